This design comes from an exercise in tuning for small area and a short achievable clock period on the open sky130 flow, not from production work.
At most, simulation tests tie the RTL to the original design; equivalence was not proved.
Runs are listed by start time; runs that overlapped did not see each other's results, and the first one shown may already differ from the original design.
Some runs may be left out. An edit can pass the tests and still lose a function that they never use.
No functional check of the RTL was part of runs 1 and 2.
Power and IR drop assume default switching activity.

### config.mk
export PLATFORM = sky130hd
export DESIGN_NAME = fx2_core
export DESIGN_NICKNAME = fx2_core
export VERILOG_FILES = /design/flow/design.v
export SDC_FILE = /design/flow/constraint.sdc
export NUM_CORES = 4
export LEC_CHECK = 0
export CAP_MARGIN = 20
export CORE_MARGIN = 2
export CORE_UTILIZATION = 22
export CTS_BUF_LIST = sky130_fd_sc_hd__clkbuf_4 sky130_fd_sc_hd__clkbuf_8
export PLACE_DENSITY = 0.28
export SETUP_SLACK_MARGIN = 5
export SLEW_MARGIN = 20
### design.v
module fx2_core (
    input  wire        clk,
    input  wire        rst,
    input  wire        d_req,
    input  wire        d_we,
    input  wire [15:0] d_adr,
    input  wire [7:0]  d_dat_w,
    output wire [7:0]  d_dat_r,
    output wire        d_ack,
    output wire        d_err,
    input  wire        i_req,
    input  wire [15:0] i_adr,
    output wire [31:0] i_dat_r,
    output wire        i_ack,
    output wire        i_err
);
    localparam integer ROWS = 64;
    wire [15:0] bus_adr = d_req ? d_adr : i_adr;
    wire        acc_d   = d_req;
    wire        acc_i   = !d_req && i_req;
    wire        wr      = acc_d && d_we;
    wire        sel_main = (bus_adr[15:8] == 8'h00);
    wire        sel_bank = (bus_adr[15:8] == 8'hE6);
    wire        is_e600  = sel_bank && (bus_adr[7:0] == 8'h00);
    wire        is_tog   = sel_bank && (bus_adr[7:0] == 8'h83);
    wire        wr_main   = wr && sel_main;
    wire        wr_e600   = wr && is_e600;
    wire        wr_togctl = wr && is_tog;
    wire [5:0]  word_adr  = bus_adr[7:2];
    wire [1:0]  byte_lane = bus_adr[1:0];
    wire [ROWS-1:0] row_dec;
    genvar r, j;
    generate
        for (r = 0; r < ROWS; r = r + 1) begin : g_dec
            assign row_dec[r] = (word_adr == r);
        end
    endgenerate
    wire [3:0] lane_dec = 4'b0001 << byte_lane;
    wire [7:0] wdata = rst ? 8'h00 : d_dat_w;
    wire [7:0] bank_val [0:3];
    generate
        for (j = 0; j < 4; j = j + 1) begin : g_bank
            wire c = (byte_lane > j);
            wire [ROWS-1:0] rsel;
            wire [7:0] terms [0:ROWS-1];
            for (r = 0; r < ROWS; r = r + 1) begin : g_row
                wire we = rst | (wr_main & lane_dec[j] & row_dec[r]);
                reg [7:0] mem;
                always @(posedge clk)
                    if (we)
                        mem <= wdata;
                if (r == 0)
                    assign rsel[r] = !c && row_dec[r];
                else
                    assign rsel[r] = c ? row_dec[r-1] : row_dec[r];
                assign terms[r] = {8{rsel[r]}} & mem;
            end
            reg [7:0] acc;
            integer k;
            always @* begin
                acc = 8'h00;
                for (k = 0; k < ROWS; k = k + 1)
                    acc = acc | terms[k];
            end
            assign bank_val[j] = acc;
        end
    endgenerate
    reg [31:0] ram_val;
    always @* begin
        case (byte_lane)
            2'd0: ram_val = {bank_val[3], bank_val[2], bank_val[1], bank_val[0]};
            2'd1: ram_val = {bank_val[0], bank_val[3], bank_val[2], bank_val[1]};
            2'd2: ram_val = {bank_val[1], bank_val[0], bank_val[3], bank_val[2]};
            default: ram_val = {bank_val[2], bank_val[1], bank_val[0], bank_val[3]};
        endcase
    end
    reg [7:0] csr_e600;      
    reg       tog_set;       
    reg       tog_rst;       
    reg       tog_dir;       
    reg [3:0] tog_ep;        
    reg [6:0] tog;           
    reg       sel_ok;
    reg [2:0] sel_idx;
    always @* begin
        sel_ok  = 1'b1;
        sel_idx = 3'd0;
        case (tog_ep)
            4'd0: sel_idx = 3'd0;
            4'd1: sel_idx = tog_dir ? 3'd2 : 3'd1;
            4'd2: sel_idx = 3'd3;
            4'd4: sel_idx = 3'd4;
            4'd6: sel_idx = 3'd5;
            4'd8: sel_idx = 3'd6;
            default: sel_ok = 1'b0;
        endcase
    end
    wire tog_q = sel_ok && tog[sel_idx];
    always @(posedge clk) begin
        if (rst) begin
            csr_e600 <= 8'h00;
            tog_set  <= 1'b0;
            tog_rst  <= 1'b0;
            tog_dir  <= 1'b0;
            tog_ep   <= 4'h0;
            tog      <= 7'h00;
        end else begin
            if (wr_e600)
                csr_e600 <= d_dat_w;
            tog_set <= wr_togctl ? d_dat_w[6] : 1'b0;
            tog_rst <= wr_togctl ? d_dat_w[5] : 1'b0;
            if (wr_togctl) begin
                tog_dir <= d_dat_w[4];
                tog_ep  <= d_dat_w[3:0];
            end
            if (sel_ok && tog_set)
                tog[sel_idx] <= 1'b1;
            else if (sel_ok && tog_rst)
                tog[sel_idx] <= 1'b0;
        end
    end
    wire [7:0] csr_val = ({8{is_e600}} & csr_e600) |
                         ({8{is_tog}}  & {tog_q, tog_set, tog_rst, tog_dir, tog_ep});
    wire [31:0] read_val = ({32{sel_main}} & ram_val) | {24'h0, csr_val};
    reg [31:0] resp;
    reg        ack_d;
    reg        ack_i;
    always @(posedge clk) begin
        if (rst) begin
            resp  <= 32'h0;
            ack_d <= 1'b0;
            ack_i <= 1'b0;
        end else begin
            resp  <= read_val;
            ack_d <= acc_d;
            ack_i <= acc_i;
        end
    end
    assign d_dat_r = resp[7:0];
    assign i_dat_r = resp;
    assign d_ack   = ack_d;
    assign i_ack   = ack_i;
    assign d_err   = 1'b0;
    assign i_err   = 1'b0;
endmodule
### constraint.sdc
create_clock -name core_clock -period 10.0 [get_ports {clk}]
set_input_delay 2.0000 -clock core_clock [delete_from_list [all_inputs] [get_ports {clk}]]
set_output_delay 2.0000 -clock core_clock [all_outputs]
set_load 0.01 [all_outputs]
### run.sh
#!/bin/bash
# synth_recipe.tcl (not shown) runs the flow's synth.tcl, then flattens the netlist and writes it again
# the make line also repeats each setting of config.mk as NAME=value (left out here)
make -C /OpenROAD-flow-scripts/flow DESIGN_CONFIG=/design/flow/config.mk WORK_HOME=/design/flow/orfs CLKGATE_MAP_FILE= SYNTH_SCRIPT=/design/flow/synth_recipe.tcl finish
==> run summary, run 1 <==
* Final wirelength at 467 mm
* PwrDens at around 210 nW/um2
* Worst Hold Class: flip-flop to flip-flop
* Vias per cell at 5.16
* Global-route wire length before repair at between 500 and 600 mm
* Residual DRC at 0
* Synth area leaders: edfxtp_1, a22oi_1, a222oi_1
* Die width at between 600 and 700 um
* Rows at 224
* Period utilisation layout at 0.531
* Initial antenna violation count at between 50 and 60
* Leakage at 33.1 nW
* Post-synth cell types at 100
* Count leader, synth: edfxtp_1
* Hold slack at ~0.47 ns
* Pin count of the biggest net entering global routing at around 140
* Power Total at about 21 mW
* Slew Limit Fails at 0
* Fin cells at approximately 11000
* Global Route met2 Usage at 0.389
* Fraction of layout cells with a size suffix above 1 at 0.242
* Fill cell count at about 38000
* Setup WS pre-CTS at 1.71 ns
* Total gr overflow at 0
* Fmax at 0.188 GHz
* H-tree depth at 5
* GP Congestion at roughly 0.86
* M3 GR Usage at 0.0373
* Vias in the first global route at between 50000 and 60000
* Max-cap viol count at 0
* Initial Utilization at 0.221
* Worst Tran Pin Value at approximately 1.4 ns
* Seq/Total Area, Yosys at 0.760
* DR vias at approximately 56000
* RSZ-0062 raised after global routing: true
* Seq cells post-synth at 2104
* Avg Inst Size Synth at ~16 um2
* Main synth FF type: edfxtp_1
* Area leader, netlist: edfxtp_1
* Relative slew slack at 0.0986
* Status: finished clean
* Commonest cells in the netlist: edfxtp_1, a22oi_1, nand2_1
* Final min period at about 5.3 ns
* Final WS setup at between 4 and 5 ns
* Core area at approximately 370000 um2
* Grt peak-use layer: met2
* Buffers on Ports at 86
* Synth warnings at 1
* Layout area overhead at 22.4%
* Final instance area at slightly above 100000 um2
* Register area at roughly 63000 um2
* Worst EP required at between 10 and 15 ns
* Fin Setup TNS at 0 ns
* Post-synth EDFFs at around 2000
* Max Root-Sink Buffers at 4
* Placed cell count at approximately 10000
* Placed Area at 91000 um2
* Critical path startpoint: i_adr[3]
* GR Util All Layers at 0.239
* Num CTS Buffers at 401
* WP data arrival at ~6.3 ns
* Crit Path Class: input pin to flip-flop
* Crit. End Element: flip-flop
* Reg2reg start: g_bank[3].g_row[31].mem[6]$_DFFE_PP_
* Synth async-reset ratio at 0
* Dpl hpwl at between 300 and 400 mm
* # setup viols final at 0
* Sink Count at about 2100
* I/O pins at roughly 90
* Worst setup SP type: input pin
* Crit Path Max Fanout at 16
* TritonCTS clock tree: done
* Antenna-violating nets left at 0
* Final Core Density at 0.271
* Root Buffer: clkbuf_8
* Cell Area, Synth at around 80000 um2
* Maximum VDD drop at ~94 uV
* Skew-Pair Late Insertion Delay at around 1.2 ns
* Area of the multi-input gates at around 20000 um2
* DIE HEIGHT at approximately 620 um
* Die Area at approximately 380000 um2
* Wire length per cell at 42.9 um
* Reg clk slew, reported paths at roughly 0.05 ns
* DRT iter0 DRCs at 7390
* Nets at ~5600
* Clock Skew at 0.0853 ns
* Final hold vios at 0
* Met1 Resource Use GR at 0.329
* DR pass1 iterations at 12
* Mapped Cells at 5038
* Post-synth top area share at 0.747
-- logic make-up (layout without fill, tap and decap cells) --
logic type	count (synthesis)	in the layout	synth area share
AOI/OAI and AO/OA	1721	1721	0.162
xor gates and xnor gates	5	5	0.000532
adders and majority gates	3	3	0.000456
buffers and inverters	419	1267	0.0226
DFF	2104	2104	0.760
muxes	62	63	0.00822
other	1	25	0.0000455
and+or+nand+nor	723	730	0.0459
-- worst max-delay path, stage by stage --
cell	delay, ns
clkdlybuf4s15_2	0.45
or3b_4	0.59
a222oi_1	1.15
buf_4	0.47
nand2_1	0.18
o2111ai_1	0.30
nor4_1	0.11
and4_1	0.32
nand2_1	0.15
a222oi_1	0.19
a311oi_1	0.36
-- final cells by class --
class	instances	area share
multi-input cells	2524	0.193
repair buffers	539	0.0467
well taps	4972	0.0617
clock inverters	145	0.00864
inverters	14	0.000521
diodes	23	0.000571
flip-flops and latches	2104	0.621
clock buffers	569	0.0676
-- layer usage --
layer,share of wire,vias up,routed length [um]
li1,-,22400,-
met1,0.44,30700,207000
met2,0.47,2415,217000
met3,0.058,625,27100
met4,0.032,8,14700
met5,0.00011,-,50
-- report_power, final --
| group | switching, mW | internal (mW) | total [mW] |
|---|---|---|---|
| combinational | 1.56 | 0.464 | 2.02 |
| clock | 3.97 | 4.53 | 8.50 |
| sequential | 0.186 | 10.4 | 10.6 |
| total | 5.72 | 15.4 | 21.2 |
-- placed cells by master (no fill, tap or decap), types with 51 or more instances in the layout --
cell	count
a21o_1	105
a21o_2	91
a21oi_1	107
a221oi_1	51
a222oi_1	176
a22o_1	115
a22oi_1	444
a32oi_1	86
buf_4	398
clkbuf_4	162
clkbuf_8	407
clkdlybuf4s50_1	70
clkinv_1	94
dfxtp_1	56
edfxtp_1	2048
nand2_1	195
nand3_1	114
nand4_1	57
nor2_1	94
o21ai_0	101
-- path summary, 6_finish.rpt --
check / to / slack, ns / depth (start not counted)
min reg2reg: flip-flop / 0.47 / 2
min: flip-flop / 0.47 / 2
max: resp[3]$_SDFF_PP0_ / 4.69 / 11
max reg2reg: resp[6]$_SDFF_PP0_ / 6.57 / 9
-- what timing repair did --
item                                    4_1_cts  5_1_grt
gates cloned                                  8        0
setup buffers                                97       25
gates resized for setup                     202      105
endpoints found under the setup margin     1425     1075
pin swaps                                    51       17
hold buffers                                  0        0
-- state kept, by name, summed over array words and instances, names as in the netlist, named ones only --
register          cells
g_bank.g_row.mem   2048
resp                 32
csr_e600              8
tog_ep                4
ack_d                 1
ack_i                 1
tog_dir               1
tog_rst               1
tog_set               1
==> run 2: changes to the inputs <==
==> flow/run.sh (new file) <==
#!/bin/bash
set -euo pipefail
cd "$(dirname "$0")/.."
bash standard.sh SETUP_SLACK_MARGIN=6.5 finish > flow_standard.log 2>&1
==> standard.sh (new file) <==
#!/bin/bash
# synth_recipe.tcl (not shown) runs the flow's synth.tcl, then flattens the netlist and writes it again
# the make line also repeats each setting of config.mk as NAME=value (left out here)
make -C /OpenROAD-flow-scripts/flow DESIGN_CONFIG=/design/flow/config.mk WORK_HOME=/design/flow/orfs CLKGATE_MAP_FILE= SYNTH_SCRIPT=/design/flow/synth_recipe.tcl "${@:-finish}"
--- a/config.mk
+++ b/config.mk
@@ -10,5 +10,4 @@
 export CORE_UTILIZATION = 22
 export CTS_BUF_LIST = sky130_fd_sc_hd__clkbuf_4 sky130_fd_sc_hd__clkbuf_8
 export PLACE_DENSITY = 0.28
-export SETUP_SLACK_MARGIN = 5
 export SLEW_MARGIN = 20
removed: run.sh
==> run 2 against run 1 <==
  * Highest routed layer unchanged
  * Clock power about the same
  * Worst hold slack improved by 0.00081 ns
  * Synthesized cell count unchanged
  * Worst setup slack improved by 0.89 ns
  * Synthesized area unchanged
  * Sequential share of layout area decreased by 6.3 points
  * Still clean on timing, DRC and antenna
  * Wire length increased by 8.5%
  * Count of clock-buffer cells in the layout unchanged
  * Final cell count increased by 5.2%
  * Via count increased by 7.3%
  * Fmax increased by 20%
  * Global-route usage increased by 1.9 points
  * Largest power group unchanged
==> run summary, run 2 <==
* Die width at a little over 600 um
* Sink Count at approximately 2100
* CP cell instances: buf_16, or3b_4, nand2_1, buf_12, o21ai_2, buf_4, a31oi_4, nor3_4, nand4_1, nor4_1, buf_4, a221o_1, a211oi_4
* Count leader, synth: edfxtp_1
* Synth warnings at 1
* Reg clk slew, reported paths at 0.05 ns
* Core area at about 370000 um2
* Vias in the first global route at roughly 60000
* Max reg flops at about 2000
* Num CTS Buffers at between 400 and 500
* Worst Tran Pin Value at ~1.4 ns
* Area leader, netlist: edfxtp_1
* Post-synth top area share at 0.747
* Leakage at roughly 38 nW
* Post-synth EDFFs at 2048
* Biggest regs: g_bank.g_row.mem: 2048 flops, resp: 32 flops, csr_e600: 8 flops
* Cell Area, Synth at a little over 80000 um2
* GR Util All Layers at 0.258
* Die Area at between 300000 and 400000 um2
* Worst EP required at around 11 ns
* Fmax at between 0.2 and 0.25 GHz
* H-tree depth at 5
* RSZ-0062 raised after global routing: true
* Fin cells at ~11000
* Dpl hpwl at just over 300 mm
* Residual DRC at 0
* Synth async-reset ratio at 0
* Crit Path Class: input pin to flip-flop
* DRT iter0 DRCs at slightly above 8000
* Root Buffer: clkbuf_8
* Fraction of layout cells with a size suffix above 1 at 0.380
* Wire length per cell at 44.2 um
* Total gr overflow at 0
* Initial antenna violation count at 56
* Power Total at 21.7 mW
* Placed cell count at around 10000
* I/O pins at 89
* Most common cell after layout, fill and taps aside: edfxtp_1
* Slowest CP cell: or3b_4
* Slew Limit Fails at 0
* Synth area leaders: edfxtp_1, a22oi_1, a222oi_1
* Commonest cells in the netlist: edfxtp_1, a22oi_1, nand2_1
* Largest stage delay on the critical path at about 0.52 ns
* Initial Utilization at 0.221
* Max-cap viol count at 0
* TritonCTS clock tree: done
* Worst setup SP type: input pin
* WP data arrival at between 5 and 6 ns
* Status: finished clean
* Crit Path Max Fanout at 25
* Nets at slightly above 6000
* Maximum VDD drop at approximately 94 uV
* Final WS setup at about 5.6 ns
* Vias per cell at between 5 and 6
* DR vias at between 60000 and 70000
* Main synth FF type: edfxtp_1
* Avg Inst Size Synth at between 15 and 20 um2
* Pin count of the biggest net entering global routing at about 140
* Most frequent cells in the layout: edfxtp_1, buf_4, a22oi_1, clkbuf_8, buf_12
* PwrDens at between 150 and 200 nW/um2
* Setup WS pre-CTS at 1.71 ns
* Layout area overhead at 36.5%
* Cell family with most CP delay: simple AND/OR/NAND/NOR gates
* Buffers on Ports at 86
* Rows at about 220
* Skew-Pair Late Insertion Delay at between 1 and 1.5 ns
* DR pass1 iterations at 13
* Relative slew slack at 0.0932
* Hold slack at approximately 0.47 ns
* Final hold vios at 0
* Crit. End Element: flip-flop
* Final instance area at about 110000 um2
* Largest register by flop count: g_bank.g_row.mem
* Max Root-Sink Buffers at 4
* Fin Setup TNS at 0 ns
* Crit path buf inv count at 4
* Seq/Total Area, Yosys at 0.760
* DIE HEIGHT at approximately 620 um
* Most numerous cell on the critical path: buf_4
* Global-route wire length before repair at between 600 and 700 mm
* Worst Hold Class: flip-flop to flip-flop
* Mapped Cells at around 5000
* GP Congestion at approximately 0.86
* Post-synth cell types at 100
* Antenna-violating nets left at 0
* Final Core Density at 0.302
* Final wirelength at 506 mm
* Placed Area at between 90000 and 100000 um2
* Final min period at ~4.4 ns
* Period utilisation layout at 0.442
* Seq cells post-synth at 2104
* Clock Skew at just over 0.09 ns
* # setup viols final at 0
[run 2: area by class of cell]
class | count | area, um2
well taps | 4972 | 6220
multi-input cells | 2536 | 23000
repair buffers | 1097 | 12700
clock buffers | 569 | 6820
flip-flops and latches | 2104 | 62700
diodes | 22 | 55.1
clock inverters | 145 | 871
inverters | 14 | 52.6
fillers | 36900 | 260000
[run 2: what timing repair did]
action / in CTS / in global routing
hold buffers: 0 / 0
setup buffers: 553 / 91
endpoints found under the setup margin: 2357 / 990
pin swaps: 284 / 122
gates resized for setup: 1569 / 211
cloned: 49 / 7
[run 2: logic make-up (layout without fill, tap and decap cells)]
logic type | count (synthesis) | after routing | share of synthesized area
flops | 2104 | 2104 | 0.760
compound gates | 1721 | 1721 | 0.162
simple gates | 723 | 739 | 0.0459
buf+inv | 419 | 1825 | 0.0226
mux | 62 | 66 | 0.00822
xor+xnor | 5 | 5 | 0.000532
fa+ha+maj | 3 | 3 | 0.000456
other cells | 1 | 24 | 0.0000455
[run 2: where the power goes]
part | switching, mW | total, mW | internal [mW]
logic | 1.77 | 2.56 | 0.785
registers | 0.195 | 10.6 | 10.4
clock network | 4.01 | 8.53 | 4.53
total | 5.98 | 21.7 | 15.7
[run 2: final timing paths]
kind | start | slack [ns] | depth (start not counted) | endpoint
hold / removal | flip-flop | 0.47 | 2 | flip-flop
setup / recovery | d_req | 5.58 | 13 | resp[18]$_SDFF_PP0_
hold reg to reg | flip-flop | 0.47 | 2 | flip-flop
setup reg to reg | g_bank[2].g_row[45].mem[5]$_DFFE_PP_ | 6.96 | 7 | resp[5]$_SDFF_PP0_
[run 2: worst min-delay path: stages, from the launching register on]
cell	delay, ns
dfxtp_1	0.31
nand2_1	0.05
a21oi_1	0.05
[run 2: per-layer routing]
metal | vias to the layer above | share of wire | global-route usage
met4 | 12 | 0.047 | 0.108
met2 | 3007 | 0.46 | 0.411
li1 | 23600 | - | -
met3 | 893 | 0.064 | 0.0445
met5 | - | 0.00015 | 0.000126
met1 | 32700 | 0.43 | 0.346
==> run 3: changes to the inputs <==
--- a/design.v
+++ b/design.v
@@ -23,9 +23,10 @@
     wire        sel_bank = (bus_adr[15:8] == 8'hE6);
     wire        is_e600  = sel_bank && (bus_adr[7:0] == 8'h00);
     wire        is_tog   = sel_bank && (bus_adr[7:0] == 8'h83);
-    wire        wr_main   = wr && sel_main;
-    wire        wr_e600   = wr && is_e600;
-    wire        wr_togctl = wr && is_tog;
+    wire        wr_bank   = wr && (d_adr[15:8] == 8'hE6);
+    wire        wr_main   = wr && (d_adr[15:8] == 8'h00);
+    wire        wr_e600   = wr_bank && (d_adr[7:0] == 8'h00);
+    wire        wr_togctl = wr_bank && (d_adr[7:0] == 8'h83);
     wire [5:0]  word_adr  = bus_adr[7:2];
     wire [1:0]  byte_lane = bus_adr[1:0];
     wire [ROWS-1:0] row_dec;
@@ -35,7 +36,13 @@
             assign row_dec[r] = (word_adr == r);
         end
     endgenerate
-    wire [3:0] lane_dec = 4'b0001 << byte_lane;
+    wire [ROWS-1:0] wrow;
+    generate
+        for (r = 0; r < ROWS; r = r + 1) begin : g_wdec
+            assign wrow[r] = rst | (d_adr[7:2] == r);
+        end
+    endgenerate
+    wire [3:0] wlane = {4{rst}} | ({4{wr_main}} & (4'b0001 << d_adr[1:0]));
     wire [7:0] wdata = rst ? 8'h00 : d_dat_w;
     wire [7:0] bank_val [0:3];
     generate
@@ -44,7 +51,7 @@
             wire [ROWS-1:0] rsel;
             wire [7:0] terms [0:ROWS-1];
             for (r = 0; r < ROWS; r = r + 1) begin : g_row
-                wire we = rst | (wr_main & lane_dec[j] & row_dec[r]);
+                wire we = wlane[j] & wrow[r];
                 reg [7:0] mem;
                 always @(posedge clk)
                     if (we)
==> run.sh (new file) <==
#!/bin/bash
# synth_recipe.tcl (not shown) runs the flow's synth.tcl, then flattens the netlist and writes it again
# the make line also repeats each setting of config.mk as NAME=value (left out here)
make -C /OpenROAD-flow-scripts/flow DESIGN_CONFIG=/design/flow/config.mk WORK_HOME=/design/flow/orfs CLKGATE_MAP_FILE= SYNTH_SCRIPT=/design/flow/synth_recipe.tcl finish
--- a/config.mk
+++ b/config.mk
@@ -7,7 +7,10 @@
 export LEC_CHECK = 0
 export CAP_MARGIN = 20
 export CORE_MARGIN = 2
-export CORE_UTILIZATION = 22
-export CTS_BUF_LIST = sky130_fd_sc_hd__clkbuf_4 sky130_fd_sc_hd__clkbuf_8
-export PLACE_DENSITY = 0.28
+export CORE_UTILIZATION = 50
+export CTS_BUF_LIST = sky130_fd_sc_hd__clkbuf_8 sky130_fd_sc_hd__clkbuf_16
+export CTS_CLUSTER_DIAMETER = 80
+export CTS_CLUSTER_SIZE = 30
+export PLACE_DENSITY = 0.62
+export SETUP_SLACK_MARGIN = 5
 export SLEW_MARGIN = 20
removed: flow/run.sh
removed: standard.sh
==> run 3 against run 2 <==
  * Worst setup slack worse by 0.64 ns
  * Synthesized area is 2.3% lower
  * First-iteration DRC count is 37% higher
  * Worst hold slack worse by 0.00059 ns
  * Sequential cell count stayed put
  * Wire length is 39% lower
  * Global-route usage is 11 points higher
  * Clock skew is 0.050 ns lower
  * Combinational power is 29% lower
==> run summary, run 3 <==
* Status: finished clean
* Maximum VDD drop at roughly 130 uV
* Num CTS Buffers at 97
* Synth async-reset ratio at 0
* Area leader, netlist: edfxtp_1
* Sink Count at approximately 2100
* Fill cell count at between 10000 and 15000
* Largest stage delay on the critical path at about 0.6 ns
* Residual DRC at 0
* I/O pins at 89
* Part of the power in registers at 0.605
* Pin count of the biggest net entering global routing at slightly above 200
* Hold path depth at 2
* DIE HEIGHT at between 400 and 500 um
* CP cell instances: clkdlybuf4s15_2, nor2b_2, buf_4, a22oi_2, nor2_1, a32o_1, nand4b_1, or4_1, nor4_4, buf_4, a221oi_1, and3_1
* Initial Utilization at 0.502
* Final WS setup at 4.95 ns
* Seq/Total Area, Yosys at 0.778
* Slew Limit Fails at 0
* Final wirelength at between 300 and 400 mm
* Rows at around 150
* Vias in the first global route at 47700
* Commonest cells in the netlist: edfxtp_1, a22oi_1, nor2_1
* Multiplexer share of the synthesized area at 0.00630
* Crit. End Element: flip-flop
* Core area at 160000 um2
* CTS Hold Buffers Added at 0
* GR Util All Layers at 0.365
* Final min period at ~5.1 ns
* DRT iter0 DRCs at between 10000 and 15000
* Buffers on Ports at 86
* Clock Skew at 0.0428 ns
* Setup WS pre-CTS at 2.85 ns
* Worst Tran Pin Value at about 1.3 ns
* # setup viols final at 0
* Synth warnings at 1
* Share of total power in combinational logic at 0.105
* Adder-cell share of the synthesized area at 0.000467
* Crit Path Max Fanout at 23
* Worst EP required at 10.67 ns
* Synth area leaders: edfxtp_1, a22oi_1, a22o_1
* RSZ-0062 raised after global routing: false
* Final instance area at approximately 90000 um2
* Wire length per cell at 42.5 um
* Post-synth top area share at 0.764
* Power Total at ~17 mW
* Leakage at 27.0 nW
* Worst Hold Class: flip-flop to flip-flop
* Most numerous cell on the critical path: buf_4
* Die Area at approximately 160000 um2
* P_int at roughly 13 mW
* Largest family of logic cells by synthesized area: compound AO/OA/AOI/OAI gates
* Post-synth EDFFs at ~2000
* Final Core Density at 0.563
* Total gr overflow at 0
* Final hold vios at 0
* Fin Setup TNS at 0 ns
* Biggest regs: g_bank.g_row.mem: 2048 flops, resp: 32 flops, csr_e600: 8 flops
* Mapped Cells at a little under 5000
* Fmax at between 0.15 and 0.2 GHz
* Post-synthesis compound-gate area fraction at 0.141
* Relative slew slack at 0.101
* Placed Area at around 85000 um2
* Max Root-Sink Buffers at 3
* WP data arrival at 5.73 ns
* Switching power at about 4.5 mW
* Max-cap viol count at 0
* Cell Area, Synth at about 80000 um2
* GP Congestion at 1.02
* Avg Inst Size Synth at ~17 um2
* Nets at about 5100
* Root Buffer: clkbuf_16
* DR pass1 iterations at 9
* Period utilisation layout at 0.505
* TritonCTS clock tree: done
* Simple-Gate Fraction of Synth Area at 0.0543
* Count leader, synth: edfxtp_1
* H-tree depth at 3
* Clock power share at 0.290
* Seq cells post-synth at roughly 2100
* Flop2flop setup slack at ~7.0 ns
* Initial antenna violation count at 28
* DR vias at about 53000
* Reg clk slew, reported paths at between 0.1 and 0.15 ns
* Crit Path Class: input pin to flip-flop
* Fraction of layout cells with a size suffix above 1 at 0.151
* R2R depth at 8
* Antenna-violating nets left at 0
* Largest register by flop count: g_bank.g_row.mem
* Worst setup SP type: input pin
* Most common cell after layout, fill and taps aside: edfxtp_1
* Max reg flops at just over 2000
* Dpl hpwl at approximately 190 mm
* Skew-Pair Late Insertion Delay at a little under 0.8 ns
* Most frequent cells in the layout: edfxtp_1, a22oi_1, nor2_1
* XOR/XNOR share of the synthesized area at 0.000327
* Post-synth cell types at 94
* Global-route wire length before repair at ~410 mm
* Layout area overhead at 12.1%
* Vias per cell at between 7 and 8
* PwrDens at about 190 nW/um2
* Reg2reg start: tog_ep[0]$_SDFFE_PP0P_
* Die width at a little over 400 um
* Slowest CP cell: a22oi_2
* Switching Share at 0.259
* Main synth FF type: edfxtp_1
## run 3: metal layers
metal  track usage  part of all wire  vias to the layer above
met5             0           0.00048                        -
met3        0.0919              0.15                      751
met1         0.521              0.37                    27300
li1              -                 -                    20600
met2         0.529              0.43                     4615
met4         0.170             0.060                       24
## run 3: timing repair
| item | CTS | global route |
|---|---|---|
| pin swaps | 23 | 20 |
| endpoints found under the setup margin | 32 | 32 |
| cloned | 3 | 7 |
| setup buffers | 22 | 29 |
| resized for setup | 171 | 60 |
## run 3: worst max path at each step
stage,end,start,cells past startpoint
floorplan,g_bank[0].g_row[0].mem[0]$_DFFE_PP_,rst,3
global placement,resp[3]$_SDFF_PP0_,d_adr[5],11
detailed placement,resp[3]$_SDFF_PP0_,d_adr[5],11
CTS,resp[0]$_SDFF_PP0_,d_req,14
global route,resp[6]$_SDFF_PP0_,d_adr[4],13
finish,resp[29]$_SDFF_PP0_,d_adr[6],12
## run 3: through the flow
stage / cells / hold WS, ns
after floorplan: 4861 / 0.433
after detailed placement: 7040 / 0.453
after global routing: 7265 / 0.491
after CTS: 7224 / 0.468
after global placement: 7030 / 0.445
final: 7272 / 0.468
## run 3: area by class of cell
| cell class | instances | area (um2) | share of cell area |
|---|---|---|---|
| diodes | 8 | 20.0 | 0.000222 |
| clock buffers | 101 | 2530 | 0.0280 |
| clock inverters | 58 | 791 | 0.00877 |
| inverters | 7 | 26.3 | 0.000291 |
| multi-input cells | 2419 | 17600 | 0.195 |
| flip-flops and latches | 2104 | 62600 | 0.695 |
| well taps | 2160 | 2700 | 0.0300 |
| repair buffers | 415 | 3860 | 0.0428 |
## run 3: cell families after synthesis
kind of cell             count (synthesis)
flip-flops                            2104
AO/OA/AOI/OAI                         1473
AND/OR/NAND/NOR                        890
buffers and inverters                  340
multiplexers                            46
adder cells (fa/ha/maj)                  3
XOR/XNOR                                 3
other                                    1
## run 3: power by group through the flow
stage | clock [mW] | sequential [mW] | combinational, mW
after floorplan | 0 | 10.6 | 0.763
after global placement | 0 | 10.7 | 1.61
after detailed placement | 0 | 10.7 | 1.63
after CTS | 5.02 | 10.5 | 1.70
after global routing | 5.32 | 10.5 | 1.83
final | 5.03 | 10.5 | 1.83
## run 3: critical path: cells and delay by family
kind | cells | cell delay [ns]
compound gates | 3 | 1.00
simple gates | 6 | 1.82
buf+inv | 3 | 0.84
==> run 4: changes to the inputs <==
--- a/config.mk
+++ b/config.mk
@@ -9,8 +9,8 @@
 export CORE_MARGIN = 2
 export CORE_UTILIZATION = 50
 export CTS_BUF_LIST = sky130_fd_sc_hd__clkbuf_8 sky130_fd_sc_hd__clkbuf_16
-export CTS_CLUSTER_DIAMETER = 80
-export CTS_CLUSTER_SIZE = 30
+export CTS_CLUSTER_DIAMETER = 60
+export CTS_CLUSTER_SIZE = 24
 export PLACE_DENSITY = 0.62
 export SETUP_SLACK_MARGIN = 5
 export SLEW_MARGIN = 20
==> run 4 against run 3 <==
  * Still clean on timing, DRC and antenna
  * Clock power rose by 22%
  * Non-clock buffer count is 8 lower
  * Combinational power about the same
==> run summary, run 4 <==
* Most numerous cell on the critical path: buf_4
* WP data arrival at just under 6 ns
* Flop2flop setup slack at around 7 ns
* Final hold vios at 0
* Nets at 5123
* Crit path buf inv count at 4
* Fill cell count at about 12000
* DIE HEIGHT at between 400 and 500 um
* Synth warnings at 1
* R2R depth at 8
* Status: finished clean
* Max-cap viol count at 0
* Largest family of logic cells by synthesized area: compound AO/OA/AOI/OAI gates
* Largest register by flop count: g_bank.g_row.mem
* Fin cells at between 7000 and 8000
* Global-route wire length before repair at 413 mm
* Rows at about 150
* Multiplexer share of the synthesized area at 0.00630
* Area of the multi-input gates at around 18000 um2
* Most frequent cells in the layout: edfxtp_1, a22oi_1, nor2_1
* Initial antenna violation count at 22
* Post-synth cell types at between 90 and 100
* GR Util All Layers at 0.369
* DR pass1 iterations at 9
* Relative slew slack at 0.0656
* Post-synth EDFFs at 2048
* Crit. End Element: flip-flop
* Largest stage delay on the critical path at about 0.53 ns
* Slew Limit Fails at 0
* Max reg flops at about 2000
* Worst Hold Class: flip-flop to flip-flop
* Crit Path Class: input pin to flip-flop
* Commonest cells in the netlist: edfxtp_1, a22oi_1, nor2_1
* Clock power share at 0.333
* CTS Hold Buffers Added at 0
* Wire length per cell at about 42 um
* Initial Utilization at 0.502
* Post-synthesis compound-gate area fraction at 0.141
* Die Area at between 150000 and 200000 um2
* Total gr overflow at 0
* Die width at between 400 and 500 um
* Seq cells post-synth at 2104
* Vias per cell at between 7 and 8
* Root Buffer: clkbuf_16
* Mapped Cells at 4860
* Adder-cell share of the synthesized area at 0.000467
* Skew-Pair Late Insertion Delay at roughly 0.83 ns
* Switching Share at 0.256
* Max Root-Sink Buffers at 3
* Core area at 160000 um2
* Placed cell count at 7040
* Dpl hpwl at roughly 190 mm
* Fraction of layout cells with a size suffix above 1 at 0.160
* Worst setup path end: resp[3]$_SDFF_PP0_
* CP cell instances: clkdlybuf4s15_2, and2_1, buf_4, a22oi_2, buf_4, nor2_1, a22oi_1, nand4_1, nor4_4, o211ai_1, buf_4, o21ai_0, o22ai_1
* RSZ-0062 raised after global routing: true
* Fmax at just under 0.2 GHz
* Synth async-reset ratio at 0
* Worst EP required at approximately 11 ns
* Power Total at between 15 and 20 mW
* Maximum VDD drop at between 150 and 200 uV
* Crit Path Max Fanout at 18
* H-tree depth at 4
* XOR/XNOR share of the synthesized area at 0.000327
* Final wirelength at roughly 310 mm
* Count leader, synth: edfxtp_1
* Synth area leaders: edfxtp_1, a22oi_1, a22o_1
* Antenna-violating nets left at 0
* Biggest regs: g_bank.g_row.mem: 2048 flops, resp: 32 flops, csr_e600: 8 flops
* GP Congestion at 1.02
* Final WS setup at 4.92 ns
* Layout area overhead at 13.7%
* Pin count of the biggest net entering global routing at 205
* Worst Tran Pin Value at approximately 1.4 ns
* Residual DRC at 0
* Area leader, netlist: edfxtp_1
* Part of the power in registers at 0.569
* Fin Setup TNS at 0 ns
* Most common cell after layout, fill and taps aside: edfxtp_1
* # setup viols final at 0
* Simple-Gate Fraction of Synth Area at 0.0543
* Sink Count at between 2000 and 2500
* Cell family with most CP delay: compound AO/OA/AOI/OAI gates
* Reg clk slew, reported paths at ~0.080 ns
* Critical path startpoint: d_adr[7]
* Main synth FF type: edfxtp_1
* Switching power at about 4.7 mW
* DRT iter0 DRCs at between 10000 and 15000
* Critical Path Stages at 13
* Vias in the first global route at between 40000 and 50000
* Leakage at about 28 nW
* Share of total power in combinational logic at 0.098
* Slowest CP cell: a22oi_2
* Num CTS Buffers at roughly 140
* TritonCTS clock tree: done
* Buffers on Ports at 86
* Clock Skew at between 0.03 and 0.04 ns
* PwrDens at 202 nW/um2
* I/O pins at approximately 90
* Register area at about 63000 um2
* Seq/Total Area, Yosys at 0.778
* Final min period at between 5 and 6 ns
* Reg2reg start: tog_ep[0]$_SDFFE_PP0P_
* Cell Area, Synth at around 80000 um2
* Worst setup SP type: input pin
* Period utilisation layout at 0.508
* Setup WS pre-CTS at 2.85 ns
* P_int at 13.7 mW
* Avg Inst Size Synth at 16.6 um2
* Post-synth top area share at 0.764
* DR vias at approximately 53000
==> run 4: cell types whose count changed in the layout (fill, tap and decap cells not counted), sizes merged, moves of 2 or more <==
cell      delta
clkbuf      +41
clkinv      +23
diode        +2
clkinvlp     +3
buf          -7
bufinv       +4
inv         +15
==> run 4: kinds of logic after synthesis <==
family,Yosys count
AO/OA/AOI/OAI,1473
XOR/XNOR,3
adder cells (fa/ha/maj),3
buffers and inverters,340
flip-flops,2104
multiplexers,46
other,1
AND/OR/NAND/NOR,890
==> run 4: worst min-delay path: cells and delay by family (launching register included) <==
kind             cells  cell delay, ns
AO/OA/AOI/OAI        1            0.05
AND/OR/NAND/NOR      1            0.05
flip-flops           1            0.31
==> run 4: final cells by class <==
cell class	count	share of cell area
antenna	10	0.000274
clock buffer	144	0.0394
clock inverter	103	0.0118
inverter	7	0.000287
multi-input combinational	2419	0.192
sequential	2104	0.685
tap	2160	0.0296
timing repair buffer	407	0.0419
==> run 4: timing repair <==
action,in CTS,in global routing
setup endpoints to repair,32,32
pin swaps,24,20
cloned,4,3
setup buffers,23,25
resized for setup,166,56
==> run 4: worst min-delay path by stage <==
stage	endpoint	slack, ns	cells after the start
after floorplan	flip-flop	0.43	2
after global placement	flip-flop	0.44	2
after detailed placement	flip-flop	0.45	2
after CTS	flip-flop	0.46	2
after global routing	flip-flop	0.49	2
final	flip-flop	0.46	2
==> run 4: routing by layer <==
layer / track usage / wire, um / vias up
li1: - / - / 20700
met1: 0.519 / 113000 / 27000
met2: 0.529 / 131000 / 4627
met3: 0.104 / 44800 / 825
met4: 0.183 / 18600 / 26
met5: 0 / 170 / -
==> run 4: power groups by stage <==
stage	logic, mW	clock network (mW)	registers [mW]
3_3_place_gp	1.61	0	10.7
4_1_cts	1.71	6.13	10.5
3_5_place_dp	1.63	0	10.7
6_report	1.81	6.13	10.5
2_1_floorplan	0.763	0	10.6
5_1_grt	1.82	6.45	10.5
==> run 4: through the flow <==
stage           util  cell area, um2  hold WS, ns
3_5_place_dp   0.532           85300        0.453
6_report       0.571           91500        0.460
2_1_floorplan      -           80600        0.433
5_1_grt        0.571           91400        0.486
3_3_place_gp   0.531           85000        0.445
4_1_cts        0.567           90900        0.463
==> run 5: changes to the inputs <==
--- a/design.v
+++ b/design.v
@@ -29,13 +29,9 @@
     wire        wr_togctl = wr_bank && (d_adr[7:0] == 8'h83);
     wire [5:0]  word_adr  = bus_adr[7:2];
     wire [1:0]  byte_lane = bus_adr[1:0];
-    wire [ROWS-1:0] row_dec;
-    genvar r, j;
-    generate
-        for (r = 0; r < ROWS; r = r + 1) begin : g_dec
-            assign row_dec[r] = (word_adr == r);
-        end
-    endgenerate
+    wire [7:0] pre_lo = 8'b1 << word_adr[2:0];
+    wire [7:0] pre_hi = 8'b1 << word_adr[5:3];
+    genvar r, j, h;
     wire [ROWS-1:0] wrow;
     generate
         for (r = 0; r < ROWS; r = r + 1) begin : g_wdec
@@ -47,29 +43,32 @@
     wire [7:0] bank_val [0:3];
     generate
         for (j = 0; j < 4; j = j + 1) begin : g_bank
-            wire c = (byte_lane > j);
-            wire [ROWS-1:0] rsel;
-            wire [7:0] terms [0:ROWS-1];
+            wire c  = (byte_lane > j);
+            wire cy = c & pre_lo[7];
+            wire [7:0] rlo = c  ? {pre_lo[6:0], pre_lo[7]} : pre_lo;
+            wire [7:0] rhi = cy ? {pre_hi[6:0], 1'b0}      : pre_hi;
+            wire [7:0] grp [0:7];
             for (r = 0; r < ROWS; r = r + 1) begin : g_row
                 wire we = wlane[j] & wrow[r];
                 reg [7:0] mem;
                 always @(posedge clk)
                     if (we)
                         mem <= wdata;
-                if (r == 0)
-                    assign rsel[r] = !c && row_dec[r];
-                else
-                    assign rsel[r] = c ? row_dec[r-1] : row_dec[r];
-                assign terms[r] = {8{rsel[r]}} & mem;
             end
-            reg [7:0] acc;
-            integer k;
-            always @* begin
-                acc = 8'h00;
-                for (k = 0; k < ROWS; k = k + 1)
-                    acc = acc | terms[k];
+            for (h = 0; h < 8; h = h + 1) begin : g_grp
+                assign grp[h] = ({8{rlo[0]}} & g_row[8*h+0].mem) |
+                                ({8{rlo[1]}} & g_row[8*h+1].mem) |
+                                ({8{rlo[2]}} & g_row[8*h+2].mem) |
+                                ({8{rlo[3]}} & g_row[8*h+3].mem) |
+                                ({8{rlo[4]}} & g_row[8*h+4].mem) |
+                                ({8{rlo[5]}} & g_row[8*h+5].mem) |
+                                ({8{rlo[6]}} & g_row[8*h+6].mem) |
+                                ({8{rlo[7]}} & g_row[8*h+7].mem);
             end
-            assign bank_val[j] = acc;
+            assign bank_val[j] = ({8{rhi[0]}} & grp[0]) | ({8{rhi[1]}} & grp[1]) |
+                                 ({8{rhi[2]}} & grp[2]) | ({8{rhi[3]}} & grp[3]) |
+                                 ({8{rhi[4]}} & grp[4]) | ({8{rhi[5]}} & grp[5]) |
+                                 ({8{rhi[6]}} & grp[6]) | ({8{rhi[7]}} & grp[7]);
         end
     endgenerate
     reg [31:0] ram_val;
==> flow/run.sh (new file) <==
#!/bin/bash
set -euo pipefail
cd "$(dirname "$0")/.."
bash standard.sh SETUP_SLACK_MARGIN=6.5 finish > flow_standard.log 2>&1
==> standard.sh (new file) <==
#!/bin/bash
# synth_recipe.tcl (not shown) runs the flow's synth.tcl, then flattens the netlist and writes it again
# the make line also repeats each setting of config.mk as NAME=value (left out here)
make -C /OpenROAD-flow-scripts/flow DESIGN_CONFIG=/design/flow/config.mk WORK_HOME=/design/flow/orfs CLKGATE_MAP_FILE= SYNTH_SCRIPT=/design/flow/synth_recipe.tcl "${@:-finish}"
--- a/config.mk
+++ b/config.mk
@@ -7,10 +7,10 @@
 export LEC_CHECK = 0
 export CAP_MARGIN = 20
 export CORE_MARGIN = 2
-export CORE_UTILIZATION = 50
+export CORE_UTILIZATION = 45
 export CTS_BUF_LIST = sky130_fd_sc_hd__clkbuf_8 sky130_fd_sc_hd__clkbuf_16
 export CTS_CLUSTER_DIAMETER = 60
 export CTS_CLUSTER_SIZE = 24
-export PLACE_DENSITY = 0.62
-export SETUP_SLACK_MARGIN = 5
+export PLACE_DENSITY = 0.56
 export SLEW_MARGIN = 20
+export TNS_END_PERCENT = 1
removed: run.sh
==> run 5 against run 4 <==
  * Still clean on timing, DRC and antenna
  * Core utilization decreased by 4.0 points
  * Register-to-register slack gained 0.18 ns
  * Critical path depth increased by 2
  * Synthesized cell count rose by 7.7%
  * Global-route usage shrank 5.9 points
  * Worst setup slack better by 0.49 ns
  * Sequential cell count unchanged
  * First-iteration DRC count decreased by 30%
  * Wire length down 5.0%
  * Total power rose by 4.4%
  * Combinational power increased by 38%
  * Fmax is 11% higher
  * Highest routed layer unchanged
==> run summary, run 5 <==
* Status: finished clean
* Total gr overflow at 0
* Setup WS pre-CTS at 2.81 ns
* Num CTS Buffers at ~140
* Antenna-violating nets left at 0
* Crit. End Element: flip-flop
* Core area at around 180000 um2
* Initial antenna violation count at 11
* Avg Inst Size Synth at around 16 um2
* # setup viols final at 0
* Wire length per cell at roughly 37 um
* DR pass1 iterations at 8
* Die Area at around 180000 um2
* H-tree depth at 4
* Root Buffer: clkbuf_16
* Synth area leaders: edfxtp_1, a22oi_1, nand2_1
* TritonCTS clock tree: done
* Part of the power in registers at 0.545
* Fin Setup TNS at 0 ns
* Clock Skew at between 0.03 and 0.04 ns
* CP cell instances: buf_16, buf_16, buf_8, or2_4, o32ai_4, buf_4, buf_4, a22oi_1, a31oi_1, o21ai_1, o2111a_2, buf_4, a21oi_2, o21ai_1, a21oi_1
* RSZ-0062 raised after global routing: true
* Max Root-Sink Buffers at 3
* Pin count of the biggest net entering global routing at ~190
* Nets at 5517
* P_int at 14.1 mW
* Post-synth cell types at 95
* Fraction of layout cells with a size suffix above 1 at 0.212
* Max reg flops at about 2000
* Worst Hold Class: flip-flop to flip-flop
* Crit Path Max Fanout at 17
* Cell Area, Synth at a little over 80000 um2
* Power Total at 19.2 mW
* R2R depth at 9
* Most common cell after layout, fill and taps aside: edfxtp_1
* Die width at between 400 and 500 um
* Rows at ~160
* Worst EP required at about 11 ns
* Crit Path Class: input pin to flip-flop
* DR vias at roughly 53000
* I/O pins at 89
* Worst setup SP type: input pin
* Slowest CP cell: a31oi_1
* Final WS setup at 5.40 ns
* Max-cap viol count at 0
* Switching Share at 0.267
* Relative slew slack at 0.0627
* Final hold vios at 0
* Reg clk slew, reported paths at 0.08 ns
* Seq cells post-synth at between 2000 and 2500
* Maximum VDD drop at ~130 uV
* Biggest regs: g_bank.g_row.mem: 2048 flops, resp: 32 flops, csr_e600: 8 flops
* Residual DRC at 0
* Sink Count at approximately 2100
* Initial Utilization at 0.452
* Largest register by flop count: g_bank.g_row.mem
* Period utilisation layout at 0.460
* CTS Hold Buffers Added at 0
* Synth warnings at 1
* Vias in the first global route at 48900
* Leakage at approximately 30 nW
* Most frequent cells in the layout: edfxtp_1, nand2_1, a21oi_1
* Share of total power in combinational logic at 0.129
* Most numerous cell on the critical path: buf_4
* Vias per cell at around 6.6
* GR Util All Layers at 0.310
* Commonest cells in the netlist: edfxtp_1, nand2_1, nor2_1
* Largest stage delay on the critical path at between 0.5 and 0.6 ns
* Fmax at 0.218 GHz
* Final wirelength at between 200 and 300 mm
* Area leader, netlist: edfxtp_1
* Slew Limit Fails at 0
* Switching power at between 5 and 6 mW
* Skew-Pair Late Insertion Delay at approximately 0.82 ns
* Post-synth EDFFs at about 2000
* Worst Tran Pin Value at roughly 1.4 ns
* Global-route wire length before repair at approximately 400 mm
* GP Congestion at approximately 0.97
* Main synth FF type: edfxtp_1
* WP data arrival at 5.35 ns
* DRT iter0 DRCs at 7836
* DIE HEIGHT at 430 um
* Hold path depth at 2
* Mapped Cells at between 5000 and 6000
* Buffers on Ports at 86
* Dpl hpwl at ~170 mm
* Final min period at about 4.6 ns
* Synth async-reset ratio at 0
* Clock power share at 0.326
* PwrDens at approximately 200 nW/um2
* Layout area overhead at 17.5%
* Count leader, synth: edfxtp_1
* Seq/Total Area, Yosys at 0.767
* Post-synth top area share at 0.754
[run 5: area by class of cell]
class	count	area, um2
Fill cell	14500	84700
Sequential cell	2104	62600
Multi-Input combinational cell	2771	20000
Timing Repair Buffer	439	5340
Clock buffer	148	3700
Tap cell	2370	2970
Clock inverter	112	1160
Inverter	10	37.5
Antenna cell	6	15.0
[run 5: final timing paths]
path,slack [ns],start,end
setup / recovery,5.40,d_req,resp[9]$_SDFF_PP0_
setup reg to reg,7.15,g_bank[3].g_row[13].mem[4]$_DFFE_PP_,resp[4]$_SDFF_PP0_
hold / removal,0.46,flip-flop,flip-flop
hold reg to reg,0.46,flip-flop,flip-flop
[run 5: logic make-up after synthesis]
kind of cell | Yosys count | synth area share
DFF | 2104 | 0.767
adders and majority gates | 3 | 0.000460
xor gates and xnor gates | 11 | 0.00118
other | 1 | 0.0000460
and+or+nand+nor | 1122 | 0.0587
muxes | 137 | 0.0188
AOI/OAI and AO/OA | 1488 | 0.132
buffers and inverters | 369 | 0.0210
[run 5: stage by stage]
| stage | std cells | area (um2) | util | hold slack [ns] |
|---|---|---|---|---|
| after floorplan | 5236 | 81700 | - | 0.432 |
| after global placement | 7482 | 85500 | 0.474 | 0.441 |
| after detailed placement | 7482 | 85600 | 0.474 | 0.450 |
| after CTS | 7938 | 95100 | 0.527 | 0.466 |
| after global routing | 7955 | 95800 | 0.531 | 0.493 |
| final | 7960 | 95900 | 0.531 | 0.464 |
[run 5: layer usage]
layer | part of all wire | GRT usage | up-vias
met5 | 0.00011 | 0 | -
met4 | 0.063 | 0.167 | 6
met3 | 0.11 | 0.0811 | 611
met2 | 0.44 | 0.457 | 3182
met1 | 0.38 | 0.422 | 27200
li1 | - | - | 21500
[run 5: power groups by stage]
stage,clock network [mW],logic (mW),registers (mW)
3_5_place_dp,0,1.97,10.7
6_report,6.27,2.49,10.5
4_1_cts,6.32,2.39,10.5
2_1_floorplan,0,1.09,10.6
3_3_place_gp,0,1.96,10.7
5_1_grt,6.61,2.55,10.5
[run 5: worst max-delay path: cells and delay by family]
family	cells	cell delay [ns]
buffers and inverters	6	1.11
AO/OA/AOI/OAI	8	1.93
AND/OR/NAND/NOR	1	0.27
[run 5: timing repair]
item,CTS,global route
setup buffers,160,14
gates cloned,36,2
setup endpoints to repair,3197,3414
resized for setup,579,157
pin swaps,113,11
==> run 6: changes to the inputs <==
==> design.v: back to that of run 3 <==
--- a/config.mk
+++ b/config.mk
@@ -7,10 +7,10 @@
 export LEC_CHECK = 0
 export CAP_MARGIN = 20
 export CORE_MARGIN = 2
-export CORE_UTILIZATION = 45
+export CORE_UTILIZATION = 50
 export CTS_BUF_LIST = sky130_fd_sc_hd__clkbuf_8 sky130_fd_sc_hd__clkbuf_16
 export CTS_CLUSTER_DIAMETER = 60
 export CTS_CLUSTER_SIZE = 24
-export PLACE_DENSITY = 0.56
+export PLACE_DENSITY = 0.62
 export SLEW_MARGIN = 20
 export TNS_END_PERCENT = 1
==> run 6 against run 5 <==
  * Synthesized area decreased by 1.4%
  * First-iteration DRC count increased by 56%
  * Die area decreased by 11%
  * Critical path depth decreased by 1
  * Critical path type unchanged
  * Wire length increased by 14%
  * Sequential power about the same
  * Sequential cell count unchanged
  * Clock power decreased by 2%
  * Core utilization increased by 7.1 points
  * Global-route usage increased by 9.2 points
  * Clock skew increased by 0.011 ns
  * Sequential share of layout area decreased by 0.43 points
==> run summary, run 6 <==
* Status: finished clean
* I/O pins at roughly 90
* Crit Path Class: input pin to flip-flop
* Nets at 5358
* Fin Setup TNS at 0 ns
* CTS Hold Buffers Added at 0
* Fraction of layout cells with a size suffix above 1 at 0.249
* Synth area leaders: edfxtp_1, a22oi_1, a22o_1
* Synth async-reset ratio at 0
* Antenna-violating nets left at 0
* DR vias at 55800
* Layout area overhead at 20.0%
* Most common cell after layout, fill and taps aside: edfxtp_1
* Die width at around 410 um
* Most frequent cells in the layout: edfxtp_1, a22oi_1, buf_4
* Crit Path Max Fanout at 30
* Power Total at around 19 mW
* Global-route wire length before repair at about 440 mm
* Crit. End Element: flip-flop
* Worst Hold Class: flip-flop to flip-flop
* Initial antenna violation count at 27
* Pin count of the biggest net entering global routing at ~210
* Area leader, netlist: edfxtp_1
* Vias in the first global route at roughly 50000
* Max reg flops at 2048
* WP data arrival at around 5.4 ns
* Wire length per cell at roughly 44 um
* RSZ-0062 raised after global routing: true
* Seq cells post-synth at around 2100
* Sink Count at roughly 2100
* Core area at 160000 um2
* Post-synth EDFFs at between 2000 and 2500
* H-tree depth at 4
* Main synth FF type: edfxtp_1
* Max Root-Sink Buffers at 3
* Die Area at around 160000 um2
* GR Util All Layers at 0.402
* Residual DRC at 0
* DR pass1 iterations at 10
* Clock Skew at between 0.04 and 0.05 ns
* Mapped Cells at between 4000 and 5000
* Most numerous cell on the critical path: buf_4
* Seq/Total Area, Yosys at 0.778
* Worst setup SP type: input pin
* DIE HEIGHT at 405 um
* GP Congestion at 1.02
* CP cell instances: buf_16, buf_12, or3b_4, buf_4, o22ai_4, buf_8, a22o_1, a221oi_4, o22ai_1, nor4_4, o211ai_1, buf_4, o21bai_1, a21oi_1
* Period utilisation layout at 0.469
* Initial Utilization at 0.502
* Biggest regs: g_bank.g_row.mem: 2048 flops, resp: 32 flops, csr_e600: 8 flops
* TritonCTS clock tree: done
* Total gr overflow at 0
* Vias per cell at around 7.4
* Commonest cells in the netlist: edfxtp_1, a22oi_1, nor2_1
* Slew Limit Fails at 0
* Post-synth top area share at 0.764
* Fmax at ~0.21 GHz
* Dpl hpwl at approximately 190 mm
* DRT iter0 DRCs at 12200
* # setup viols final at 0
* Reg clk slew, reported paths at 0.08 ns
* Largest stage delay on the critical path at ~0.51 ns
* Final hold vios at 0
* Worst Tran Pin Value at about 1.4 ns
* Avg Inst Size Synth at ~17 um2
* Final min period at about 4.7 ns
* Cell Area, Synth at between 80000 and 90000 um2
* Rows at 147
* Worst EP required at approximately 11 ns
* Post-synth cell types at between 90 and 100
* Final wirelength at roughly 330 mm
* PwrDens at 195 nW/um2
* Root Buffer: clkbuf_16
* Max-cap viol count at 0
* Count leader, synth: edfxtp_1
* Buffers on Ports at 86
* Largest register by flop count: g_bank.g_row.mem
* Synth warnings at 1
* Leakage at ~30 nW
* Maximum VDD drop at 178 uV
* Skew-Pair Late Insertion Delay at about 0.84 ns
* Num CTS Buffers at about 140
* Slowest CP cell: o211ai_1
* Relative slew slack at 0.0588
[run 6: cell count changes in the layout (fill, tap and decap cells not counted), sizes merged, moves of 57 or more]
cell,delta
buf,+203
a22oi,+147
a21oi,-171
nand2,-387
nand3,+57
a32oi,+70
[run 6: power by group]
part / total [mW] / leakage [nW] / internal (mW) / switching (mW)
registers: 10.5 / 18.3 / 10.3 / 0.162
logic: 2.16 / 9.01 / 0.623 / 1.53
clock network: 6.16 / 2.33 / 2.95 / 3.21
[run 6: kinds of logic after synthesis]
| logic type | synth area share |
|---|---|
| xor gates and xnor gates | 0.000327 |
| adders and majority gates | 0.000467 |
| AOI/OAI and AO/OA | 0.141 |
| and+or+nand+nor | 0.0543 |
| buffers and inverters | 0.0197 |
| DFF | 0.778 |
| other | 0.0000466 |
| muxes | 0.00630 |
[run 6: path summary, 6_finish.rpt]
check | start | end | slack [ns] | cells after the start
max | d_req | resp[19]$_SDFF_PP0_ | 5.31 | 14
min | flip-flop | flip-flop | 0.46 | 2
max reg2reg | tog_ep[0]$_SDFFE_PP0P_ | flip-flop | 6.97 | 8
min reg2reg | flip-flop | flip-flop | 0.46 | 2
[run 6: what timing repair did]
item | 4_1_cts | 5_1_grt
resized for setup | 707 | 73
pin swaps | 166 | 44
setup buffers | 209 | 38
hold endpoints to repair | 0 | 0
setup endpoints to repair | 3246 | 3216
gates cloned | 42 | 2
[run 6: final cells by class]
| cell class | count | area [um2] |
|---|---|---|
| antenna | 10 | 25.0 |
| clock buffer | 144 | 3600 |
| clock inverter | 103 | 1080 |
| fill | 11800 | 63700 |
| inverter | 7 | 26.3 |
| multi-input combinational | 2422 | 19200 |
| sequential | 2104 | 62600 |
| tap | 2160 | 2700 |
| timing repair buffer | 639 | 7220 |
[run 6: metal layers]
layer	vias to the layer above	part of all wire	wire, um	GRT usage
li1	21300	-	-	-
met1	28100	0.34	115000	0.538
met2	5288	0.41	138000	0.554
met3	1118	0.17	55300	0.155
met4	34	0.075	25100	0.246
met5	-	0.0014	483	0.00595
[run 6: stage by stage]
step / cells / hold slack (ns) / area (um2) / util / worst slack, ns
2_1_floorplan: 4861 / 0.433 / 80600 / - / 4.99
3_3_place_gp: 7030 / 0.445 / 85000 / 0.531 / 2.82
3_5_place_dp: 7040 / 0.453 / 85300 / 0.532 / 2.85
4_1_cts: 7538 / 0.463 / 95700 / 0.597 / 5.52
5_1_grt: 7579 / 0.486 / 96500 / 0.602 / 5.38
6_report: 7589 / 0.464 / 96500 / 0.602 / 5.31
[run 6: critical path: cells and delay by family]
family          cells  cell delay [ns]
buf+inv             5             0.98
compound gates      7             1.59
simple gates        2             0.70
==> run 7: changes to the inputs <==
==> design.v: back to that of run 5 <==
==> config.mk (replaced) <==
export PLATFORM = sky130hd
export DESIGN_NAME = fx2_core
export DESIGN_NICKNAME = fx2_core
export VERILOG_FILES = /design/flow/design.v
export SDC_FILE = /design/flow/constraint.sdc
export NUM_CORES = 4
export LEC_CHECK = 0
export CAP_MARGIN = 20
export CORE_MARGIN = 2
export CORE_UTILIZATION = 45
export CTS_BUF_LIST = sky130_fd_sc_hd__clkbuf_8
export CTS_CLUSTER_DIAMETER = 50
export CTS_CLUSTER_SIZE = 16
export PLACE_DENSITY = 0.56
export SLEW_MARGIN = 20
export TNS_END_PERCENT = 1
==> run 7 against run 6 <==
  * Non-clock buffer count is 186 lower
  * Die area rose by 13%
  * Global-route usage is 8.7 points lower
  * Wire length down 12%
  * Clock power down 8.8%
  * Core utilization down 7.2 points
  * First-iteration DRC count down 35%
  * Clock skew increased by 0.029 ns
  * Final cell count is 6.0% higher
  * Combinational power grew 18%
  * Register-to-register slack better by 0.05 ns
  * Worst setup slack better by 0.29 ns
==> run summary, run 7 <==
* Die Area at around 180000 um2
* Maximum VDD drop at between 100 and 150 uV
* Setup WS pre-CTS at between 2 and 3 ns
* Slew Limit Fails at 0
* Biggest regs: g_bank.g_row.mem: 2048 flops, resp: 32 flops, csr_e600: 8 flops
* RSZ-0062 raised after global routing: true
* Most common cell after layout, fill and taps aside: edfxtp_1
* Leakage at around 30 nW
* Total gr overflow at 0
* Most frequent cells in the layout: edfxtp_1, nand2_1, a21oi_1
* Pin count of the biggest net entering global routing at 192
* Final hold vios at 0
* Layout area overhead at 17.4%
* Adder-cell share of the synthesized area at 0.000460
* Num CTS Buffers at 186
* Fin Setup TNS at 0 ns
* Crit Path Max Fanout at 8
* GP Congestion at 0.975
* Post-synth top area share at 0.754
* TritonCTS clock tree: done
* Post-synth EDFFs at a little over 2000
* Max reg flops at approximately 2000
* Post-synthesis compound-gate area fraction at 0.132
* WP data arrival at roughly 5.2 ns
* Buffers on Ports at 86
* I/O pins at 89
* Die width at 430 um
* Slowest CP cell: and4b_2
* Status: finished clean
* Largest family of logic cells by synthesized area: compound AO/OA/AOI/OAI gates
* Cell family with most CP delay: compound AO/OA/AOI/OAI gates
* Root Buffer: clkbuf_8
* Wire length per cell at between 30 and 40 um
* Synth async-reset ratio at 0
* Fraction of layout cells with a size suffix above 1 at 0.235
* Initial antenna violation count at 16
* Crit Path Class: input pin to flip-flop
* Nets at between 5000 and 6000
* Hold slack at 0.463 ns
* Max-cap viol count at 0
* Worst Tran Pin Value at 1.37 ns
* Period utilisation layout at 0.440
* Worst EP required at around 11 ns
* # setup viols final at 0
* Antenna-violating nets left at 0
* Dpl hpwl at 167 mm
* Fill cell count at roughly 15000
* Fmax at 0.227 GHz
* Main synth FF type: edfxtp_1
* CP cell instances: buf_16, buf_16, buf_6, mux2_8, buf_12, buf_16, mux2_2, a222oi_1, nand3_2, a222oi_1, and4b_2, a21oi_2, o221ai_1, o211ai_1
* Synth area leaders: edfxtp_1, a22oi_1, nand2_1
* XOR/XNOR share of the synthesized area at 0.00118
* Post-synth cell types at 95
* Crit path buf inv count at 5
* Final wirelength at just under 300 mm
* Largest stage delay on the critical path at 0.49 ns
* Final WS setup at 5.60 ns
* Reg clk slew, reported paths at 0.09 ns
* Mapped Cells at 5235
* Sink Count at between 2000 and 2500
* Cell Area, Synth at approximately 80000 um2
* Avg Inst Size Synth at ~16 um2
* DR vias at 53100
* Worst setup SP type: input pin
* Most numerous cell on the critical path: buf_16
* Final Core Density at 0.531
* Global-route wire length before repair at just over 400 mm
* Seq cells post-synth at 2104
* DR pass1 iterations at 9
* Seq/Total Area, Yosys at 0.767
* Simple-Gate Fraction of Synth Area at 0.0587
* Multiplexer share of the synthesized area at 0.0188
* Clock Skew at 0.0714 ns
* Relative slew slack at 0.0897
* H-tree depth at 4
* Rows at between 150 and 200
* Placed Area at 85600 um2
* PwrDens at between 150 and 200 nW/um2
* Largest register by flop count: g_bank.g_row.mem
* Crit. End Element: flip-flop
* Area leader, netlist: edfxtp_1
* Synth warnings at 1
* DIE HEIGHT at 430 um
* Count leader, synth: edfxtp_1
* Commonest cells in the netlist: edfxtp_1, nand2_1, nor2_1
* Final instance area at roughly 96000 um2
* Core area at around 180000 um2
* DRT iter0 DRCs at approximately 8000
* Vias in the first global route at 49600
* Final min period at between 4 and 5 ns
* Max Root-Sink Buffers at 3
* Skew-Pair Late Insertion Delay at 1.01 ns
* Vias per cell at between 6 and 7
* Initial Utilization at 0.452
* Worst Hold Class: flip-flop to flip-flop
* Residual DRC at 0
* GR Util All Layers at 0.315
==> run 7: final cells by class <==
type | count | area (um2) | area share
tap | 2370 | 2970 | 0.0310
antenna | 6 | 15.0 | 0.000157
timing repair buffer | 453 | 5520 | 0.0576
inverter | 10 | 37.5 | 0.000392
clock buffer | 188 | 2590 | 0.0270
clock inverter | 142 | 1560 | 0.0163
multi-input combinational | 2773 | 20500 | 0.214
sequential | 2104 | 62600 | 0.654
==> run 7: final timing paths <==
path | from | endpoint | slack [ns] | cells after the start
worst max-delay path | d_req | resp[3]$_SDFF_PP0_ | 5.60 | 14
worst min-delay path | flip-flop | flip-flop | 0.46 | 2
worst max register to register | tog_ep[1]$_SDFFE_PP0P_ | resp[7]$_SDFF_PP0_ | 7.02 | 8
worst min register to register | flip-flop | flip-flop | 0.46 | 2
==> run 7: where the power goes <==
part | total (mW) | internal [mW] | switching [mW]
Sequential | 10.5 | 10.3 | 0.152
Combinational | 2.55 | 0.799 | 1.75
Clock | 5.62 | 2.44 | 3.18
==> run 7: metal layers <==
| metal | vias up | GRT usage | part of all wire | routed length (um) |
|---|---|---|---|---|
| met5 | - | 0 | 0.00026 | 76 |
| met4 | 14 | 0.174 | 0.065 | 19100 |
| met3 | 694 | 0.0836 | 0.12 | 34700 |
| met2 | 3342 | 0.465 | 0.44 | 129000 |
| met1 | 27500 | 0.425 | 0.38 | 112000 |
| li1 | 21600 | - | - | - |
==> run 7: worst min-delay path, stage by stage, from the launching register on <==
cell     delay (ns)
dfxtp_1        0.32
nand2_1        0.05
a21oi_1        0.05
==> run 7: cells by family (layout without fill, tap and decap cells) <==
kind of cell	after synthesis	after routing
flops	2104	2104
compound gates	1488	1489
simple gates	1122	1123
buf+inv	369	793
mux	137	145
xor+xnor	11	11
fa+ha+maj	3	3
other cells	1	8
==> run 7: stage by stage <==
stage | cells | power, mW
global route | 8042 | 19.1
CTS | 8028 | 18.6
global placement | 7482 | 12.6
finish | 8046 | 18.7
floorplan | 5236 | 11.7
detailed placement | 7482 | 12.7
==> run 7: timing repair <==
item | in CTS | in global routing
hold buffers | 0 | 0
pin swaps | 154 | 18
setup endpoints to repair | 2653 | 2932
setup buffers | 172 | 12
resized for setup | 701 | 126
gates cloned | 44 | 0
==> run 8: changes to the inputs <==
--- a/config.mk
+++ b/config.mk
@@ -5,12 +5,12 @@
 export SDC_FILE = /design/flow/constraint.sdc
 export NUM_CORES = 4
 export LEC_CHECK = 0
-export CAP_MARGIN = 20
+export CAP_MARGIN = 10
 export CORE_MARGIN = 2
 export CORE_UTILIZATION = 45
 export CTS_BUF_LIST = sky130_fd_sc_hd__clkbuf_8
 export CTS_CLUSTER_DIAMETER = 50
 export CTS_CLUSTER_SIZE = 16
 export PLACE_DENSITY = 0.56
-export SLEW_MARGIN = 20
+export SLEW_MARGIN = 10
 export TNS_END_PERCENT = 1
==> run 8 against run 7 <==
  * Now fails the layout checks on capacitance limit
  * Sequential power about the same
  * Clock power up 0.7%
  * Via count down 0.17%
  * Final cell count down 0.30%
==> run summary, run 8 <==
* Root Buffer: clkbuf_8
* Max-cap viol count at 1
* Final hold vios at 0
* Final instance area at ~95000 um2
* Worst setup SP type: input pin
* Crit Path Max Fanout at 13
* DIE HEIGHT at about 430 um
* Count leader, synth: edfxtp_1
* Leakage at between 20 and 30 nW
* Antenna-violating nets left at 0
* Period utilisation layout at 0.436
* Vias per cell at 6.61
* Num CTS Buffers at 184
* Cell Area, Synth at around 82000 um2
* Fin cells at approximately 8000
* WP data arrival at between 5 and 6 ns
* Grt peak-use layer: met2
* DR vias at 53000
* DR pass1 iterations at 9
* GP Congestion at ~1
* H-tree depth at 4
* Rows at between 150 and 200
* Total gr overflow at 0
* Biggest regs: g_bank.g_row.mem: 2048 flops, resp: 32 flops, csr_e600: 8 flops
* Avg Inst Size Synth at 15.6 um2
* Placed Area at about 86000 um2
* PwrDens at approximately 200 nW/um2
* Max reg flops at 2048
* Vias in the first global route at a little under 50000
* Power Total at between 15 and 20 mW
* Nets at about 5600
* SO Faults: capacitance limit
* Seq/Total Area, Yosys at 0.767
* Final min period at between 4 and 5 ns
* Max Root-Sink Buffers at 3
* Fin Setup TNS at 0 ns
* Worst EP required at about 11 ns
* Post-synth cell types at between 90 and 100
* Maximum VDD drop at around 100 uV
* Worst Tran Pin Value at between 1.5 and 2 ns
* Layout area overhead at 17.0%
* Mapped Cells at 5235
* RSZ-0062 raised after global routing: true
* I/O pins at just under 90
* Hold slack at between 0.4 and 0.5 ns
* Crit Path Class: input pin to flip-flop
* Placed cell count at 7482
* # setup viols final at 0
* Crit. End Element: flip-flop
* Sink Count at 2104
* Dpl hpwl at around 170 mm
* Global Route met2 Usage at 0.458
* Seq cells post-synth at ~2100
* TritonCTS clock tree: done
* Reg clk slew, reported paths at roughly 0.090 ns
* Slew Limit Fails at 5
* Skew-Pair Late Insertion Delay at about 1.1 ns
* DRT iter0 DRCs at roughly 8100
* Met1 Resource Use GR at 0.426
* Commonest cells in the netlist: edfxtp_1, nand2_1, nor2_1
* Fill cell count at between 10000 and 15000
* Die width at 430 um
* Synth warnings at 1
* Buffers on Ports at 86
* Clock Skew at around 0.1 ns
* Initial Utilization at 0.452
* Most common cell after layout, fill and taps aside: edfxtp_1
* Post-synth top area share at 0.754
* Wire length per cell at 36.6 um
* Pin count of the biggest net entering global routing at 192
* Area leader, netlist: edfxtp_1
* Worst Hold Class: flip-flop to flip-flop
* Most frequent cells in the layout: edfxtp_1, nand2_1, a21oi_1
* Global-route wire length before repair at 405 mm
* Initial antenna violation count at 18
* GR Util All Layers at 0.314
* Relative slew slack at -0.0248
* Residual DRC at 0
* Main synth FF type: edfxtp_1
* Largest register by flop count: g_bank.g_row.mem
* M3 GR Usage at 0.0825
* Synth area leaders: edfxtp_1, a22oi_1, nand2_1
* Synth async-reset ratio at 0
* Status: complete, but fails checks
* CTS Hold Buffers Added at 0
* Die Area at ~180000 um2
* Fraction of layout cells with a size suffix above 1 at 0.230
* Fmax at approximately 0.23 GHz
* Final wirelength at a little under 300 mm
* Post-synth EDFFs at 2048
* Core area at ~180000 um2
==> run 8: worst paths after layout <==
path,start,endpoint,slack [ns],cells after the start
setup / recovery,d_adr[5],resp[6]$_SDFF_PP0_,5.64,12
hold / removal,flip-flop,flip-flop,0.46,2
setup reg to reg,tog_ep[1]$_SDFFE_PP0P_,flip-flop,7.02,10
hold reg to reg,flip-flop,flip-flop,0.46,2
==> run 8: layer usage <==
metal	vias to the layer above	part of all wire
met1	27500	0.39
met2	3300	0.44
met4	8	0.064
met5	-	0.00017
li1	21600	-
met3	674	0.11
==> run 8: kinds of logic after synthesis <==
group | after synthesis | share of synthesized area
flip-flops | 2104 | 0.767
AO/OA/AOI/OAI | 1488 | 0.132
adder cells (fa/ha/maj) | 3 | 0.000460
AND/OR/NAND/NOR | 1122 | 0.0587
multiplexers | 137 | 0.0188
XOR/XNOR | 11 | 0.00118
other | 1 | 0.0000460
buffers and inverters | 369 | 0.0210
==> run 8: cell type report <==
cell class	count	area, um2	area share
antenna	9	22.5	0.000236
clock buffer	191	2630	0.0275
clock inverter	133	1540	0.0161
inverter	10	37.5	0.000393
multi-input combinational	2772	20400	0.214
sequential	2104	62600	0.656
tap	2370	2970	0.0311
timing repair buffer	433	5260	0.0551
==> run 8: critical path, stage by stage <==
cell and delay [ns]:
dlygate4sd2_1 0.61, mux2i_2 0.14, buf_4 0.28, xnor2_1 0.17, buf_4 0.21, nand2_1 0.43
a31oi_1 0.18, nor4_4 0.42, buf_4 0.22, nand3_1 0.13, a221oi_2 0.28, o22ai_1 0.12
==> run 8: per-stage QoR <==
step / worst slack (ns) / util
after floorplan: 4.86 / -
after CTS: 5.79 / 0.527
after global placement: 2.82 / 0.474
final: 5.64 / 0.529
after global routing: 5.62 / 0.529
after detailed placement: 2.76 / 0.474
==> run 8: timing repair <==
action                                 in CTS  in global routing
resized for setup                         816                 28
endpoints found under the hold margin       0                  0
pin swaps                                 160                  6
setup endpoints to repair                2666               2945
gates cloned                               43                  0
setup buffers                             158                  5
==> run 8: power breakdown <==
group	switching, mW	leakage (nW)	total (mW)	internal, mW
Sequential	0.153	18.3	10.5	10.3
Combinational	1.74	9.33	2.52	0.782
Clock	3.15	2.12	5.66	2.51
Total	5.04	29.8	18.7	13.6

==> separate check: timing with driven ports <==
No port has a modelled driver above. Below, the same layouts with a new extraction and two added sets of constraints. Step 1 sets driving cells, clkbuf_16 on the clock port and buf_2 on the other inputs (assumed; they add their load-dependent delay and slew). Step 2, shift: input delay + t, output delay - t, t = (earliest + latest rising clock arrival at the registers) / 2. This alone moves slack from input paths to output paths. a / b / c = ideal / step 1 / step 2; a / b = the first two.
run | shift t [ns] | slack for setup (ns) | latest minus earliest clock arrival (ns) | worst slew at a driven data input, ns | pins driven straight from the clock port
run 1 | 1.209 | 4.693 / 4.564 / 3.355 | 0.101 / 0.102 | 0.25 | 1
run 2 | 1.214 | 5.582 / 5.184 / 3.970 | 0.104 / 0.104 | 0.63 | 1
run 3 | 0.843 | 4.946 / 4.890 / 4.047 | 0.051 / 0.051 | 0.18 | 1
run 4 | 0.902 | 4.918 / 4.888 / 3.986 | 0.043 / 0.044 | 0.19 | 1
run 5 | 0.901 | 5.405 / 5.370 / 4.469 | 0.043 / 0.044 | 0.16 | 1
run 6 | 0.900 | 5.314 / 5.174 / 4.274 | 0.046 / 0.046 | 0.32 | 1
run 7 | 1.062 | 5.599 / 5.522 / 4.461 | 0.091 / 0.091 | 0.16 | 1
run 8 | 1.075 | 5.641 / 5.592 / 4.517 | 0.100 / 0.100 | 0.15 | 1
For run 2, which loses most, drivers alone change the setup slack by -0.398 ns; drivers and shift together by -1.612 ns.
